Context: an optimization exercise on an open-source flow, tuned for small area. The choices shown serve that exercise and are no tape-out recipe.
RTL that was checked went through simulation tests only; none was proved equivalent to the original.
The runs stand in the order in which they began. Some may have run side by side, so a run need not build on the results above it, and the first need not be the original design.
Not every run is shown, and edits may drop behaviour that the tests do not exercise.
The RTL of run 3 was laid out without a check of its function.
The clock port is modelled as an ideal driver; clocking choices that lean on that would not hold on a real chip.
Power figures rest on the tool's default switching activity, not on a simulated workload.

`run.sh`:
```
#!/bin/bash
# synth_recipe.tcl (not shown) runs the flow's synth.tcl, then flattens the netlist and writes it again
# the make line also repeats each setting of config.mk as NAME=value (left out here)
make -C /OpenROAD-flow-scripts/flow DESIGN_CONFIG=/design/flow/config.mk WORK_HOME=/design/flow/orfs CLKGATE_MAP_FILE= SYNTH_SCRIPT=/design/flow/synth_recipe.tcl finish
```
`config.mk`:
```
export PLATFORM = sky130hd
export DESIGN_NAME = cdc_codec
export DESIGN_NICKNAME = cdc_codec
export VERILOG_FILES = /design/flow/design.v
export SDC_FILE = /design/flow/constraint.sdc
export NUM_CORES = 4
export LEC_CHECK = 0
export CAP_MARGIN = 20
export CORE_MARGIN = 2
export CORE_UTILIZATION = 40
export SLEW_MARGIN = 20
```
`constraint.sdc`:
```
create_clock -name core_clock -period 10.0 [get_ports {clk}]
set_input_delay 2.0000 -clock core_clock [delete_from_list [all_inputs] [get_ports {clk}]]
set_output_delay 2.0000 -clock core_clock [all_outputs]
set_load 0.01 [all_outputs]
```
`design.v`:
```
module cdc_codec (
    input  wire        clk,
    input  wire        rst,
    input  wire        tick,
    input  wire        rx_in,
    output reg         tx_out,
    input  wire        tx_start,
    input  wire [63:0] tx_msg,
    output reg         tx_busy,
    output reg         tx_done,
    input  wire        rx_start,
    output wire        rx_busy,
    output reg         rx_done,
    output reg         rx_valid,
    output reg  [63:0] rx_msg,
    output reg  [4:0]  rx_nnib,
    output reg  [2:0]  cause,
    output reg         cmd_reject
);
    localparam [11:0] T0H      = 12'd600;
    localparam [11:0] T0L      = 12'd2400;
    localparam [11:0] T1H      = 12'd1800;
    localparam [11:0] T1L      = 12'd1200;
    localparam [11:0] TH_NOISE = 12'd600;
    localparam [11:0] TH_ONE   = 12'd1400;
    localparam [12:0] WINDOW   = 13'd4000;
    localparam [6:0]  CNTMAX   = 7'd68;
    localparam [2:0] C_OK        = 3'd0;
    localparam [2:0] C_FRAMING   = 3'd1;
    localparam [2:0] C_PARITY    = 3'd2;
    localparam [2:0] C_TIMEOUT   = 3'd4;
    localparam [2:0] C_LINE_BUSY = 3'd5;
    localparam [1:0] R_IDLE = 2'd0;
    localparam [1:0] R_LOW  = 2'd1;
    localparam [1:0] R_HIGH = 2'd2;
    reg [3:0]  q [0:16];    
    reg [4:0]  qlen;        
    reg [4:0]  qk;          
    reg [1:0]  bj;          
    reg        ph;          
    reg [11:0] tm;          
    reg [1:0]  rs;
    reg [67:0] acc;
    reg [6:0]  cnt;
    reg        ovf;
    reg [12:0] t;
    reg [11:0] d;
    assign rx_busy = (rs != R_IDLE);
    wire busy = tx_busy | rx_busy;
    reg [4:0] pk_ndata;           
    reg [3:0] pk_par;             
    reg [3:0] pk_q [0:16];        
    integer   i;
    always @(*) begin
        pk_ndata = 5'd0;
        pk_par   = 4'd0;
        for (i = 0; i < 16; i = i + 1) begin
            if (tx_msg[4*i +: 4] != 4'd0)
                pk_ndata = i[4:0] + 5'd1;
            pk_par = pk_par ^ tx_msg[4*i +: 4];
        end
        pk_par = pk_par + 4'd1;
        for (i = 0; i < 17; i = i + 1) begin
            if (i < pk_ndata)
                pk_q[i] = tx_msg[4*(pk_ndata - 1 - i) +: 4];
            else if (i == pk_ndata)
                pk_q[i] = pk_par;
            else
                pk_q[i] = 4'd0;
        end
    end
    wire [3:0] cur_nib = q[qk];
    wire       cur_bit = cur_nib[bj];
    wire [4:0] nk = (bj == 2'd0) ? qk + 5'd1 : qk;
    wire [1:0] nj = bj - 2'd1;
    wire [3:0] next_nib = q[nk];
    wire       next_bit = next_nib[nj];
    wire [12:0] t_inc = t + 13'd1;
    wire [11:0] d_inc = d + 12'd1;
    wire cls_bit   = (d > TH_NOISE) && (d != TH_ONE);
    wire cls_value = (d > TH_ONE);
    reg [3:0] rx_par;
    always @(*) begin
        rx_par = 4'd0;
        for (i = 1; i < 17; i = i + 1)
            rx_par = rx_par ^ acc[4*i +: 4];
        rx_par = rx_par + 4'd1;
    end
    always @(posedge clk) begin
        if (rst) begin
            tx_out     <= 1'b0;
            tx_busy    <= 1'b0;
            tx_done    <= 1'b0;
            rx_done    <= 1'b0;
            rx_valid   <= 1'b0;
            rx_msg     <= 64'd0;
            rx_nnib    <= 5'd0;
            cause      <= C_OK;
            cmd_reject <= 1'b0;
            for (i = 0; i < 17; i = i + 1)
                q[i] <= 4'd0;
            qlen <= 5'd0;
            qk   <= 5'd0;
            bj   <= 2'd0;
            ph   <= 1'b0;
            tm   <= 12'd0;
            rs   <= R_IDLE;
            acc  <= 68'd0;
            cnt  <= 7'd0;
            ovf  <= 1'b0;
            t    <= 13'd0;
            d    <= 12'd0;
        end else if (tick) begin
            cmd_reject <= 1'b0;
            tx_done    <= 1'b0;
            rx_done    <= 1'b0;
            if (busy) begin
                if (tx_start || rx_start)
                    cmd_reject <= 1'b1;
                if (tx_busy) begin
                    if (tm > 12'd1) begin
                        tm <= tm - 12'd1;
                    end else if (ph) begin
                        ph     <= 1'b0;
                        tm     <= cur_bit ? T1L : T0L;
                        tx_out <= 1'b0;
                    end else if (nk == qlen) begin
                        tx_busy <= 1'b0;
                        tx_done <= 1'b1;
                        cause   <= C_OK;
                    end else begin
                        qk     <= nk;
                        bj     <= nj;
                        ph     <= 1'b1;
                        tm     <= next_bit ? T1H : T0H;
                        tx_out <= 1'b1;
                    end
                end
                if (rs != R_IDLE) begin
                    t <= t_inc;
                    if (rs == R_LOW) begin
                        if (t_inc >= WINDOW) begin
                            rx_close(1'b0);
                        end else if (rx_in) begin
                            d  <= 12'd1;
                            rs <= R_HIGH;
                        end
                    end else begin
                        if (rx_in) begin
                            d <= d_inc;
                            if (d_inc >= WINDOW[11:0])
                                rx_close(1'b1);
                        end else begin
                            rs <= R_LOW;
                            if (cls_bit) begin
                                if (cnt == CNTMAX) begin
                                    ovf <= 1'b1;
                                end else begin
                                    acc <= {acc[66:0], cls_value};
                                    cnt <= cnt + 7'd1;
                                end
                                t <= 13'd0;
                            end else if (t_inc >= WINDOW) begin
                                rx_close(1'b0);
                            end
                        end
                    end
                end
            end else if (tx_start && rx_start) begin
                cmd_reject <= 1'b1;
            end else if (tx_start) begin
                for (i = 0; i < 17; i = i + 1)
                    q[i] <= pk_q[i];
                qlen    <= pk_ndata + 5'd1;
                qk      <= 5'd0;
                bj      <= 2'd3;
                ph      <= 1'b1;
                tm      <= pk_q[0][3] ? T1H : T0H;
                tx_busy <= 1'b1;
                tx_out  <= 1'b1;
            end else if (rx_start) begin
                if (rx_in) begin
                    rx_valid <= 1'b0;
                    cause    <= C_LINE_BUSY;
                    rx_done  <= 1'b1;
                end else begin
                    acc <= 68'd0;
                    cnt <= 7'd0;
                    ovf <= 1'b0;
                    t   <= 13'd0;
                    d   <= 12'd0;
                    rs  <= R_LOW;
                end
            end
        end
    end
    task rx_close(input incomplete);
        begin
            rs      <= R_IDLE;
            rx_done <= 1'b1;
            if (incomplete) begin
                rx_valid <= 1'b0;
                cause    <= C_TIMEOUT;
            end else if (ovf || cnt == 7'd0 || cnt[1:0] != 2'd0) begin
                rx_valid <= 1'b0;
                cause    <= C_FRAMING;
            end else if (rx_par != acc[3:0]) begin
                rx_valid <= 1'b0;
                cause    <= C_PARITY;
            end else begin
                rx_valid <= 1'b1;
                cause    <= C_OK;
                rx_msg   <= acc[67:4];
                rx_nnib  <= cnt[6:2] - 5'd1;
            end
        end
    endtask
endmodule
```
==> flow_results.org, run 1 <==
** Clock tree
- Clock latency reported for the late side of the worst-skew pair :: roughly 540 ps
- # H-tree levels :: 2
- TritonCTS built the clock tree.
- The clock passes through at most 3 buffers.
- CTS Hold Bufs :: 0
- The number of clock buffers added by TritonCTS is 34.
- Clk pin slew, worst setup/hold paths :: 60 ps
- Buffers inserted during post-CTS setup optimization :: 0
- The clock net in this run drives a total of roughly 270 sinks.
- In this run the clock root is driven by a sky130_fd_sc_hd__clkbuf_16.
- Post-CTS repair changed the size of 0 cells.

** Layout
- In the final layout, the share of cells above drive strength 1 is 0.0893.
- The finished layout holds 3317 standard cells, fillers aside.
- At the end of the flow, the number of nets in the layout was 2726.
- Layout overhead on the synthesized area :: 15.3%
- Once layout is done, the placed cells without fillers occupy 23400 sq um.
- Count of fill cells added during filler insertion :: ~5000
- Final core utilization :: 0.467

** Worst setup path
- STA classifies the critical path startpoint as an input pin.
- STA puts the critical path data arrival time at a little under 9000 ps.
- Required time at the worst-slack endpoint :: roughly 10000 ps
- Along the worst path, the maximum fanout reaches 14.
- Element type at the critical path end :: register
- Worst setup path class :: in2reg

** Logic synthesis
- Yosys mapped a number of flops with a built-in enable equal to 0.
- The portion of synthesized area spent on multiplexers is 0.136.
- Synthesized-area fraction occupied by xor and xnor cells :: 0.0867
- Of the total synthesized cell area, the portion taken by AND, OR, NAND and NOR gates is 0.210.
- Post-synthesis instance total :: 2571
- Synth warn :: 4
- Dominant combinational cell family by area after synthesis :: compound AO/OA/AOI/OAI gates
- For this run, the leading register cell type out of synthesis is sky130_fd_sc_hd__dfxtp_1.
- The synthesized design contains 274 register bits.
- Counting distinct cell types in the post-synthesis netlist gives roughly 110.
- Share of the synthesized area in compound gates (AO/OA/AOI/OAI) :: 0.229
- Share of synthesized flip-flops with an asynchronous set or reset :: 0
- The share of the Yosys chip area taken by registers is 0.270.
- Net count after synthesis :: around 2700
- The synthesized netlist occupies a cell area of 20300 sq um.
- Of the total synthesized cell area, the portion taken by full adders, half adders and majority gates is 0.0222.
- Each instance of the synthesized netlist takes up on average slightly below 8 sq um.

** Placement
- The congestion estimate from routability-driven global placement came to 1.01.
- Buffers on Ports :: 148
- Before CTS, the worst setup slack after placement is between 1000 and 1500 ps.
- Once detailed placement completed, the half-perimeter wirelength came to 63000 microns.
- Cell Count Post-Placement :: 3256
- Post-place instance area :: about 22000 sq um

** Power
- Share of total power in combinational logic :: 0.271
- Summed over all nets, the switching power comes to about 1.2 mW.
- IR analysis of the VDD net gives a maximum drop of approximately 100 uV.
- Net Sw Frac :: 0.349
- Internal :: roughly 2.1 mW
- Power spread over the standard cell area amounts to between 100 and 150 nW/um^2.
- LEAKAGE :: just under 9 nW
- Of the total power, the clock network draws 0.380.
- Power after layout :: 3.29 mW
- Power share of the sequential group :: 0.349

** Route
- Dividing the detail-routed wire length by the instance count gives between 20 and 30 microns.
- Vias post-DR :: a little over 20000
- After detailed routing, the number of vias per cell comes to around 6.2.
- Wirelength, routed :: roughly 84000 microns
- First-pass iteration count of the detailed router :: 8
- The detail route stage leaves a number of antenna-violating nets equal to 0.
- The detailed router finished its first iteration with between 2000 and 3000 violations.
- After detailed routing, the number of remaining DRC violations is 0.

** GRT
- Global-route wire length before repair :: 126000 microns
- Number of antenna violations at the first check in global routing :: 2
- Maximum number of pins on one net before global-route repair :: 76
- The total overflow left after global routing is 0.
- Total global-route track usage :: 0.311
- Via count of the first global-routing pass :: between 15000 and 20000

** Floorplan
- The floorplan step defined a die boundary enclosing 52600 sq um.
- Effective utilization at floorplan :: 0.405
- Horiz. Die Dim :: 229 microns
- Die height :: 229 microns
- The initialized floorplan defines 82 standard-cell rows.
- The total area inside the core boundary comes to between 50000 and 60000 sq um.
- IO Pins :: between 100 and 150

** STA
- Of the available clock period, the critical path in the final layout requires 0.833.
- Setup slack on the critical path of the routed design comes to roughly 1700 ps.
- Clock skew :: around 18 ps
- Setup repair after global routing left no endpoint under its margin.
- Worst hold slack :: 457 ps
- Final-report max-slew violation count :: 0
- The number of hold violations in the final report was 0.
- Setup-failing EPs final :: 0
- In this run the tightest slew margin relative to its limit is 0.262.
- For this run, the top clock speed supported by timing is between 100 and 150 MHz.
- Final critical path time including I/O delays and setup :: approximately 8300 ps
- Total Neg Setup Slack :: 0 ps
- Worst-margin pin slew :: 1100 ps

** Flow run
- Max-capacitance violation count :: 0

** Hold path
- The tightest min-delay check is of the reg2reg type.

** Outcome
- The flow ran to the end and the layout has no timing, DRC or antenna violations.
## area by class of cell
class	count	area, sq um	share of cell area
Sequential cell	274	5490	0.234
Antenna cell	1	2.50	0.000107
Clock buffer	45	932	0.0398
Clock inverter	15	190	0.00812
Multi-Input combinational cell	2065	13900	0.596
Timing Repair Buffer	193	1820	0.0776
Inverter	52	198	0.00845
Tap cell	672	841	0.0359
## state kept, by name (all words and copies together), names as in the netlist
signal / cells
t: 13
rx_msg: 64
rx_valid: 1
q: 68
cause: 3
cmd_reject: 1
rx_done: 1
ph: 1
qlen: 5
ovf: 1
tx_busy: 1
acc: 68
tx_out: 1
d: 12
tx_done: 1
cnt: 7
bj: 2
tm: 12
rx_nnib: 5
qk: 5
rs: 2
## cells in the mapped netlist, types with 27 or more instances
cell type                  count  area, sq um
sky130_fd_sc_hd__nand2_1     347         1300
sky130_fd_sc_hd__dfxtp_1     274         5490
sky130_fd_sc_hd__nor2_1      249          935
sky130_fd_sc_hd__a21oi_1     234         1170
sky130_fd_sc_hd__mux2i_1     158         1580
sky130_fd_sc_hd__xnor2_1     151         1320
sky130_fd_sc_hd__o21ai_0     141          706
sky130_fd_sc_hd__clkbuf_1    140          526
sky130_fd_sc_hd__nand3_1      55          275
sky130_fd_sc_hd__inv_1        46          173
sky130_fd_sc_hd__nor3_1       41          205
sky130_fd_sc_hd__mux4_2       40          901
sky130_fd_sc_hd__ha_1         36          450
sky130_fd_sc_hd__a31oi_1      34          213
sky130_fd_sc_hd__a211oi_1     32          240
sky130_fd_sc_hd__a22oi_1      31          233
sky130_fd_sc_hd__nor4_1       29          181
sky130_fd_sc_hd__o211ai_1     27          203
## cells by family after synthesis
family | count (synthesis)
AO/OA/AOI/OAI | 715
flip-flops | 274
XOR/XNOR | 187
buffers and inverters | 232
adder cells (fa/ha/maj) | 36
multiplexers | 222
AND/OR/NAND/NOR | 905
## routing by layer
metal  up-vias  global-route usage  wire length, microns
met5         -                   0                    17
met4         2              0.0917                  2490
met3       154              0.0640                  7480
met2       972               0.464                 36000
met1     10096               0.450                 38100
li1       9489                   -                     -
## path summary, 6_finish.rpt
kind	from	to	cells past startpoint	slack [ps]
setup / recovery	tx_msg[42]	q[12][1]$_SDFFE_PP0P_	19	1670
hold / removal	rx_valid$_SDFFE_PP0P_	rx_valid$_SDFFE_PP0P_	2	460
setup reg to reg	qk[0]$_SDFFE_PP0P_	tm[4]$_SDFFE_PP0P_	12	5160
hold reg to reg	rx_valid$_SDFFE_PP0P_	rx_valid$_SDFFE_PP0P_	2	460
## power groups by stage
| stage | sequential (mW) | clock [mW] | combinational [mW] |
|---|---|---|---|
| final | 1.15 | 1.25 | 0.892 |
| after global routing | 1.15 | 1.31 | 0.935 |
| after CTS | 1.15 | 1.27 | 0.862 |
| after detailed placement | 1.17 | 0 | 0.859 |
| after global placement | 1.17 | 0 | 0.858 |
| after floorplan | 1.15 | 0 | 0.521 |
## critical path, cell delays in order
cell	delay, ps
sky130_fd_sc_hd__clkdlybuf4s50_1	550
sky130_fd_sc_hd__nor4_1	720
sky130_fd_sc_hd__nand2_1	170
sky130_fd_sc_hd__o311a_1	390
sky130_fd_sc_hd__buf_4	200
sky130_fd_sc_hd__o21ai_0	650
sky130_fd_sc_hd__ha_1	700
sky130_fd_sc_hd__nand2_1	140
sky130_fd_sc_hd__or4_4	490
sky130_fd_sc_hd__nand2_2	280
sky130_fd_sc_hd__inv_2	190
sky130_fd_sc_hd__ha_1	290
sky130_fd_sc_hd__inv_1	230
sky130_fd_sc_hd__a21oi_1	120
sky130_fd_sc_hd__nor3_2	670
sky130_fd_sc_hd__o21ai_1	210
sky130_fd_sc_hd__a211oi_1	480
sky130_fd_sc_hd__a211o_1	180
sky130_fd_sc_hd__a211oi_1	70
## cell usage in the layout, fill, tap and decap left out, types with 23 or more instances in the layout
master                            instances
sky130_fd_sc_hd__nand4_1                 25
sky130_fd_sc_hd__ha_1                    35
sky130_fd_sc_hd__xor2_1                  25
sky130_fd_sc_hd__a211oi_1                32
sky130_fd_sc_hd__and3_1                  23
sky130_fd_sc_hd__a22oi_1                 31
sky130_fd_sc_hd__nor2_1                 247
sky130_fd_sc_hd__o211ai_1                27
sky130_fd_sc_hd__nor4_1                  27
sky130_fd_sc_hd__nor3_1                  41
sky130_fd_sc_hd__mux2_2                  23
sky130_fd_sc_hd__nand2_1                347
sky130_fd_sc_hd__mux4_2                  40
sky130_fd_sc_hd__a21oi_1                234
sky130_fd_sc_hd__a31oi_1                 34
sky130_fd_sc_hd__buf_4                   46
sky130_fd_sc_hd__o21ai_0                140
sky130_fd_sc_hd__dfxtp_1                274
sky130_fd_sc_hd__xnor2_1                150
sky130_fd_sc_hd__nand3_1                 54
sky130_fd_sc_hd__clkdlybuf4s50_1        147
sky130_fd_sc_hd__inv_1                   46
sky130_fd_sc_hd__clkbuf_16               34
sky130_fd_sc_hd__mux2i_1                157
==> run 2, diff against run 1 <==
==> design.v (replaced) <==
module cdc_codec (
    input  wire        clk,
    input  wire        rst,
    input  wire        tick,
    input  wire        rx_in,
    output wire        tx_out,
    input  wire        tx_start,
    input  wire [63:0] tx_msg,
    output reg         tx_busy,
    output reg         tx_done,
    input  wire        rx_start,
    output reg         rx_busy,
    output reg         rx_done,
    output reg         rx_valid,
    output reg  [63:0] rx_msg,
    output reg  [4:0]  rx_nnib,
    output reg  [2:0]  cause,
    output reg         cmd_reject
);
    localparam [2:0] C_OK        = 3'd0;
    localparam [2:0] C_FRAMING   = 3'd1;
    localparam [2:0] C_PARITY    = 3'd2;
    localparam [2:0] C_TIMEOUT   = 3'd4;
    localparam [2:0] C_LINE_BUSY = 3'd5;
    reg [67:0] sr;      
    reg [6:0]  cnt;     
    reg [11:0] t;       
    reg [11:0] d;       
    reg [3:0]  px;      
    reg        nrm;     
    reg        hi;      
    wire busy = tx_busy | rx_busy;
    wire       t_end   = (t == 12'd2999);
    wire [3:0] par     = px + 4'd1;
    wire       par_bit = par[~cnt[1:0]];
    wire       cur_bit = cnt[6] ? par_bit : sr[67];
    wire       stop    = (cnt[1:0] == 2'd0) && ((sr[67:64] != 4'd0) || cnt[6]);
    assign tx_out = tx_busy && ((t < 12'd600) || (cur_bit && t < 12'd1800));
    wire w_end   = (t == 12'd3999);           
    wire cls_bit = (d > 12'd600) && (d != 12'd1400);
    wire cls_val = (d > 12'd1400);
    wire [3:0] rx_chk = (px ^ sr[3:0]) + 4'd1;
    reg       sh;       
    reg       sh_in;    
    always @(*) begin
        sh    = 1'b0;
        sh_in = 1'b0;
        if (tx_busy) begin
            sh    = nrm ? !stop : t_end;
            sh_in = 1'b0;
        end else if (rx_busy) begin
            sh    = hi && !rx_in && cls_bit;
            sh_in = cls_val;
        end
    end
    always @(posedge clk) begin
        if (rst) begin
            tx_busy    <= 1'b0;
            tx_done    <= 1'b0;
            rx_busy    <= 1'b0;
            rx_done    <= 1'b0;
            rx_valid   <= 1'b0;
            cause      <= C_OK;
            cmd_reject <= 1'b0;
        end else if (tick) begin
            cmd_reject <= 1'b0;
            tx_done    <= 1'b0;
            rx_done    <= 1'b0;
            if (busy) begin
                if (tx_start || rx_start)
                    cmd_reject <= 1'b1;
                if (sh) begin
                    sr <= {sr[66:0], sh_in};
                    if (rx_busy || !cnt[6])
                        px <= {px[2:0], px[3] ^ (tx_busy ? sr[67] : sh_in)};
                    if (cnt != 7'd69)
                        cnt <= cnt + 7'd1;
                end
                if (tx_busy) begin
                    if (nrm && stop)
                        nrm <= 1'b0;
                    t <= t_end ? 12'd0 : t + 12'd1;
                    if (t_end && cnt == 7'd67) begin
                        tx_busy <= 1'b0;
                        tx_done <= 1'b1;
                        cause   <= C_OK;
                    end
                end
                if (rx_busy) begin
                    if (!w_end)
                        t <= t + 12'd1;
                    if (!hi) begin
                        if (w_end) begin
                            rx_close(1'b0);
                        end else if (rx_in) begin
                            d  <= 12'd1;
                            hi <= 1'b1;
                        end
                    end else begin
                        if (rx_in) begin
                            d <= d + 12'd1;
                            if (d == 12'd3999)
                                rx_close(1'b1);
                        end else begin
                            hi <= 1'b0;
                            if (cls_bit)
                                t <= 12'd0;
                            else if (w_end)
                                rx_close(1'b0);
                        end
                    end
                end
            end else if (tx_start && rx_start) begin
                cmd_reject <= 1'b1;
            end else if (tx_start) begin
                sr      <= {tx_msg, 4'd0};
                cnt     <= 7'd0;
                px      <= 4'd0;
                t       <= 12'd0;
                nrm     <= 1'b1;
                tx_busy <= 1'b1;
            end else if (rx_start) begin
                if (rx_in) begin
                    rx_valid <= 1'b0;
                    cause    <= C_LINE_BUSY;
                    rx_done  <= 1'b1;
                end else begin
                    sr      <= 68'd0;
                    cnt     <= 7'd0;
                    px      <= 4'd0;
                    t       <= 12'd0;
                    hi      <= 1'b0;
                    rx_busy <= 1'b1;
                end
            end
        end
    end
    task rx_close(input incomplete);
        begin
            rx_busy <= 1'b0;
            rx_done <= 1'b1;
            if (incomplete) begin
                rx_valid <= 1'b0;
                cause    <= C_TIMEOUT;
            end else if (cnt == 7'd0 || cnt[1:0] != 2'd0) begin
                rx_valid <= 1'b0;
                cause    <= C_FRAMING;
            end else if (rx_chk != sr[3:0]) begin
                rx_valid <= 1'b0;
                cause    <= C_PARITY;
            end else begin
                rx_valid <= 1'b1;
                cause    <= C_OK;
                rx_msg   <= sr[67:4];
                rx_nnib  <= cnt[6:2] - 5'd1;
            end
        end
    endtask
endmodule
==> flow_results.org, run 2 <==
** Outcome
- Outcome: finished clean (unchanged).

** STA
- Clock skew :: 11.8 ps (was 18.5 ps)
- The number of hold violations in the final report was 0 (unchanged).
- Maximum clock frequency :: 202 MHz (was 120 MHz)
- The final critical-path setup slack was 5040 ps (was 1670 ps).
- The relative slew slack is 0.386 (was 0.262).
- Total Neg Setup Slack :: 0 ps (unchanged)
- RSZ-0062 raised after global routing :: no (unchanged)
- The slew of the pin with the lowest slew margin came to 921 ps (was 1100 ps).
- The total of endpoints with negative setup slack in the final report came to 0 (unchanged).
- Final critical path time including I/O delays and setup :: 4960 ps (was 8330 ps)
- The number of pins with negative max-slew slack in the final report was 0 (unchanged).
- The share of the clock period used by the worst path came to 0.496 (was 0.833).

** Clock tree
- The clock latency on the worst-skew pair is 430 ps (was 540 ps).
- Clk pin slew, worst setup/hold paths :: 70 ps (was 60 ps)
- The clock buffer count from CTS was 17 (was 34).
- The number of levels in the clock H-tree came to 4 (was 2).
- The count of buffers added by post-CTS timing repair for setup was 0 (unchanged).
- The number of cells upsized or downsized after cts was 0 (unchanged).
- The clock sink count was 183 (was 274).
- The deepest clock path buffer count is 2 (was 3).
- The count of hold buffers inserted by post-cts repair is 0 (unchanged).
- The clock root buffer is sky130_fd_sc_hd__clkbuf_16 (unchanged).
- The CTS tree was built (unchanged).

** Route
- Vias post-DR :: 5891 (was 20713)
- The post-detailed-route wirelength per cell came to 16.5 microns (was 25.4 microns).
- The DRC violation count after routing is 0 (unchanged).
- The iteration-0 DRC count of the detailed router came to 399 (was 2619).
- Number of nets still failing antenna checks after routing :: 0 (unchanged)
- The post-detailed-routing wire length is 18600 microns (was 84100 microns).
- The via density per instance was 5.24 (was 6.24).
- First-pass iteration count of the detailed router :: 5 (was 8)

** Layout
- Count of fill cells added during filler insertion :: 1765 (was 4991)
- Largest register by flop count :: sr
- The register area is 5410 sq um (was 5490 sq um).
- Share of cells above drive strength 1 :: 0.0667 (was 0.0893)
- The cell area after layout came to 10500 sq um (was 23400 sq um).
- The area added between synthesis and finish came to 27.5% (was 15.3%).
- The most common library cell in the layout ignoring fill and taps is sky130_fd_sc_hd__edfxtp_1 (was sky130_fd_sc_hd__nand2_1).
- The register with the most flip-flops in the layout has 68 of them.
- Top library cells by usage in the layout, fill and taps aside: sky130_fd_sc_hd__edfxtp_1, sky130_fd_sc_hd__nand2_1, sky130_fd_sc_hd__clkdlybuf4s50_1 (was sky130_fd_sc_hd__nand2_1, sky130_fd_sc_hd__dfxtp_1, sky130_fd_sc_hd__nor2_1).
- Largest registers in the final layout :: sr x68, rx_msg x64 (was acc x68, q x68, rx_msg x64)
- Layout Nets :: 923 (was 2726)
- Area used by multi-input combinational logic :: 2630 sq um (was 13900 sq um)
- The number of antenna cells inserted came to 0 (was 1).

** GRT
- The final global-route overflow total was 0 (unchanged).
- Total global-route track usage :: 0.174 (was 0.311)
- Maximum number of pins on one net before global-route repair :: 86 (was 76)
- Number of antenna violations at the first check in global routing :: 0 (was 2)
- The global-route wire length before repair is 29800 microns (was 126000 microns).
- The via count of the first global-routing pass is 5679 (was 19145).

** Logic synthesis
- Top_reg_cell synth :: sky130_fd_sc_hd__edfxtp_1 (was sky130_fd_sc_hd__dfxtp_1)
- The total number of yosys warnings is 1 (was 4).
- Proportion of synthesized chip area in sequential cells :: 0.654 (was 0.270)
- Dominant cell type by area after synthesis :: sky130_fd_sc_hd__edfxtp_1 (was sky130_fd_sc_hd__dfxtp_1)
- Mean cell area of the mapped netlist :: 11.6 sq um (was 7.90 sq um)
- Net count after synthesis :: 792 (was 2677)
- Post-synthesis instance total :: 711 (was 2571)
- Cell types occupying the most area after synthesis: sky130_fd_sc_hd__edfxtp_1, sky130_fd_sc_hd__nand2_1, sky130_fd_sc_hd__nand3_1 (was sky130_fd_sc_hd__dfxtp_1, sky130_fd_sc_hd__mux2i_1, sky130_fd_sc_hd__xnor2_1).
- Yosys reg bits :: 183 (was 274)
- Summed instance area of the synthesized netlist :: 8260 sq um (was 20300 sq um)
- The fraction of registers with async set/reset was 0 (unchanged).
- The number of library cell types mapped by synthesis is 68 (was 108).
- Share of the synthesized area in the top cell type :: 0.632 (was 0.270)
- Cell types with the highest counts after synthesis :: sky130_fd_sc_hd__edfxtp_1, sky130_fd_sc_hd__nand2_1, sky130_fd_sc_hd__nand3_1 (was sky130_fd_sc_hd__nand2_1, sky130_fd_sc_hd__dfxtp_1, sky130_fd_sc_hd__nor2_1)
- Top-count cell post-synth :: sky130_fd_sc_hd__edfxtp_1 (was sky130_fd_sc_hd__nand2_1)
- The number of flops mapped to enable cells by yosys came to 174 (was 0).

** Placement
- The number of port buffers is 148 (unchanged).
- Final Wtd Congestion :: 0.879 (was 1.01)
- Detailed placement HPWL :: 12500 microns (was 63000 microns)
- Post-place instance area :: 9950 sq um (was 22300 sq um)
- The worst slack at placement came to 4650 ps (was 1330 ps).

** Power
- Power after layout :: 1.66 mW (was 3.29 mW)
- Internal :: 1.25 mW (was 2.14 mW)
- LEAKAGE :: 3.76 nW (was 8.68 nW)
- The switching power came to 405 uW (was 1.15 mW).
- Part of the total power dissipated in the clock network :: 0.392 (was 0.380)
- Net Sw Frac :: 0.244 (was 0.349)
- The share of total power in sequential cells came to 0.528 (was 0.349).
- The portion of total power attributed to combinational logic was 0.080 (was 0.271).
- Power density of the placed cells :: 158 nW/um^2 (was 141 nW/um^2)
- Worst VDD drop :: 172 uV (was 105 uV)

** Hold path
- The worst hold path class is reg2reg (unchanged).

** Worst setup path
- The stage delay of the slowest cell on the critical path is 760 ps (was 720 ps).
- Worst setup path class :: in2reg (unchanged)
- The critical path endpoint category is a register (unchanged).
- CP cell instances :: clkdlybuf4s50_1, inv_1, nor2_1, o31a_1, nor2b_4, buf_4 (was clkdlybuf4s50_1, nor4_1, nand2_1, o311a_1, buf_4, o21ai_0, ha_1, nand2_1, or4_4, nand2_2, inv_2, ha_1, inv_1, a21oi_1, nor3_2, o21ai_1, a211oi_1, a211o_1, a211oi_1)
- The cell with the biggest individual delay on the critical path is sky130_fd_sc_hd__clkdlybuf4s50_1 (was sky130_fd_sc_hd__nor4_1).
- Data arrival at the endpoint of the critical path :: 5010 ps (was 8740 ps)
- The worst-path maximum fanout is 68 (was 14).
- The register-to-register setup slack came to 6680 ps (was 5160 ps).
- CP Launch Type :: input pin (unchanged)
- Required time at the worst-slack endpoint :: 10050 ps (was 10410 ps)

** Floorplan
- The I/O pin total came to 149 (unchanged).
- CORE AREA :: 20200 sq um (was 50200 sq um)
- DIE AREA :: 21800 sq um (was 52600 sq um)
- The die extent in x is 148 microns (was 229 microns).
- Row count :: 52 (was 82)
- The die span in y came to 148 microns (was 229 microns).
- Effective utilization at floorplan :: 0.408 (was 0.405)

** Flow run
- Max-capacitance violation count :: 0 (unchanged)
-- run 2: cell count changes in the layout (fill, tap and decap cells not counted), sizes merged, moves of 144 or more --
cell / previous run / this run
a21oi: 235 / 19
dfxtp: 274 / 9
edfxtp: 0 / 174
mux2i: 158 / 2
nand2: 348 / 156
nor2: 250 / 46
xnor2: 157 / 13
-- run 2: cells by family (layout without fill, tap and decap cells) --
logic type      after synthesis  count (layout)  share of synthesized area
buf+inv                      58             202                     0.0292
mux                           2               2                    0.00242
simple gates                351             351                      0.197
compound gates               78              78                     0.0710
fa+ha+maj                    11              11                     0.0167
flops                       183             183                      0.654
xor+xnor                     28              28                     0.0297
-- run 2: routing by layer --
metal	part of all wire	vias to the layer above	GRT usage
met5	0	-	0
met4	0.013	0	0.0630
met3	0.061	18	0.0343
met2	0.48	205	0.287
met1	0.44	2843	0.231
li1	-	2825	-
-- run 2: cell type report --
type                    instances  area share
flip-flops and latches        183       0.513
multi-input cells             470       0.250
repair buffers                153       0.144
clock buffers                  18      0.0407
well taps                     270      0.0321
clock inverters                14      0.0144
inverters                      17     0.00606
-- run 2: worst max-delay path, delay by kind of cell --
kind | cells | cell delay, ps
AOI/OAI and AO/OA | 1 | 710
buffers and inverters | 3 | 1650
and+or+nand+nor | 2 | 560
-- run 2: worst paths after layout --
kind | cells after the start | end | start
worst max-delay path | 6 | sr[12]$_DFFE_PP_ | tick
worst min-delay path | 0 | rx_msg[27]$_DFFE_PP_ | sr[31]$_DFFE_PP_
worst max register to register | 10 | rx_msg[59]$_DFFE_PP_ | px[0]$_SDFFCE_PP0P_
worst min register to register | 0 | rx_msg[27]$_DFFE_PP_ | sr[31]$_DFFE_PP_
-- run 2: power by group through the flow --
stage | registers, mW | logic (mW) | clock network (mW)
2_1_floorplan | 0.889 | 0.0783 | 0
3_3_place_gp | 0.892 | 0.130 | 0
3_5_place_dp | 0.893 | 0.133 | 0
4_1_cts | 0.876 | 0.134 | 0.665
5_1_grt | 0.879 | 0.147 | 0.694
6_report | 0.876 | 0.132 | 0.651
-- run 2: stage by stage --
| stage | util | cells | hold WS, ps |
|---|---|---|---|
| 6_report | 0.521 | 1125 | 450 |
| 5_1_grt | 0.521 | 1125 | 456 |
| 4_1_cts | 0.520 | 1125 | 450 |
| 3_5_place_dp | 0.492 | 1093 | 434 |
| 3_3_place_gp | 0.492 | 1093 | 431 |
| 2_1_floorplan | - | 711 | 426 |
==> run 3, diff against run 2 <==
==> design.v (replaced) <==
module cdc_codec (
    input  wire        clk,
    input  wire        rst,
    input  wire        tick,
    input  wire        rx_in,
    output wire        tx_out,
    input  wire        tx_start,
    input  wire [63:0] tx_msg,
    output reg         tx_busy,
    output wire        tx_done,
    input  wire        rx_start,
    output reg         rx_busy,
    output wire        rx_done,
    output reg         rx_valid,
    output reg  [63:0] rx_msg,
    output reg  [4:0]  rx_nnib,
    output reg  [2:0]  cause,
    output reg         cmd_reject
);
    localparam [2:0] C_OK        = 3'd0;
    localparam [2:0] C_FRAMING   = 3'd1;
    localparam [2:0] C_PARITY    = 3'd2;
    localparam [2:0] C_TIMEOUT   = 3'd4;
    localparam [2:0] C_LINE_BUSY = 3'd5;
    reg [67:0] sr;      
    reg [6:0]  cnt;     
    reg [11:0] t;       
    reg [11:0] d;       
    reg [3:0]  px;      
    reg        sub;     
    reg        f1;      
    reg        f2;      
    reg        done;    
    wire busy = tx_busy | rx_busy;
    assign tx_out  = tx_busy & f1;
    assign tx_done = done & f2;
    assign rx_done = done & ~f2;
    wire [11:0] t_inc  = {t[10:0], ~(t[11] ^ t[5] ^ t[3] ^ t[0])};
    wire        t_599  = (t == 12'h3af);
    wire        t_1799 = (t == 12'h8fc);
    wire        t_2999 = (t == 12'he99);
    wire        t_3999 = (t == 12'h834);     
    wire       pphase  = cnt[6];                        
    wire [3:0] par     = px + 4'd1;
    wire       cur_bit = pphase ? par[~cnt[1:0]] : sr[67];
    wire       found   = (cnt[1:0] == 2'd0) && ((sr[67:64] != 4'd0) || pphase);
    wire       tx_last = (cnt == 7'd67);
    wire [11:0] d_inc  = {d[10:0], ~(d[11] ^ d[5] ^ d[3] ^ d[0])};
    wire        d_600  = (d == 12'h3af);
    wire        d_1400 = (d == 12'h27e);
    wire        d_3999 = (d == 12'h41a);
    wire        cls_bit = f1 && !d_1400;
    wire        cls_val = f2;
    wire        fall    = sub && !rx_in;
    wire        rx_bit  = fall && cls_bit;
    wire [3:0] lst    = sr[3:0];
    wire       par_ok = (px == {~|lst[2:0], ~|lst[1:0], ~lst[0], 1'b1});
    wire       frm_ok = (cnt[1:0] == 2'd0) && (cnt != 7'd124);
    wire sh    = tx_busy ? (sub ? !found : t_2999) : rx_busy & rx_bit;
    wire sh_in = rx_busy & cls_val;
    always @(posedge clk) begin
        if (rst) begin
            tx_busy    <= 1'b0;
            rx_busy    <= 1'b0;
            done       <= 1'b0;
            rx_valid   <= 1'b0;
            cause      <= C_OK;
            cmd_reject <= 1'b0;
        end else if (tick) begin
            cmd_reject <= 1'b0;
            done       <= 1'b0;
            if (busy) begin
                if (tx_start || rx_start)
                    cmd_reject <= 1'b1;
                if (sh) begin
                    sr <= {sr[66:0], sh_in};
                    if (rx_busy || !pphase)
                        px <= {px[2:0], px[3] ^ (tx_busy ? sr[67] : sh_in)};
                    if (cnt != 7'd65 || tx_busy)
                        cnt <= cnt + 7'd1;
                end
                if (tx_busy) begin
                    if (sub && found)
                        sub <= 1'b0;
                    t <= t_2999 ? 12'd0 : t_inc;
                    if ((t_599 && !cur_bit) || (t_1799 && cur_bit))
                        f1 <= 1'b0;
                    if (t_2999) begin
                        f1 <= 1'b1;
                        if (tx_last) begin
                            tx_busy <= 1'b0;
                            done    <= 1'b1;
                            f2      <= 1'b1;
                            cause   <= C_OK;
                        end
                    end
                end
                if (rx_busy) begin
                    if (!t_3999)
                        t <= t_inc;
                    if (!sub) begin
                        if (t_3999) begin
                            rx_close(1'b0);
                        end else if (rx_in) begin
                            d   <= 12'd0;
                            f1  <= 1'b0;
                            f2  <= 1'b0;
                            sub <= 1'b1;
                        end
                    end else begin
                        if (rx_in) begin
                            d <= d_inc;
                            if (d_600)
                                f1 <= 1'b1;
                            if (d_1400)
                                f2 <= 1'b1;
                            if (d_3999)
                                rx_close(1'b1);
                        end else begin
                            sub <= 1'b0;
                            if (cls_bit)
                                t <= 12'd0;
                            else if (t_3999)
                                rx_close(1'b0);
                        end
                    end
                end
            end else if (tx_start && rx_start) begin
                cmd_reject <= 1'b1;
            end else if (tx_start) begin
                sr      <= {tx_msg, 4'd0};
                cnt     <= 7'd0;
                px      <= 4'd0;
                t       <= 12'd0;
                sub     <= 1'b1;
                f1      <= 1'b1;
                tx_busy <= 1'b1;
            end else if (rx_start) begin
                if (rx_in) begin
                    rx_valid <= 1'b0;
                    cause    <= C_LINE_BUSY;
                    done     <= 1'b1;
                    f2       <= 1'b0;
                end else begin
                    sr      <= 68'd0;
                    cnt     <= 7'd124;
                    px      <= 4'd0;
                    t       <= 12'd0;
                    sub     <= 1'b0;
                    rx_busy <= 1'b1;
                end
            end
        end
    end
    task rx_close(input incomplete);
        begin
            rx_busy <= 1'b0;
            done    <= 1'b1;
            f2      <= 1'b0;
            if (incomplete) begin
                rx_valid <= 1'b0;
                cause    <= C_TIMEOUT;
            end else if (!frm_ok) begin
                rx_valid <= 1'b0;
                cause    <= C_FRAMING;
            end else if (!par_ok) begin
                rx_valid <= 1'b0;
                cause    <= C_PARITY;
            end else begin
                rx_valid <= 1'b1;
                cause    <= C_OK;
                rx_msg   <= sr[67:4];
                rx_nnib  <= cnt[6:2];
            end
        end
    endtask
endmodule
==> flow/run.sh (new file) <==
#!/bin/bash
# Standard ORFS layout (standard.sh), with two changes to how the
# layout is built: the port buffers are the smallest buffer (buf_1) instead
# of the default pick, and the clock tree is built from small clock buffers
# without dummy balancing loads.
set -euo pipefail
bash standard.sh \
  BUFFER_PORTS_ARGS="-buffer_cell sky130_fd_sc_hd__buf_1" \
  CTS_ARGS="-sink_clustering_enable -repair_clock_nets -buf_list sky130_fd_sc_hd__clkbuf_8 -dont_use_dummy_load" \
  finish > standard_flow.log 2>&1
==> standard.sh (new file) <==
#!/bin/bash
# synth_recipe.tcl (not shown) runs the flow's synth.tcl, then flattens the netlist and writes it again
# the make line also repeats each setting of config.mk as NAME=value (left out here)
make -C /OpenROAD-flow-scripts/flow DESIGN_CONFIG=/design/flow/config.mk WORK_HOME=/design/flow/orfs CLKGATE_MAP_FILE= SYNTH_SCRIPT=/design/flow/synth_recipe.tcl "${@:-finish}"
--- a/config.mk
+++ b/config.mk
@@ -6,4 +6,5 @@
 export NUM_CORES = 4
 export LEC_CHECK = 0
+export ABC_AREA = 1
 export CAP_MARGIN = 20
 export CORE_MARGIN = 2
removed: run.sh
==> flow_results.org, run 3 <==
** Outcome
- Outcome: finished clean (unchanged).

** Worst setup path
- The kind of critical path is in2reg (unchanged).
- The kind of launch point of the worst setup path was an input pin (unchanged).
- The worst-path maximum fanout was 69 (was 68).
- The critical path endpoint category is a register (unchanged).
- Required time at the worst-slack endpoint :: 10070 ps (was 10050 ps)
- Beginning of the worst register-to-register path :: rx_busy$_SDFFE_PP0P_ (was px[0]$_SDFFCE_PP0P_)
- The origin of the worst setup path was tx_start (was tick).
- Data arrival at the endpoint of the critical path :: 4460 ps (was 5010 ps)

** Logic synthesis
- The sequential element share of the synthesized area was 0.708 (was 0.654).
- Share of the synthesized area in the top cell type :: 0.687 (was 0.632)
- Cell types with the highest counts after synthesis :: sky130_fd_sc_hd__edfxtp_1, sky130_fd_sc_hd__nand2_1, sky130_fd_sc_hd__inv_1 (was sky130_fd_sc_hd__edfxtp_1, sky130_fd_sc_hd__nand2_1, sky130_fd_sc_hd__nand3_1)
- Top-count cell post-synth :: sky130_fd_sc_hd__edfxtp_1 (unchanged)
- Synth warn :: 1 (unchanged)
- Mean cell area of the mapped netlist :: 12.6 sq um (was 11.6 sq um)
- The cell area after synthesis is 7650 sq um (was 8260 sq um).
- Top_reg_cell synth :: sky130_fd_sc_hd__edfxtp_1 (unchanged)
- The biggest area consumer among synthesized cells was sky130_fd_sc_hd__edfxtp_1 (unchanged).
- The number of instances in the synthesized netlist was 607 (was 711).
- Cell types occupying the most area after synthesis :: sky130_fd_sc_hd__edfxtp_1, sky130_fd_sc_hd__a22o_1, sky130_fd_sc_hd__nand2_1 (was sky130_fd_sc_hd__edfxtp_1, sky130_fd_sc_hd__nand2_1, sky130_fd_sc_hd__nand3_1)
- Number of synthesized flops with an enable pin :: 175 (was 174)
- The fraction of registers with async set/reset came to 0 (unchanged).
- Yosys reg bits :: 183 (unchanged)
- Number of different library cells in the post-synthesis netlist :: 35 (was 68)
- The post-synth net total came to 681 (was 792).

** Flow run
- The max-cap violation count is 0 (unchanged).

** STA
- The clock period minus final worst setup slack came to 4390 ps (was 4960 ps).
- Worst-margin pin slew :: 971 ps (was 921 ps)
- The share of the clock period used by the worst path came to 0.439 (was 0.496).
- Total Neg Setup Slack :: 0 ps (unchanged)
- Maximum clock frequency :: 228 MHz (was 202 MHz)
- The largest clock skew in the final design came to 35.9 ps (was 11.8 ps).
- Headroom to the max-slew limit :: 0.353 (was 0.386)
- Fin. Hold Viols :: 0 (unchanged)
- Final-report max-slew violation count :: 0 (unchanged)
- The total of endpoints with negative setup slack in the final report was 0 (unchanged).
- RSZ-0062 raised after global routing :: no (unchanged)
- The minimum hold slack was 434 ps (was 450 ps).

** Floorplan
- Row count :: 50 (was 52)
- The floorplan die area was 20200 sq um (was 21800 sq um).
- CORE AREA :: 18700 sq um (was 20200 sq um)
- Die height :: 142 microns (was 148 microns)
- The starting density of the core is 0.409 (was 0.408).
- The die extent in x came to 142 microns (was 148 microns).
- IO Pins :: 149 (unchanged)

** Route
- The count of nets left with antenna violations after detail routing came to 0 (unchanged).
- The met3 wire length was 1040 microns (was 1130 microns).
- The DRC violation count after routing was 0 (unchanged).
- The detailed-route via count is 5178 (was 5891).
- The iteration-0 DRC count of the detailed router came to 462 (was 399).
- Highest metal layer with signal wires :: met4 (unchanged)
- Met2 routed WL :: 7480 microns (was 8970 microns)
- The post-detailed-routing wire length came to 16500 microns (was 18600 microns).
- Post-detailed-route via-to-cell ratio :: 5.25 (was 5.24)
- Detail-routed net length per standard cell :: 16.7 microns (was 16.5 microns)
- Routed metal-1 wirelength :: 7630 microns (was 8260 microns)
- The first-pass iteration count of the detailed router was 4 (was 5).

** GRT
- Global-route wire length before repair :: 26200 microns (was 29800 microns)
- Number of antenna violations at the first check in global routing :: 0 (unchanged)
- The final global-route overflow total came to 0 (unchanged).
- Maximum number of pins on one net before global-route repair :: 73 (was 86)
- The via count of the first global-routing pass is 5155 (was 5679).
- The global-route usage over all layers is 0.166 (was 0.174).

** Clock tree
- Resized Gates After CTS :: 0 (unchanged)
- The clock latency on the worst-skew pair came to 470 ps (was 430 ps).
- Clk pin slew, worst setup/hold paths :: 100 ps (was 70 ps)
- The clock root buffer is sky130_fd_sc_hd__clkbuf_8 (was sky130_fd_sc_hd__clkbuf_16).
- The count of hold buffers inserted by post-cts repair came to 0 (unchanged).
- The number of levels in the clock H-tree is 4 (unchanged).
- The deepest clock path buffer count is 2 (unchanged).
- The clock buffer count from CTS came to 17 (unchanged).
- The CTS tree is built (unchanged).
- The count of buffers added by post-CTS timing repair for setup came to 0 (unchanged).
- The clock sink count came to 183 (unchanged).

** Placement
- The routability congestion estimate from global placement came to 0.937 (was 0.879).
- Buffers on Ports :: 148 (unchanged)
- Detailed placement HPWL :: 10900 microns (was 12500 microns)

** Layout
- Top library cells by usage in the layout, fill and taps aside: sky130_fd_sc_hd__edfxtp_1, sky130_fd_sc_hd__buf_1, sky130_fd_sc_hd__nand2_1 (was sky130_fd_sc_hd__edfxtp_1, sky130_fd_sc_hd__nand2_1, sky130_fd_sc_hd__clkdlybuf4s50_1).
- Layout Nets :: 829 (was 923)
- Final core utilization :: 0.463 (was 0.521)
- Count of fill cells added during filler insertion :: 1723 (was 1765)
- Largest register by flop count :: sr (unchanged)
- Largest register FFs :: 68 (unchanged)
- The most common library cell in the layout ignoring fill and taps was sky130_fd_sc_hd__edfxtp_1 (unchanged).
- The number of antenna cells inserted was 0 (unchanged).
- The ratio of cells with drive above 1 in the final layout came to 0.0425 (was 0.0667).
- Layout overhead on the synthesized area :: 13.2% (was 27.5%)
- Largest registers in the final layout :: sr x68, rx_msg x64 (unchanged)

** Power
- The power per unit of standard cell area came to 166 nW/um^2 (was 158 nW/um^2).
- Worst VDD drop :: 81.0 uV (was 172 uV)
- LEAKAGE :: 3.17 nW (was 3.76 nW)

** Hold path
- Worst hold path startpoint :: sr[32]$_DFFE_PP_ (was sr[31]$_DFFE_PP_)
- The worst hold path class is reg2reg (unchanged).
run 3: changes by cell type in the layout (fill, tap and decap cells not counted), moves of 57 or more:
cell and delta:
sky130_fd_sc_hd__nand3_1 -57, sky130_fd_sc_hd__nand2_1 -73, sky130_fd_sc_hd__inv_1 +59, sky130_fd_sc_hd__a22o_1 +61, sky130_fd_sc_hd__buf_1 +148, sky130_fd_sc_hd__clkdlybuf4s50_1 -147
run 3: path summary, 6_finish.rpt:
kind / to / slack (ps) / cells past startpoint
worst max-delay path: cnt[0]$_SDFFCE_PP0P_ / 5610 / 12
worst min-delay path: rx_msg[28]$_DFFE_PP_ / 430 / 0
worst max register to register: cnt[0]$_SDFFCE_PP0P_ / 5970 / 12
worst min register to register: rx_msg[28]$_DFFE_PP_ / 430 / 0
run 3: metrics by stage:
step                total power [mW]  setup slack, ps  cells  instance area [sq um]
floorplan                       1.03              477    607                   7650
global placement                1.08             5160    970                   8430
detailed placement              1.08             5070    970                   8430
CTS                             1.45             5540    987                   8660
global route                    1.49             5280    987                   8660
finish                          1.43             5610    987                   8660
run 3: critical path, stage by stage:
cell and delay, ps:
sky130_fd_sc_hd__buf_1 90, sky130_fd_sc_hd__inv_1 150, sky130_fd_sc_hd__nor2_4 50, sky130_fd_sc_hd__buf_4 360
sky130_fd_sc_hd__inv_2 180, sky130_fd_sc_hd__nor2_2 60, sky130_fd_sc_hd__inv_1 50, sky130_fd_sc_hd__nand3_1 80
sky130_fd_sc_hd__nor2_1 100, sky130_fd_sc_hd__and3_4 780, sky130_fd_sc_hd__inv_2 60, sky130_fd_sc_hd__nor2_1 480
run 3: layout make-up:
class / instances / area, sq um / area share
Sequential cell: 183 / 5420 / 0.625
Multi-Input combinational cell: 323 / 1850 / 0.213
Inverter: 80 / 303 / 0.0350
Clock buffer: 17 / 234 / 0.0270
Tap cell: 234 / 293 / 0.0338
Timing Repair Buffer: 150 / 571 / 0.0659
run 3: layer usage:
metal | track usage | up-vias
li1 | - | 2470
met1 | 0.226 | 2492
met2 | 0.262 | 183
met3 | 0.0353 | 33
met4 | 0.0667 | 0
met5 | 0 | -
run 3: cell families after synthesis:
group,count (synthesis),synth area share
AOI/OAI and AO/OA,115,0.110
xor gates and xnor gates,10,0.0114
adders and majority gates,4,0.00654
buffers and inverters,101,0.0530
DFF,183,0.708
and+or+nand+nor,194,0.112
run 3: report_power, final:
group / leakage, nW / internal (mW) / total, mW / switching [mW]
logic: 1.37 / 0.0578 / 0.159 / 0.101
registers: 1.67 / 0.882 / 0.903 / 0.0209
clock network: 0.122 / 0.150 / 0.372 / 0.221
==> run 4, diff against run 3 <==
==> design.v (replaced) <==
module cdc_codec (
    input  wire        clk,
    input  wire        rst,
    input  wire        tick,
    input  wire        rx_in,
    output wire        tx_out,
    input  wire        tx_start,
    input  wire [63:0] tx_msg,
    output reg         tx_busy,
    output wire        tx_done,
    input  wire        rx_start,
    output reg         rx_busy,
    output wire        rx_done,
    output reg         rx_valid,
    output reg  [63:0] rx_msg,
    output reg  [4:0]  rx_nnib,
    output reg  [2:0]  cause,
    output reg         cmd_reject
);
    reg [67:0] sr;      
    reg [6:0]  cnt;     
    reg [11:0] t;       
    reg [11:0] d;       
    reg [3:0]  px;      
    reg        sub;     
    reg        f1;      
    reg        f2;      
    reg        done;    
    assign tx_out  = tx_busy & f1;
    assign tx_done = done & f2;
    assign rx_done = done & ~f2;
    wire go     = tick & ~rst;
    wire idle   = ~tx_busy & ~rx_busy;
    wire acc_tx = go & idle & tx_start & ~rx_start;
    wire arm    = go & idle & rx_start & ~tx_start;
    wire arm_ok = arm & ~rx_in;
    wire arm_bz = arm & rx_in;
    wire gtx    = go & tx_busy;
    wire grx    = go & rx_busy;
    wire [11:0] t_inc  = {t[10:0], ~(t[11] ^ t[5] ^ t[3] ^ t[0])};
    wire        t_599  = (t == 12'h3af);
    wire        t_1799 = (t == 12'h8fc);
    wire        t_2999 = (t == 12'he99);
    wire        t_3999 = (t == 12'h834);     
    wire pphase  = cnt[6];                   
    wire cur_bit = pphase ? (px[3] ^ (&px[2:0])) : sr[67];
    wire found   = (cnt[1:0] == 2'd0) && ((sr[67:64] != 4'd0) || pphase);
    wire tx_sh   = sub ? ~found : t_2999;
    wire tx_fin  = gtx & t_2999 & (cnt == 7'd67);
    wire [11:0] d_inc  = {d[10:0], ~(d[11] ^ d[5] ^ d[3] ^ d[0])};
    wire        d_600  = (d == 12'h3af);
    wire        d_1400 = (d == 12'h27e);
    wire        d_3999 = (d == 12'h41a);
    wire        cls_bit = f1 & ~d_1400;
    wire        rise    = grx & ~sub & rx_in & ~t_3999;
    wire        hi_on   = grx & sub & rx_in;          
    wire        fall    = grx & sub & ~rx_in;
    wire        rx_bit  = fall & cls_bit;
    wire        cl_win  = grx & ~sub & t_3999 | fall & ~cls_bit & t_3999;
    wire        cl_stk  = hi_on & d_3999;
    wire        close   = cl_win | cl_stk;
    wire [3:0] lst    = sr[3:0];
    wire       par_ok = (px == {~|lst[2:0], ~|lst[1:0], ~lst[0], 1'b1});
    wire       frm_ok = (cnt[1:0] == 2'd0) && (cnt != 7'd124);
    wire       good   = cl_win & frm_ok & par_ok;
    wire sh    = gtx & tx_sh | rx_bit;
    wire sh_in = rx_busy & f2;
    wire sr_h = ~(sh | acc_tx | arm_ok);
    always @(posedge clk)
        sr <= ({68{sh}} & {sr[66:0], sh_in}) | ({68{acc_tx}} & {tx_msg, 4'd0}) |
              ({68{sr_h}} & sr);
    wire       cnt_up = sh & ~(rx_busy & (cnt == 7'd65));
    wire       cnt_h  = ~(cnt_up | acc_tx | arm_ok);
    wire [6:0] cnt_n  = cnt + 7'd1;
    always @(posedge clk)
        cnt <= ({7{cnt_up}} & cnt_n) | {{5{arm_ok}}, 2'b00} | ({7{cnt_h}} & cnt);
    wire px_fb = (tx_busy & pphase) | (px[3] ^ (tx_busy ? sr[67] : f2));
    wire px_h  = ~(sh | acc_tx | arm_ok);
    always @(posedge clk)
        px <= ({4{sh}} & {px[2:0], px_fb}) | ({4{px_h}} & px);
    wire t_clr = acc_tx | arm_ok | (gtx & t_2999) | rx_bit;
    wire t_up  = (gtx | grx & ~t_3999) & ~t_clr;
    wire t_h   = ~(t_up | t_clr);
    always @(posedge clk)
        t <= ({12{t_up}} & t_inc) | ({12{t_h}} & t);
    wire d_h = ~(rise | hi_on);
    always @(posedge clk)
        d <= ({12{hi_on}} & d_inc) | ({12{d_h}} & d);
    wire f1_set = acc_tx | gtx & t_2999 | hi_on & d_600;
    wire f1_clr = gtx & ((t_599 & ~cur_bit) | (t_1799 & cur_bit)) | rise;
    always @(posedge clk)
        f1 <= f1_set | (~f1_clr & f1);
    wire f2_set = tx_fin | hi_on & d_1400;
    wire f2_clr = rise | close | arm_bz;
    always @(posedge clk)
        f2 <= f2_set | (~f2_clr & f2);
    wire sub_set = acc_tx | rise;
    wire sub_clr = gtx & sub & found | arm_ok | fall;
    always @(posedge clk)
        sub <= sub_set | (~sub_clr & sub);
    always @(posedge clk)
        tx_busy <= ~rst & (acc_tx | (~tx_fin & tx_busy));
    always @(posedge clk)
        rx_busy <= ~rst & (arm_ok | (~close & rx_busy));
    always @(posedge clk)
        done <= ~rst & (tick ? (tx_fin | close | arm_bz) : done);
    always @(posedge clk)
        cmd_reject <= ~rst & (tick ? ((tx_start | rx_start) & ~idle | tx_start & rx_start) : cmd_reject);
    wire rv_upd = close | arm_bz;
    always @(posedge clk)
        rx_valid <= ~rst & (rv_upd ? good : rx_valid);
    wire [2:0] rx_cause = cl_stk ? 3'd4 : ~frm_ok ? 3'd1 : ~par_ok ? 3'd2 : 3'd0;
    wire [2:0] cause_n  = arm_bz ? 3'd5 : close ? rx_cause : 3'd0;
    wire       cause_u  = tx_fin | close | arm_bz;
    always @(posedge clk)
        cause <= {3{~rst}} & (cause_u ? cause_n : cause);
    always @(posedge clk)
        if (good) begin
            rx_msg  <= sr[67:4];
            rx_nnib <= cnt[6:2];
        end
endmodule
==> flow/run.sh (replaced) <==
#!/bin/bash
# Layout flow: the standard flow (standard.sh) with three changes to how
# the layout is built:
#  1. after the standard synthesis, its combinational gates are mapped again
#     for area (flow/resynth.sh); the registers are left as they are;
#  2. the port buffers are the smallest buffer (buf_1);
#  3. the clock tree uses small clock buffers and no dummy balancing loads.
# Each tool's output goes to a log file in this folder.
set -euo pipefail
res=orfs/results/$FLOW_PLATFORM/cdc_codec/base
bash standard.sh synth > flow_synth.log 2>&1
bash flow/resynth.sh $res/1_2_yosys.v
rm -f $res/1_synth.odb $res/1_synth.sdc
bash standard.sh \
  BUFFER_PORTS_ARGS="-buffer_cell sky130_fd_sc_hd__buf_1" \
  CTS_ARGS="-sink_clustering_enable -repair_clock_nets -buf_list sky130_fd_sc_hd__clkbuf_8 -dont_use_dummy_load" \
  finish > flow_finish.log 2>&1
==> flow/area.abc (new file) <==
strash
&get -n
&st
&syn2
&dch -f
&nf -R 2000 -a
&put
==> flow/resynth.sh (new file) <==
#!/bin/bash
# Re-map the combinational logic of the standard synthesis netlist for area.
# The flip-flops are kept as they are (same cells, same instance names); only
# the gates between them are taken apart and mapped again by ABC with
# flow/area.abc.
set -euo pipefail
net=$1
lib=$FLOW_HOME/platforms/$FLOW_PLATFORM/lib/sky130_fd_sc_hd__tt_025C_1v80.lib
here=$(cd "$(dirname "$0")" && pwd)
du=""
for c in $(sed -n '/DONT_USE_CELLS += /,/^#/p' $FLOW_HOME/platforms/$FLOW_PLATFORM/config.mk | grep -o 'sky130_fd_sc_hd__[a-z0-9_]*'); do
  du="$du -dont_use $c"
done
ffs=$(grep -o 'sky130_fd_sc_hd__[a-z0-9_]*df[a-z0-9_]*' $net | sort -u | tr '\n' ' ')
cp $net $net.standard
cat > resynth.ys <<X
read_liberty -ignore_miss_func -overwrite -setattr liberty_cell $lib
read_verilog $net.standard
hierarchy -top $FLOW_TOP
blackbox $ffs
flatten
opt -purge
abc -liberty $lib $du -script $here/area.abc
opt_clean -purge
hilomap -singleton -hicell sky130_fd_sc_hd__conb_1 HI -locell sky130_fd_sc_hd__conb_1 LO
stat -liberty $lib
write_verilog -noattr -nohex -nodec $net
X
yosys -s resynth.ys > resynth.log 2>&1
--- a/config.mk
+++ b/config.mk
@@ -6,5 +6,4 @@
 export NUM_CORES = 4
 export LEC_CHECK = 0
-export ABC_AREA = 1
 export CAP_MARGIN = 20
 export CORE_MARGIN = 2
==> flow_results.org, run 4 <==
** Clock tree
- Clock latency reported for the late side of the worst-skew pair :: 450 ps (was 470 ps)
- # H-tree levels :: 4 (unchanged)
- CTS tree :: built (unchanged)
- Buffers inserted during post-CTS setup optimization :: 0 (unchanged)
- CTS Hold Bufs :: 0 (unchanged)
- Resized Gates After CTS :: 0 (unchanged)
- Total number of clock tree sinks :: 183 (unchanged)
- CTS root buffer :: sky130_fd_sc_hd__clkbuf_8 (unchanged)
- Clk pin slew, worst setup/hold paths :: 90 ps (was 100 ps)
- Number of buffers on the longest clock path :: 2 (unchanged)
- Number of CTS-inserted buffers :: 17 (unchanged)

** Floorplan
- DIE AREA :: 17100 sq um (was 20200 sq um)
- Horiz. Die Dim :: 131 microns (was 142 microns)
- The core outline area came to 15800 sq um (was 18700 sq um).
- The number of rows created at floorplan came to 46 (was 50).
- The die span in y was 131 microns (was 142 microns).
- The I/O pin total is 149 (unchanged).
- The starting density of the core is 0.407 (was 0.409).

** STA
- The clock period minus final worst setup slack is 5110 ps (was 4390 ps).
- Headroom to the max-slew limit :: 0.374 (was 0.353)
- Total Neg Setup Slack :: 0 ps (unchanged)
- Fin. Hold Viols :: 0 (unchanged)
- The total of endpoints with negative setup slack in the final report is 0 (unchanged).
- Period utilization :: 0.511 (was 0.439)
- Clock skew :: 30.3 ps (was 35.9 ps)
- The final critical-path setup slack came to 4890 ps (was 5610 ps).
- Maximum clock frequency :: 196 MHz (was 228 MHz)
- RSZ-0062 raised after global routing :: no (unchanged)
- The slew of the pin with the lowest slew margin was 939 ps (was 971 ps).
- Final-report max-slew violation count :: 0 (unchanged)

** Layout
- Largest register FFs :: 68 (unchanged)
- Top library cells by usage in the layout, fill and taps aside :: sky130_fd_sc_hd__buf_1, sky130_fd_sc_hd__dfxtp_1, sky130_fd_sc_hd__edfxtp_1 (was sky130_fd_sc_hd__edfxtp_1, sky130_fd_sc_hd__buf_1, sky130_fd_sc_hd__nand2_1)
- Area used by multi-input combinational logic :: 1830 sq um (was 1850 sq um)
- The area added between synthesis and finish was 17.4% (was 13.2%).
- Largest registers in the final layout: sr x68, rx_msg x64 (unchanged).
- Number of antenna repair diodes :: 0 (unchanged)
- The register area came to 4350 sq um (was 5420 sq um).
- Count of fill cells added during filler insertion :: 1488 (was 1723)
- Largest register by flop count :: sr (unchanged)
- Share of cells above drive strength 1 :: 0.0375 (was 0.0425)
- The most common library cell in the layout ignoring fill and taps is sky130_fd_sc_hd__buf_1 (was sky130_fd_sc_hd__edfxtp_1).
- Layout Nets :: 765 (was 829)

** Logic synthesis
- Synth warn :: 1 (unchanged)
- The cell area after synthesis was 6420 sq um (was 7650 sq um).
- Post-synthesis instance total :: 523 (was 607)
- The post-synth net total is 593 (was 681).
- Mean cell area of the mapped netlist :: 12.3 sq um (was 12.6 sq um)

** Route
- Final routed DRC violation total :: 0 (unchanged)
- The via density per instance was 5.42 (was 5.25).
- Vias post-DR :: 4924 (was 5178)
- Number of nets still failing antenna checks after routing :: 0 (unchanged)
- Detail-routed net length per standard cell :: 16.1 microns (was 16.7 microns)
- Wirelength, routed :: 14700 microns (was 16500 microns)
- The first-pass iteration count of the detailed router came to 6 (was 4).
- Starting DRT DRC Count :: 584 (was 462)

** Power
- Part of the total power dissipated in the clock network :: 0.263 (was 0.259)
- LEAKAGE :: 2.60 nW (was 3.17 nW)
- Net Switching :: 334 uW (was 343 uW)
- The switching power share of the total came to 0.240 (was 0.239).
- Share of total power in combinational logic :: 0.082 (was 0.111)
- Power share of the sequential group :: 0.655 (was 0.630)
- The overall power consumption came to 1.40 mW (was 1.43 mW).
- Worst VDD drop :: 78.4 uV (was 81.0 uV)
- The power per unit of standard cell area came to 185 nW/um^2 (was 166 nW/um^2).
- Internal :: 1.06 mW (was 1.09 mW)

** Worst setup path
- The worst-path maximum fanout was 81 (was 69).
- The arrival time at the worst endpoint came to 5430 ps (was 4460 ps).
- The critical path endpoint category is a register (unchanged).
- CP Launch Type :: input pin (unchanged)
- Required time at the worst-slack endpoint :: 10320 ps (was 10070 ps)
- The kind of critical path was in2reg (unchanged).

** Placement
- The routability congestion estimate from global placement came to 0.811 (was 0.937).
- The worst slack at placement was 4460 ps (was 5070 ps).
- Buffers on Ports :: 148 (unchanged)
- Detailed placement HPWL :: 9740 microns (was 10900 microns)

** Outcome
- Outcome :: finished clean (unchanged)

** GRT
- Via count of the first global-routing pass :: 4444 (was 5155)
- The pin count of the biggest net entering global routing was 82 (was 73).
- Total global-route track usage :: 0.168 (was 0.166)
- The final global-route overflow total is 0 (unchanged).
- Global-route wire length before repair :: 22200 microns (was 26200 microns)
- The initial antenna violation count is 0 (unchanged).

** Flow run
- The max-cap violation count is 0 (unchanged).

** Hold path
- The worst hold path class is reg2reg (unchanged).
[run 4: power groups by stage]
stage	clock network, mW	registers, mW	logic (mW)
after global routing	0.409	0.925	0.132
after CTS	0.381	0.914	0.116
final	0.367	0.914	0.115
after detailed placement	0	0.931	0.115
after floorplan	0	0.911	0.0865
after global placement	0	0.927	0.111
[run 4: final cells by class]
| type | count | share of cell area |
|---|---|---|
| sequential | 183 | 0.578 |
| multi-input combinational | 272 | 0.243 |
| timing repair buffer | 153 | 0.0787 |
| tap | 216 | 0.0359 |
| inverter | 68 | 0.0339 |
| clock buffer | 17 | 0.0310 |
[run 4: worst paths after layout]
check                           slack [ps]           start  cells past startpoint                    to
worst min-delay path                   450  sr[43]$_DFF_P_                      0  rx_msg[39]$_DFFE_PP_
worst min register to register         450  sr[43]$_DFF_P_                      0  rx_msg[39]$_DFFE_PP_
worst max-delay path                  4890            tick                     11        sr[34]$_DFF_P_
worst max register to register        6320    d[8]$_DFF_P_                      9   rx_msg[6]$_DFFE_PP_
[run 4: metrics by stage]
step	hold WS (ps)	area, sq um	std cells	utilization
2_1_floorplan	430	6420	523	-
3_3_place_gp	442	7300	892	0.463
3_5_place_dp	446	7300	892	0.463
4_1_cts	453	7540	909	0.478
5_1_grt	458	7540	909	0.478
6_report	453	7540	909	0.478
[run 4: per-layer routing]
metal  routed length (microns)  vias up  track usage  share of wire
met1                      6520     2352        0.221           0.44
met3                      1080       12       0.0472          0.074
met4                       146        0       0.0482          0.010
li1                          -     2360            -              -
met5                         0        -            0              0
met2                      6910      200        0.274           0.47
[run 4: critical path: stages]
cell	delay, ps
sky130_fd_sc_hd__buf_1	170
sky130_fd_sc_hd__nor2b_1	350
sky130_fd_sc_hd__nand2_1	180
sky130_fd_sc_hd__or4_1	640
sky130_fd_sc_hd__nor2_1	140
sky130_fd_sc_hd__a211o_2	110
sky130_fd_sc_hd__buf_4	650
sky130_fd_sc_hd__nor2_4	260
sky130_fd_sc_hd__buf_4	380
sky130_fd_sc_hd__a222oi_1	400
sky130_fd_sc_hd__clkinv_1	110
==> run 5, diff against run 4 <==
--- a/flow/run.sh
+++ b/flow/run.sh
@@ -14,4 +14,4 @@
 bash standard.sh \
   BUFFER_PORTS_ARGS="-buffer_cell sky130_fd_sc_hd__buf_1" \
-  CTS_ARGS="-sink_clustering_enable -repair_clock_nets -buf_list sky130_fd_sc_hd__clkbuf_8 -dont_use_dummy_load" \
+  CTS_ARGS="-sink_clustering_enable -repair_clock_nets -buf_list {sky130_fd_sc_hd__clkbuf_4 sky130_fd_sc_hd__clkbuf_8} -dont_use_dummy_load" \
   finish > flow_finish.log 2>&1
--- a/config.mk
+++ b/config.mk
@@ -8,4 +8,5 @@
 export CAP_MARGIN = 20
 export CORE_MARGIN = 2
-export CORE_UTILIZATION = 40
+export CORE_UTILIZATION = 50
+export PLACE_DENSITY = 0.65
 export SLEW_MARGIN = 20
==> flow_results.org, run 5 <==
** Outcome
- Outcome: finished clean (unchanged).

** Worst setup path
- CP cell instances: buf_1, nor2b_1, nand2_1, or4_1, nor2_1, a211o_2, buf_4, nor2_4, buf_4, a222oi_1, clkinv_1 (unchanged).
- Data arrival at the endpoint of the critical path :: 5220 ps (was 5430 ps)
- Worst setup path class :: in2reg (unchanged)
- The required time reported for the critical path endpoint came to 10330 ps (was 10320 ps).
- Largest fanout on the critical path :: 81 (unchanged)
- Critical path buffer and inverter count :: 4 (unchanged)
- Worst path max stage delay :: 650 ps (about the same)
- Critical-path cell with the highest stage delay :: sky130_fd_sc_hd__buf_4 (unchanged)
- The register-to-register setup slack came to 6230 ps (was 6320 ps).
- Most common cell type on the critical path :: sky130_fd_sc_hd__buf_4 (unchanged)
- The critical path endpoint category is a register (unchanged).
- The dominant delay contributor by cell family on the critical path was simple AND/OR/NAND/NOR gates (unchanged).
- The kind of launch point of the worst setup path was an input pin (unchanged).

** Layout
- The register with the most flip-flops was sr (unchanged).
- The footprint of the multi-input gates was 1830 sq um (unchanged).
- The end-of-flow core utilization came to 0.595 (was 0.478).
- The number of antenna cells inserted came to 0 (unchanged).
- Most common library cell in the layout ignoring fill and taps :: sky130_fd_sc_hd__buf_1 (unchanged)
- Count of fill cells added during filler insertion :: 1089 (was 1488)
- Top library cells by usage in the layout, fill and taps aside: sky130_fd_sc_hd__buf_1, sky130_fd_sc_hd__dfxtp_1, sky130_fd_sc_hd__edfxtp_1 (unchanged).
- Largest registers in the final layout :: sr x68, rx_msg x64 (unchanged)
- Final design instance area without fill :: 7480 sq um (was 7540 sq um)
- Storage element area :: 4350 sq um (unchanged)
- Layout Nets :: 765 (unchanged)
- The area added between synthesis and finish was 16.5% (was 17.4%).
- The final cell count without fillers is 865 (was 909).
- The ratio of cells with drive above 1 in the final layout came to 0.0375 (unchanged).
- The number of flip-flops under the largest register name came to 68 (unchanged).

** Logic synthesis
- The average cell area after synthesis was 12.3 sq um (unchanged).
- Synth warn :: 1 (unchanged)
- The post-synth net total is 593 (unchanged).
- The cell area after synthesis came to 6420 sq um (unchanged).
- Post-synthesis instance total :: 523 (unchanged)

** STA
- RSZ-0062 raised after global routing :: no (unchanged)
- The accumulated negative setup slack was 0 ps (unchanged).
- Headroom to the max-slew limit :: 0.444 (was 0.374)
- Clock skew :: 21.2 ps (was 30.3 ps)
- Final critical path time including I/O delays and setup :: 4890 ps (was 5110 ps)
- The maximum clock frequency was 204 MHz (was 196 MHz).
- Fin. Hold Viols :: 0 (unchanged)
- Final-report max-slew violation count :: 0 (unchanged)
- Worst-margin pin slew :: 835 ps (was 939 ps)
- The total of endpoints with negative setup slack in the final report was 0 (unchanged).
- The share of the clock period used by the worst path was 0.489 (was 0.511).

** Placement
- Final Wtd Congestion :: 0.803 (was 0.811)
- Cell Count Post-Placement :: 848 (was 892)
- The cell area after placement came to 7250 sq um (was 7300 sq um).
- The number of port buffers came to 148 (unchanged).
- The HPWL reported at the end of detailed placement was 8830 microns (was 9740 microns).

** Floorplan
- DIE AREA :: 13800 sq um (was 17100 sq um)
- Row count :: 41 (was 46)
- Effective utilization at floorplan :: 0.511 (was 0.407)
- Die height :: 117 microns (was 131 microns)
- The I/O pin total came to 149 (unchanged).
- CORE AREA :: 12600 sq um (was 15800 sq um)
- The die extent in x came to 117 microns (was 131 microns).

** Route
- Wirelength, routed :: 13500 microns (was 14700 microns)
- The first-pass iteration count of the detailed router came to 6 (unchanged).
- Detail-routed net length per standard cell :: 15.6 microns (was 16.1 microns)
- The detailed-route via count was 4803 (was 4924).
- Post-detailed-route via-to-cell ratio :: 5.55 (was 5.42)
- The iteration-0 DRC count of the detailed router was 570 (was 584).
- Number of nets still failing antenna checks after routing :: 0 (unchanged)
- Final routed DRC violation total :: 0 (unchanged)

** Clock tree
- The count of buffers added by post-CTS timing repair for setup came to 0 (unchanged).
- Total number of clock tree sinks :: 183 (unchanged)
- CTS tree :: built (unchanged)
- CTS Hold Bufs :: 0 (unchanged)
- Clock latency reported for the late side of the worst-skew pair :: 450 ps (about the same)
- The clock root buffer is sky130_fd_sc_hd__clkbuf_8 (unchanged).
- The number of cells upsized or downsized after cts came to 0 (unchanged).
- The clock buffer count from CTS came to 17 (unchanged).
- Number of buffers on the longest clock path :: 2 (unchanged)
- # H-tree levels :: 4 (unchanged)
- Clk pin slew, worst setup/hold paths :: 80 ps (was 90 ps)

** Power
- Power density of the placed cells :: 186 nW/um^2 (was 185 nW/um^2)
- The maximum VDD drop was 76.4 uV (was 78.4 uV).
- LEAKAGE :: 2.60 nW (unchanged)

** GRT
- Maximum number of pins on one net before global-route repair :: 82 (unchanged)
- The final global-route overflow total is 0 (unchanged).
- The initial antenna violation count was 0 (unchanged).
- Via count of the first global-routing pass :: 4362 (was 4444)
- Global-route wire length before repair :: 21800 microns (was 22200 microns)
- The global-route usage over all layers is 0.197 (was 0.168).

** Flow run
- Max-capacitance violation count :: 0 (unchanged)

** Hold path
- The worst hold path class is reg2reg (unchanged).
## run 5: where the power goes
group | switching (mW) | internal (mW) | leakage [nW]
Clock | 0.215 | 0.150 | 0.122
Sequential | 0.0574 | 0.854 | 1.57
Combinational | 0.0579 | 0.0569 | 0.912
## run 5: area by class of cell
class	count	share of cell area
flip-flops and latches	183	0.582
repair buffers	153	0.0793
inverters	68	0.0341
clock buffers	17	0.0313
multi-input cells	272	0.245
well taps	172	0.0288
## run 5: metrics by stage
step                worst slack [ps]  total power [mW]  hold WS (ps)
floorplan                       3540             0.998           430
global route                    4770              1.45           470
global placement                4830              1.03           440
finish                          5110              1.39           454
detailed placement              4640              1.04           442
CTS                             5170              1.40           452
## run 5: worst paths after layout
check / from / endpoint / cells after the start
worst max-delay path: tick / sr[34]$_DFF_P_ / 11
worst min-delay path: sr[63]$_DFF_P_ / rx_msg[59]$_DFFE_PP_ / 0
worst max register to register: t[1]$_DFF_P_ / rx_msg[39]$_DFFE_PP_ / 8
worst min register to register: sr[63]$_DFF_P_ / rx_msg[59]$_DFFE_PP_ / 0
## run 5: per-layer routing
| layer | global-route usage | wire length, microns | vias up |
|---|---|---|---|
| met1 | 0.259 | 6160 | 2245 |
| met2 | 0.312 | 6210 | 171 |
| li1 | - | - | 2368 |
| met3 | 0.0545 | 839 | 19 |
| met5 | 0 | 0 | - |
| met4 | 0.0753 | 260 | 0 |
## run 5: worst register-to-register path: cells and delay by family (launching register included)
kind | cells | cell delay, ps
flip-flops | 1 | 350
AND/OR/NAND/NOR | 7 | 2320
buffers and inverters | 1 | 700
==> run 6, diff against run 5 <==
--- a/flow/run.sh
+++ b/flow/run.sh
@@ -5,5 +5,7 @@
 #     for area (flow/resynth.sh); the registers are left as they are;
 #  2. the port buffers are the smallest buffer (buf_1);
-#  3. the clock tree uses small clock buffers and no dummy balancing loads.
+#  3. the clock tree uses small clock buffers and no dummy balancing loads;
+#     after it is built, flow/fix_clk.tcl sizes up the clock buffers whose
+#     flip-flop clock pins would see a slow edge.
 # Each tool's output goes to a log file in this folder.
 set -euo pipefail
@@ -14,4 +16,5 @@
 bash standard.sh \
   BUFFER_PORTS_ARGS="-buffer_cell sky130_fd_sc_hd__buf_1" \
-  CTS_ARGS="-sink_clustering_enable -repair_clock_nets -buf_list {sky130_fd_sc_hd__clkbuf_4 sky130_fd_sc_hd__clkbuf_8} -dont_use_dummy_load" \
+  POST_CTS_TCL="$PWD/flow/fix_clk.tcl" \
+  CTS_ARGS="-sink_clustering_enable -repair_clock_nets -buf_list sky130_fd_sc_hd__clkbuf_4 -dont_use_dummy_load" \
   finish > flow_finish.log 2>&1
==> flow/fix_clk.tcl (new file) <==
# POST_CTS hook: size up the clock buffers whose flip-flop clock pins would
# see a slow edge, then legalize the placement again.
proc clk_worst_sink_slew { inst } {
  set worst 0.0
  foreach out [get_pins -of_objects $inst -filter "direction==output"] {
    set net [get_nets -of_objects $out]
    foreach p [get_pins -of_objects $net -filter "direction==input"] {
      set s [get_property $p slew_max]
      if { $s > $worst } { set worst $s }
    }
  }
  return $worst
}
for { set pass 0 } { $pass < 3 } { incr pass } {
  estimate_parasitics -placement
  set changed 0
  foreach inst [get_cells *] {
    set m [get_property $inst ref_name]
    if { $m eq "sky130_fd_sc_hd__clkbuf_4" || $m eq "sky130_fd_sc_hd__clkbuf_8" } {
      if { [clk_worst_sink_slew $inst] > 0.110 } {
        set to [expr { $m eq "sky130_fd_sc_hd__clkbuf_4" ? "sky130_fd_sc_hd__clkbuf_8" : "sky130_fd_sc_hd__clkbuf_16" }]
        puts "fix_clk: [get_full_name $inst] $m -> $to"
        replace_cell $inst $to
        incr changed
      }
    }
  }
  if { $changed == 0 } { break }
  detailed_placement
}
estimate_parasitics -placement
==> flow_results.org, run 6 <==
** Outcome
- Outcome: finished clean (unchanged).

** Layout
- The most common library cell in the layout ignoring fill and taps is sky130_fd_sc_hd__buf_1 (unchanged).
- Layout Nets :: 765 (unchanged)
- The area added between synthesis and finish came to 16.1% (was 16.5%).
- The number of antenna cells inserted is 0 (unchanged).
- Largest registers in the final layout :: sr x68, rx_msg x64 (unchanged)
- Top library cells by usage in the layout, fill and taps aside: sky130_fd_sc_hd__buf_1, sky130_fd_sc_hd__dfxtp_1, sky130_fd_sc_hd__edfxtp_1 (unchanged).
- Largest register by flop count :: sr (unchanged)
- The number of flip-flops under the largest register name was 68 (unchanged).
- The ratio of cells with drive above 1 in the final layout came to 0.0375 (unchanged).

** GRT
- The via count of the first global-routing pass is 4360 (was 4362).
- The initial antenna violation count was 0 (unchanged).
- Maximum number of pins on one net before global-route repair :: 82 (unchanged)
- The global-route wire length before repair came to 21700 microns (was 21800 microns).
- Total global-route track usage :: 0.196 (was 0.197)
- Total overflow reported by the global router :: 0 (unchanged)

** STA
- RSZ-0062 raised after global routing: no (unchanged).
- The final critical-path setup slack came to 5040 ps (was 5110 ps).
- Final critical path time including I/O delays and setup :: 4960 ps (was 4890 ps)
- Clock skew :: 34.2 ps (was 21.2 ps)
- The relative slew slack came to 0.434 (was 0.444).
- Worst-margin pin slew :: 849 ps (was 835 ps)
- Final-report max-slew violation count :: 0 (unchanged)
- The number of hold violations in the final report is 0 (unchanged).
- The share of the clock period used by the worst path was 0.496 (was 0.489).
- Worst hold slack :: 450 ps (was 454 ps)
- Maximum clock frequency :: 202 MHz (was 204 MHz)
- Total Neg Setup Slack :: 0 ps (unchanged)
- The total of endpoints with negative setup slack in the final report came to 0 (unchanged).

** Route
- The post-detailed-routing wire length is 13400 microns (was 13500 microns).
- Starting DRT DRC Count :: 636 (was 570)
- The via density per instance is 5.59 (was 5.55).
- Detail-routed net length per standard cell :: 15.5 microns (was 15.6 microns)
- Number of nets still failing antenna checks after routing :: 0 (unchanged)
- First-pass iteration count of the detailed router :: 8 (was 6)
- The DRC violation count after routing was 0 (unchanged).
- The detailed-route via count was 4839 (was 4803).

** Power
- The portion of total power attributed to combinational logic is 0.083 (was 0.082).
- The static leakage power is 2.59 nW (was 2.60 nW).
- The power share of the clock group is 0.253 (was 0.263).
- Net Sw Frac :: 0.237 (was 0.238)
- Power after layout :: 1.37 mW (was 1.39 mW)
- Net Switching :: 326 uW (was 331 uW)
- Power density of the placed cells :: 184 nW/um^2 (was 186 nW/um^2)
- Power share of the sequential group :: 0.664 (was 0.655)
- The maximum VDD drop is 75.1 uV (was 76.4 uV).
- Internal :: 1.05 mW (was 1.06 mW)

** Floorplan
- The die extent in x is 117 microns (unchanged).
- The number of rows created at floorplan came to 41 (unchanged).
- The die span in y is 117 microns (unchanged).
- DIE AREA :: 13800 sq um (unchanged)
- The core outline area is 12600 sq um (unchanged).
- Effective utilization at floorplan :: 0.511 (unchanged)
- The I/O pin total was 149 (unchanged).

** Clock tree
- The clock sink count is 183 (unchanged).
- CTS tree :: built (unchanged)
- The clock latency on the worst-skew pair came to 390 ps (was 450 ps).
- The clock slew seen by the registers of the worst setup and hold paths was 100 ps (was 80 ps).

** Worst setup path
- Largest fanout on the critical path :: 81 (unchanged)
- The arrival time at the worst endpoint came to 5200 ps (was 5220 ps).
- The required time reported for the critical path endpoint is 10240 ps (was 10330 ps).
- The kind of launch point of the worst setup path is an input pin (unchanged).
- Worst setup path class :: in2reg (unchanged)
- The critical path endpoint category was a register (unchanged).

** Logic synthesis
- Net count after synthesis :: 593 (unchanged)
- Summed instance area of the synthesized netlist :: 6420 sq um (unchanged)
- Synth warn :: 1 (unchanged)
- The average cell area after synthesis is 12.3 sq um (unchanged).
- The number of instances in the synthesized netlist was 523 (unchanged).

** Placement
- The number of port buffers is 148 (unchanged).
- The routability congestion estimate from global placement was 0.803 (unchanged).
- Detailed placement HPWL :: 8830 microns (unchanged)
- The worst slack at placement is 4640 ps (unchanged).

** Hold path
- The worst hold path class is reg2reg (unchanged).

** Flow run
- The max-cap violation count is 0 (unchanged).
-- run 6: cell count changes in the layout (fill, tap and decap cells not counted) --
cell and change:
sky130_fd_sc_hd__clkbuf_16 +1, sky130_fd_sc_hd__clkbuf_4 +6, sky130_fd_sc_hd__clkbuf_8 -7
-- run 6: final timing paths --
check,start,end,slack [ps],cells past startpoint
worst min register to register,sr[11]$_DFF_P_,rx_msg[7]$_DFFE_PP_,450,0
worst min-delay path,sr[11]$_DFF_P_,rx_msg[7]$_DFFE_PP_,450,0
worst max register to register,t[4]$_DFF_P_,rx_msg[9]$_DFFE_PP_,6230,7
worst max-delay path,tick,sr[34]$_DFF_P_,5040,11
-- run 6: final cells by class --
type / count / area (sq um)
Multi-Input combinational cell: 272 / 1830
Clock buffer: 17 / 208
Tap cell: 172 / 215
Sequential cell: 183 / 4350
Timing Repair Buffer: 153 / 593
Fill cell: 1089 / 5110
Inverter: 68 / 255
-- run 6: metal layers --
layer | track usage | up-vias | wire (microns)
met1 | 0.261 | 2282 | 6080
met3 | 0.0530 | 18 | 863
li1 | - | 2362 | -
met2 | 0.307 | 177 | 6270
met5 | 0 | - | 0
met4 | 0.0753 | 0 | 229
-- run 6: metrics by stage --
| stage | instance area (sq um) | util | std cells |
|---|---|---|---|
| final | 7460 | 0.593 | 865 |
| after floorplan | 6420 | - | 523 |
| after global placement | 7250 | 0.577 | 848 |
| after global routing | 7460 | 0.593 | 865 |
| after detailed placement | 7250 | 0.577 | 848 |
-- run 6: critical path, stage by stage --
cell                       delay [ps]
sky130_fd_sc_hd__buf_1            160
sky130_fd_sc_hd__nor2b_1          360
sky130_fd_sc_hd__nand2_1          180
sky130_fd_sc_hd__or4_1            630
sky130_fd_sc_hd__nor2_1           130
sky130_fd_sc_hd__a211o_2          110
sky130_fd_sc_hd__buf_4            640
sky130_fd_sc_hd__nor2_4            60
sky130_fd_sc_hd__buf_4            350
sky130_fd_sc_hd__a222oi_1         400
sky130_fd_sc_hd__clkinv_1         130
-- run 6: power by group through the flow --
stage	combinational, mW	sequential (mW)	clock (mW)
after floorplan	0.0865	0.911	0
after detailed placement	0.115	0.928	0
final	0.114	0.911	0.346
after global placement	0.110	0.925	0
after global routing	0.131	0.921	0.384
==> run 7, diff against run 6 <==
==> flow/area.abc (replaced) <==
strash
&get -n
&st
&syn2
&dch -f
&nf -R 1000
&put
strash
&get -n
&st
&syn2
&dch -f
&nf -R 1000
&put
--- a/flow/fix_clk.tcl
+++ b/flow/fix_clk.tcl
@@ -6,4 +6,5 @@
     set net [get_nets -of_objects $out]
     foreach p [get_pins -of_objects $net -filter "direction==input"] {
+      if { ![string match "*CLK" [get_full_name $p]] } { continue }
       set s [get_property $p slew_max]
       if { $s > $worst } { set worst $s }
@@ -18,5 +19,5 @@
     set m [get_property $inst ref_name]
     if { $m eq "sky130_fd_sc_hd__clkbuf_4" || $m eq "sky130_fd_sc_hd__clkbuf_8" } {
-      if { [clk_worst_sink_slew $inst] > 0.110 } {
+      if { [clk_worst_sink_slew $inst] > 0.118 } {
         set to [expr { $m eq "sky130_fd_sc_hd__clkbuf_4" ? "sky130_fd_sc_hd__clkbuf_8" : "sky130_fd_sc_hd__clkbuf_16" }]
         puts "fix_clk: [get_full_name $inst] $m -> $to"
==> flow_results.org, run 7 <==
** Worst setup path
- CP top delay family :: simple AND/OR/NAND/NOR gates (unchanged)
- The arrival time at the worst endpoint is 5210 ps (was 5200 ps).
- Slack of the worst reg-to-reg path :: 5940 ps (was 6230 ps)
- Critical path buffer and inverter count :: 3 (was 4)
- Required time at the worst-slack endpoint :: 10420 ps (was 10240 ps)
- Largest fanout on the critical path :: 77 (was 81)
- Worst path max stage delay :: 670 ps (was 640 ps)
- CP cell instances: buf_1, nor2b_1, nand2_1, or4_1, o211ai_1, buf_4, nor3_2, buf_4, o21ai_0, o311ai_0 (was buf_1, nor2b_1, nand2_1, or4_1, nor2_1, a211o_2, buf_4, nor2_4, buf_4, a222oi_1, clkinv_1).
- Element type at the critical path end :: register (unchanged)
- Critical-path cell with the highest stage delay :: sky130_fd_sc_hd__buf_4 (unchanged)
- The cell type with the highest occurrence count on the critical path was sky130_fd_sc_hd__buf_4 (unchanged).
- The kind of launch point of the worst setup path was an input pin (unchanged).
- Worst setup path class :: in2reg (unchanged)

** Logic synthesis
- Summed instance area of the synthesized netlist :: 6510 sq um (was 6420 sq um)
- Synth warn :: 1 (unchanged)
- Mean cell area of the mapped netlist :: 11.2 sq um (was 12.3 sq um)
- The number of instances in the synthesized netlist was 582 (was 523).
- Net count after synthesis :: 652 (was 593)

** Clock tree
- The clock latency on the worst-skew pair is 580 ps (was 390 ps).
- Clk pin slew, worst setup/hold paths :: 110 ps (was 100 ps)
- The clock sink count was 183 (unchanged).
- CTS tree :: built (unchanged)

** Layout
- Final design instance area without fill :: 7490 sq um (was 7460 sq um)
- Share of cells above drive strength 1 :: 0.0320 (was 0.0375)
- The footprint of the multi-input gates is 2150 sq um (was 1830 sq um).
- The end-of-flow core utilization is 0.591 (was 0.593).
- The filler cell count in the final layout came to 1124 (was 1089).
- Storage element area :: 4350 sq um (unchanged)
- Largest registers in the final layout: sr x68, rx_msg x64 (unchanged).
- The area added between synthesis and finish is 15.1% (was 16.1%).
- Largest register by flop count :: sr (unchanged)
- Top library cells by usage in the layout, fill and taps aside :: sky130_fd_sc_hd__nand2_1, sky130_fd_sc_hd__buf_1, sky130_fd_sc_hd__dfxtp_1 (was sky130_fd_sc_hd__buf_1, sky130_fd_sc_hd__dfxtp_1, sky130_fd_sc_hd__edfxtp_1)
- The number of flip-flops under the largest register name is 68 (unchanged).
- The most common library cell in the layout ignoring fill and taps is sky130_fd_sc_hd__nand2_1 (was sky130_fd_sc_hd__buf_1).
- Layout Nets :: 823 (was 765)
- Number of antenna repair diodes :: 0 (unchanged)

** Route
- The via density per instance was 5.42 (was 5.59).
- The post-detailed-routing wire length came to 13800 microns (was 13400 microns).
- The first-pass iteration count of the detailed router was 5 (was 8).
- Starting DRT DRC Count :: 420 (was 636)
- Number of nets still failing antenna checks after routing :: 0 (unchanged)
- Final routed DRC violation total :: 0 (unchanged)
- The post-detailed-route wirelength per cell came to 14.9 microns (was 15.5 microns).
- Vias post-DR :: 5003 (was 4839)

** Placement
- Post-place instance area :: 7320 sq um (was 7250 sq um)
- Final Wtd Congestion :: 0.796 (was 0.803)
- The HPWL reported at the end of detailed placement was 8900 microns (was 8830 microns).
- Buffers on Ports :: 148 (unchanged)
- Minimum setup slack after placement :: 4610 ps (was 4640 ps)

** Power
- Net Sw Frac :: 0.243 (was 0.237)
- Share of total power in combinational logic :: 0.071 (was 0.083)
- The maximum VDD drop was 64.2 uV (was 75.1 uV).
- Power share of the sequential group :: 0.689 (was 0.664)
- Part of the total power dissipated in the clock network :: 0.240 (was 0.253)
- Net Switching :: 321 uW (was 326 uW)
- The internal power is 1.00 mW (was 1.05 mW).
- LEAKAGE :: 2.79 nW (was 2.59 nW)
- The overall power consumption is 1.32 mW (was 1.37 mW).
- The power per unit of standard cell area was 177 nW/um^2 (was 184 nW/um^2).

** STA
- Worst-margin pin slew :: 954 ps (was 849 ps)
- The clock period minus final worst setup slack is 4790 ps (was 4960 ps).
- The total of endpoints with negative setup slack in the final report is 0 (unchanged).
- The final critical-path setup slack is 5210 ps (was 5040 ps).
- Maximum clock frequency :: 209 MHz (was 202 MHz)
- The share of the clock period used by the worst path is 0.479 (was 0.496).
- The number of hold violations in the final report came to 0 (unchanged).
- The largest clock skew in the final design came to 38.5 ps (was 34.2 ps).
- The accumulated negative setup slack was 0 ps (unchanged).
- RSZ-0062 raised after global routing: no (unchanged).
- Headroom to the max-slew limit :: 0.364 (was 0.434)
- The number of pins with negative max-slew slack in the final report is 0 (unchanged).

** GRT
- The pin count of the biggest net entering global routing is 78 (was 82).
- Global routing's busiest layer :: met2 (unchanged)
- The global-route usage over all layers is 0.203 (was 0.196).
- The initial antenna violation count is 0 (unchanged).
- Met1 global-route usage :: 0.266 (was 0.261)
- Global-route wire length before repair :: 22700 microns (was 21700 microns)
- Met3 usage :: 0.0523 (was 0.0530)
- The fraction of met2 tracks used by global routing is 0.326 (was 0.307).
- The final global-route overflow total came to 0 (unchanged).
- The via count of the first global-routing pass is 4622 (was 4360).

** Floorplan
- IO Pins :: 149 (unchanged)
- CORE AREA :: 12700 sq um (was 12600 sq um)
- Die height :: 118 microns (was 117 microns)
- DIE AREA :: 13900 sq um (was 13800 sq um)
- Row count :: 41 (unchanged)
- The die extent in x was 118 microns (was 117 microns).
- The starting density of the core was 0.514 (was 0.511).

** Flow run
- The max-cap violation count was 0 (unchanged).

** Hold path
- Worst hold-check path type :: reg2reg (unchanged)

** Outcome
- Outcome :: finished clean (unchanged)
run 7: final cells by class:
cell class,instances,share of cell area
Timing Repair Buffer,152,0.0782
Sequential cell,183,0.581
Clock buffer,17,0.0229
Multi-Input combinational cell,397,0.288
Inverter,2,0.00100
Tap cell,172,0.0287
run 7: layer usage:
layer / up-vias / routed length [microns]
li1: 2484 / -
met4: 0 / 217
met5: - / 0
met3: 18 / 808
met2: 162 / 6760
met1: 2339 / 5970
run 7: power groups by stage:
stage	Clock, mW	Sequential (mW)	Combinational, mW
after floorplan	0	0.912	0.0673
after global placement	0	0.924	0.0903
after detailed placement	0	0.928	0.0949
after global routing	0.358	0.922	0.112
final	0.317	0.910	0.0945
run 7: worst paths after layout:
path,depth (start not counted),to,startpoint
setup reg to reg,7,rx_nnib[0]$_DFFE_PP_,t[8]$_DFF_P_
setup / recovery,10,cnt[4]$_DFF_P_,tick
hold / removal,0,rx_msg[10]$_DFFE_PP_,sr[14]$_DFF_P_
hold reg to reg,0,rx_msg[10]$_DFFE_PP_,sr[14]$_DFF_P_
run 7: worst reg2reg max path, stage by stage, from the launching register on:
cell and delay [ps]:
sky130_fd_sc_hd__dfxtp_1 360, sky130_fd_sc_hd__nor2_1 100, sky130_fd_sc_hd__nand3_1 100, sky130_fd_sc_hd__or4_1 500, sky130_fd_sc_hd__nor4_1 420, sky130_fd_sc_hd__nand4_1 360, sky130_fd_sc_hd__a2111oi_0 860, sky130_fd_sc_hd__and2_4 900
run 7: per-stage QoR:
stage          cells  hold WS, ps
2_1_floorplan    582          429
3_3_place_gp     906          438
3_5_place_dp     906          439
5_1_grt          923          448
6_report         923          428
==> run 8, diff against run 7 <==
--- a/config.mk
+++ b/config.mk
@@ -6,7 +6,7 @@
 export NUM_CORES = 4
 export LEC_CHECK = 0
-export CAP_MARGIN = 20
+export CAP_MARGIN = 0
 export CORE_MARGIN = 2
 export CORE_UTILIZATION = 50
 export PLACE_DENSITY = 0.65
-export SLEW_MARGIN = 20
+export SLEW_MARGIN = 0
==> flow_results.org, run 8 <==
** Floorplan
- Horiz. Die Dim :: 118 microns (unchanged)
- The number of rows created at floorplan is 41 (unchanged).
- The core outline area came to 12700 sq um (unchanged).
- The die span in y was 118 microns (unchanged).
- The floorplan die area was 13900 sq um (unchanged).
- IO Pins :: 149 (unchanged)
- The starting density of the core was 0.514 (unchanged).

** Layout
- Layout Nets :: 823 (unchanged)
- Largest register by flop count :: sr (unchanged)
- Top library cells by usage in the layout, fill and taps aside: sky130_fd_sc_hd__nand2_1, sky130_fd_sc_hd__buf_1, sky130_fd_sc_hd__dfxtp_1 (unchanged).
- The number of flip-flops under the largest register name came to 68 (unchanged).
- Layout overhead on the synthesized area :: 15.1% (unchanged)
- Finished Layout Cells :: 923 (unchanged)
- Most common library cell in the layout ignoring fill and taps :: sky130_fd_sc_hd__nand2_1 (unchanged)
- Final design instance area without fill :: 7490 sq um (unchanged)
- Largest registers in the final layout :: sr x68, rx_msg x64 (unchanged)
- The number of antenna cells inserted is 0 (unchanged).
- The ratio of cells with drive above 1 in the final layout came to 0.0320 (unchanged).

** STA
- The slew of the pin with the lowest slew margin was 954 ps (unchanged).
- Final critical path time including I/O delays and setup :: 4790 ps (unchanged)
- The minimum hold slack was 428 ps (unchanged).
- Least setup slack across all paths after layout :: 5210 ps (unchanged)
- RSZ-0062 raised after global routing :: no (unchanged)
- The number of hold violations in the final report came to 0 (unchanged).
- Final-report max-slew violation count :: 0 (unchanged)
- Maximum clock frequency :: 209 MHz (unchanged)
- Clock skew :: 38.5 ps (unchanged)
- The accumulated negative setup slack is 0 ps (unchanged).
- The relative slew slack was 0.364 (unchanged).
- Setup-failing EPs final :: 0 (unchanged)
- Period utilization :: 0.479 (unchanged)

** Route
- Detail-routed net length per standard cell :: 14.9 microns (unchanged)
- Post-detailed-route via-to-cell ratio :: 5.42 (unchanged)
- The count of nets left with antenna violations after detail routing came to 0 (unchanged).
- The post-detailed-routing wire length is 13800 microns (unchanged).
- The DRC violation count after routing is 0 (unchanged).
- The iteration-0 DRC count of the detailed router is 420 (unchanged).
- Vias post-DR :: 5003 (unchanged)
- First-pass iteration count of the detailed router :: 5 (unchanged)

** Power
- The static leakage power came to 2.79 nW (unchanged).
- Net Sw Frac :: 0.243 (unchanged)
- The power per unit of standard cell area is 177 nW/um^2 (unchanged).
- Internal :: 1.00 mW (unchanged)
- The power share of the clock group came to 0.240 (about the same).
- The switching power is 321 uW (unchanged).
- The share of total power in sequential cells is 0.689 (about the same).
- The portion of total power attributed to combinational logic was 0.071 (about the same).
- Worst VDD drop :: 64.2 uV (unchanged)

** Placement
- The worst slack at placement came to 4610 ps (unchanged).
- Final Wtd Congestion :: 0.796 (unchanged)
- The HPWL reported at the end of detailed placement is 8900 microns (unchanged).
- The total instance count after detailed placement was 906 (unchanged).
- The cell area after placement is 7320 sq um (unchanged).
- Buffers on Ports :: 148 (unchanged)

** GRT
- The initial antenna violation count is 0 (unchanged).
- Total overflow reported by the global router :: 0 (unchanged)
- Maximum number of pins on one net before global-route repair :: 78 (unchanged)
- The via count of the first global-routing pass is 4622 (unchanged).
- The global-route wire length before repair was 22700 microns (unchanged).
- Total global-route track usage :: 0.203 (unchanged)

** Worst setup path
- The critical path endpoint category is a register (unchanged).
- The required time reported for the critical path endpoint is 10420 ps (about the same).
- The kind of critical path was in2reg (unchanged).
- The arrival time at the worst endpoint is 5210 ps (about the same).
- CP Launch Type :: input pin (unchanged)
- The worst-path maximum fanout came to 77 (unchanged).

** Clock tree
- The clock slew seen by the registers of the worst setup and hold paths came to 110 ps (about the same).
- CTS tree :: built (unchanged)
- Clock latency reported for the late side of the worst-skew pair :: 580 ps (about the same)
- The clock sink count was 183 (unchanged).

** Logic synthesis
- Net count after synthesis :: 652 (unchanged)
- The total number of yosys warnings came to 1 (unchanged).
- Summed instance area of the synthesized netlist :: 6510 sq um (unchanged)
- The average cell area after synthesis came to 11.2 sq um (unchanged).
- Post-synthesis instance total :: 582 (unchanged)

** Flow run
- Max-capacitance violation count :: 0 (unchanged)

** Outcome
- Outcome :: finished clean (unchanged)

** Hold path
- The worst hold path class is reg2reg (unchanged).
## run 8: cell counts in the layout (fill, tap and decap cells not counted)
No cell type changed its count.
## run 8: worst paths after layout
check / from / to / slack, ps / cells after the start
max: tick / cnt[4]$_DFF_P_ / 5210 / 10
max reg2reg: t[8]$_DFF_P_ / rx_nnib[0]$_DFFE_PP_ / 5940 / 7
min reg2reg: sr[14]$_DFF_P_ / rx_msg[10]$_DFFE_PP_ / 430 / 0
min: sr[14]$_DFF_P_ / rx_msg[10]$_DFFE_PP_ / 430 / 0
## run 8: layout make-up
| cell class | instances | area, sq um |
|---|---|---|
| Clock buffer | 17 | 171 |
| Fill cell | 1124 | 5180 |
| Inverter | 2 | 7.51 |
| Multi-Input combinational cell | 397 | 2150 |
| Sequential cell | 183 | 4350 |
| Tap cell | 172 | 215 |
| Timing Repair Buffer | 152 | 586 |
## run 8: power by group through the flow
stage	combinational, mW	clock [mW]	sequential, mW
6_report	0.0945	0.317	0.910
5_1_grt	0.112	0.358	0.922
2_1_floorplan	0.0673	0	0.912
3_3_place_gp	0.0903	0	0.924
3_5_place_dp	0.0949	0	0.928
## run 8: metal layers
metal,vias to the layer above,global-route usage,part of all wire
li1,2484,-,-
met1,2339,0.266,0.43
met2,162,0.326,0.49
met3,18,0.0523,0.059
met4,0,0.0708,0.016
met5,-,0,0
## run 8: worst max-delay path, stage by stage
cell,delay (ps)
sky130_fd_sc_hd__buf_1,180
sky130_fd_sc_hd__nor2b_1,430
sky130_fd_sc_hd__nand2_1,180
sky130_fd_sc_hd__or4_1,640
sky130_fd_sc_hd__o211ai_1,200
sky130_fd_sc_hd__buf_4,670
sky130_fd_sc_hd__nor3_2,100
sky130_fd_sc_hd__buf_4,390
sky130_fd_sc_hd__o21ai_0,250
sky130_fd_sc_hd__o311ai_0,160
## run 8: through the flow
| step | total power, mW | utilization |
|---|---|---|
| floorplan | 0.980 | - |
| global placement | 1.01 | 0.577 |
| detailed placement | 1.02 | 0.577 |
| global route | 1.39 | 0.591 |
| finish | 1.32 | 0.591 |
==> run 9, diff against run 8 <==
==> flow/area1.abc (new file) <==
strash
&get -n
&st
&syn2
&dch -f
&nf -R 2000 -a
&put
==> flow/area2.abc (new file) <==
strash
&get -n
&st
&syn2
&dch -f
&nf -R 1000
&put
strash
&get -n
&st
&syn2
&dch -f
&nf -R 1000
&put
==> flow/area3.abc (new file) <==
strash
&get -n
&deepsyn -T 60
&dch -f
&nf -R 1000
&put
==> flow/resynth.sh (replaced) <==
#!/bin/bash
# Re-map the combinational logic of the standard synthesis netlist for area.
# The flip-flops are kept as they are (same cells, same instance names); only
# the gates between them are taken apart and mapped again by ABC. Each script
# flow/area*.abc is tried and the smallest netlist is kept.
set -euo pipefail
net=$1
lib=$FLOW_HOME/platforms/$FLOW_PLATFORM/lib/sky130_fd_sc_hd__tt_025C_1v80.lib
here=$(cd "$(dirname "$0")" && pwd)
du=""
for c in $(sed -n '/DONT_USE_CELLS += /,/^#/p' $FLOW_HOME/platforms/$FLOW_PLATFORM/config.mk | grep -o 'sky130_fd_sc_hd__[a-z0-9_]*'); do
  du="$du -dont_use $c"
done
ffs=$(grep -o 'sky130_fd_sc_hd__[a-z0-9_]*df[a-z0-9_]*' $net | sort -u | tr '\n' ' ')
cp $net $net.standard
best=""
best_area=""
for script in $here/area*.abc; do
  tag=$(basename $script .abc)
  cat > resynth_$tag.ys <<X
read_liberty -ignore_miss_func -overwrite -setattr liberty_cell $lib
read_verilog $net.standard
hierarchy -top $FLOW_TOP
blackbox $ffs
flatten
opt -purge
abc -liberty $lib $du -script $script
opt_clean -purge
hilomap -singleton -hicell sky130_fd_sc_hd__conb_1 HI -locell sky130_fd_sc_hd__conb_1 LO
tee -o resynth_$tag.stat stat -liberty $lib
write_verilog -noattr -nohex -nodec resynth_$tag.v
X
  if yosys -s resynth_$tag.ys > resynth_$tag.log 2>&1; then
    area=$(grep 'Chip area' resynth_$tag.stat | awk '{print $NF}')
    nff=$(grep -c 'sky130_fd_sc_hd__[a-z0-9_]*df' resynth_$tag.v || true)
    echo "$tag area $area flops $nff" >> resynth.log
    if [[ -z "$best_area" ]] || awk "BEGIN{exit !($area < $best_area)}"; then
      best=resynth_$tag.v; best_area=$area
    fi
  fi
done
echo "kept $best ($best_area)" >> resynth.log
[[ -n "$best" ]] && cp $best $net
--- a/config.mk
+++ b/config.mk
@@ -6,7 +6,8 @@
 export NUM_CORES = 4
 export LEC_CHECK = 0
-export CAP_MARGIN = 0
+export ABC_AREA = 1
+export CAP_MARGIN = 20
 export CORE_MARGIN = 2
 export CORE_UTILIZATION = 50
 export PLACE_DENSITY = 0.65
-export SLEW_MARGIN = 0
+export SLEW_MARGIN = 20
removed: flow/area.abc
==> flow_results.org, run 9 <==
** Outcome
- Outcome :: finished clean (unchanged)

** Worst setup path
- Slack of the worst reg-to-reg path :: 6310 ps (was 5940 ps)
- Start point of the critical path :: tick (unchanged)
- Required time at the worst-slack endpoint :: 10190 ps (was 10420 ps)
- The arrival time at the worst endpoint was 5050 ps (was 5210 ps).
- Last element of the critical path :: rx_nnib[2]$_DFFE_PP_ (was cnt[4]$_DFF_P_)
- The depth of the most critical reg-to-reg path came to 7 (unchanged).
- The cell with the biggest individual delay on the critical path is sky130_fd_sc_hd__nor2_4 (was sky130_fd_sc_hd__buf_4).
- The worst-path maximum fanout is 41 (was 77).
- The critical path endpoint category is a register (unchanged).
- The kind of critical path is in2reg (unchanged).
- Reg-to-reg endpoint :: rx_nnib[2]$_DFFE_PP_ (was rx_nnib[0]$_DFFE_PP_)
- Worst path max stage delay :: 680 ps (was 670 ps)
- CP cell instances :: buf_1, nor2b_1, nand4b_1, a21oi_1, nor2_1, or3_1, nor2_4, buf_4 (was buf_1, nor2b_1, nand2_1, or4_1, o211ai_1, buf_4, nor3_2, buf_4, o21ai_0, o311ai_0)
- CP Launch Type :: input pin (unchanged)
- The startpoint of the lowest-slack register-to-register path is t[1]$_DFF_P_ (was t[8]$_DFF_P_).

** STA
- Total Neg Setup Slack :: 0 ps (unchanged)
- Clock skew :: 40.2 ps (was 38.5 ps)
- The relative slew slack came to 0.306 (was 0.364).
- Final-report max-slew violation count :: 0 (unchanged)
- Maximum clock frequency :: 206 MHz (was 209 MHz)
- The number of hold violations in the final report was 0 (unchanged).
- The clock period minus final worst setup slack is 4850 ps (was 4790 ps).
- RSZ-0062 raised after global routing :: no (unchanged)
- The share of the clock period used by the worst path is 0.485 (was 0.479).
- The slew of the pin with the lowest slew margin came to 1040 ps (was 954 ps).
- Setup-failing EPs final :: 0 (unchanged)

** Layout
- Largest register FFs :: 68 (unchanged)
- Top library cells by usage in the layout, fill and taps aside: sky130_fd_sc_hd__buf_1, sky130_fd_sc_hd__dfxtp_1, sky130_fd_sc_hd__clkinv_1 (was sky130_fd_sc_hd__nand2_1, sky130_fd_sc_hd__buf_1, sky130_fd_sc_hd__dfxtp_1).
- Largest registers in the final layout :: sr x68, rx_msg x64 (unchanged)
- The number of antenna cells inserted came to 0 (unchanged).
- Final core utilization :: 0.590 (was 0.591)
- Layout Nets :: 739 (was 823)
- The register with the most flip-flops is sr (unchanged).
- Share of cells above drive strength 1 :: 0.0375 (was 0.0320)
- Finished Layout Cells :: 839 (was 923)
- The filler cell count in the final layout is 1112 (was 1124).
- The most common library cell in the layout ignoring fill and taps is sky130_fd_sc_hd__buf_1 (was sky130_fd_sc_hd__nand2_1).
- The area added between synthesis and finish was 15.7% (was 15.1%).

** Power
- Net Switching :: 334 uW (was 321 uW)
- The power share of the clock group is 0.238 (was 0.240).
- LEAKAGE :: 2.54 nW (was 2.79 nW)
- The switching power share of the total was 0.244 (was 0.243).
- Power density of the placed cells :: 185 nW/um^2 (was 177 nW/um^2)
- The portion of total power attributed to combinational logic is 0.088 (was 0.071).
- The maximum VDD drop came to 73.6 uV (was 64.2 uV).
- The share of total power in sequential cells came to 0.674 (was 0.689).
- The internal power came to 1.03 mW (was 1.00 mW).

** Route
- Wirelength, routed :: 13600 microns (was 13800 microns)
- Detail-routed net length per standard cell :: 16.2 microns (was 14.9 microns)
- Routed metal-1 wirelength :: 5910 microns (was 5970 microns)
- The top routing layer in use is met4 (unchanged).
- Post-detailed-route via-to-cell ratio :: 5.69 (was 5.42)
- Met2 routed WL :: 6350 microns (was 6760 microns)
- The count of nets left with antenna violations after detail routing was 0 (unchanged).
- The detailed-route via count was 4775 (was 5003).
- The first-pass iteration count of the detailed router came to 8 (was 5).
- The iteration-0 DRC count of the detailed router came to 746 (was 420).
- The met3 wire length was 1150 microns (was 808 microns).
- Final routed DRC violation total :: 0 (unchanged)

** Placement
- Buffers on Ports :: 148 (unchanged)
- The total instance count after detailed placement was 822 (was 906).
- Final Wtd Congestion :: 0.816 (was 0.796)
- The HPWL reported at the end of detailed placement came to 8850 microns (was 8900 microns).

** GRT
- Maximum number of pins on one net before global-route repair :: 76 (was 78)
- Number of antenna violations at the first check in global routing :: 0 (unchanged)
- The final global-route overflow total came to 0 (unchanged).
- The via count of the first global-routing pass is 4307 (was 4622).
- Global-route wire length before repair :: 21500 microns (was 22700 microns)
- The global-route usage over all layers is 0.204 (was 0.203).

** Clock tree
- The clock latency on the worst-skew pair was 590 ps (was 580 ps).
- The CTS tree was built (unchanged).
- The clock slew seen by the registers of the worst setup and hold paths came to 110 ps (about the same).
- The clock sink count is 183 (unchanged).

** Floorplan
- The die span in y came to 117 microns (was 118 microns).
- DIE AREA :: 13700 sq um (was 13900 sq um)
- The I/O pin total is 149 (unchanged).
- Effective utilization at floorplan :: 0.510 (was 0.514)
- Row count :: 41 (unchanged)
- Horiz. Die Dim :: 117 microns (was 118 microns)
- The core outline area was 12500 sq um (was 12700 sq um).

** Hold path
- Worst hold-check path type :: reg2reg (unchanged)

** Logic synthesis
- Mean cell area of the mapped netlist :: 12.8 sq um (was 11.2 sq um)
- Summed instance area of the synthesized netlist :: 6380 sq um (was 6510 sq um)
- Net count after synthesis :: 568 (was 652)
- Post-synthesis instance total :: 498 (was 582)
- Synth warn :: 1 (unchanged)

** Flow run
- The max-cap violation count is 0 (unchanged).
-- run 9: power by group through the flow --
stage                     clock (mW)  sequential, mW  combinational [mW]
after floorplan                    0           0.918              0.0905
after global placement             0           0.932               0.115
after detailed placement           0           0.936               0.120
after global routing           0.361           0.933               0.137
final                          0.326           0.921               0.120
-- run 9: layout make-up --
type / instances / area, sq um / area share
well taps: 172 / 215 / 0.0292
clock buffers: 17 / 184 / 0.0249
flip-flops and latches: 183 / 4350 / 0.590
inverters: 70 / 263 / 0.0356
repair buffers: 152 / 586 / 0.0793
multi-input cells: 245 / 1780 / 0.241
-- run 9: stage by stage --
| step | area [sq um] | hold slack (ps) | setup slack (ps) | total power [mW] |
|---|---|---|---|---|
| final | 7380 | 439 | 5150 | 1.37 |
| after global routing | 7380 | 450 | 4840 | 1.43 |
| after detailed placement | 7200 | 441 | 4580 | 1.06 |
| after global placement | 7200 | 435 | 4660 | 1.05 |
| after floorplan | 6380 | 429 | 3320 | 1.01 |
-- run 9: worst min path at each step --
stage / start / end / cells after the start
after detailed placement: sr[10]$_DFF_P_ / rx_msg[6]$_DFFE_PP_ / 0
after global placement: sr[36]$_DFF_P_ / rx_msg[32]$_DFFE_PP_ / 0
after global routing: sr[52]$_DFF_P_ / rx_msg[48]$_DFFE_PP_ / 0
final: sr[14]$_DFF_P_ / rx_msg[10]$_DFFE_PP_ / 0
after floorplan: sr[29]$_DFF_P_ / rx_msg[25]$_DFFE_PP_ / 0
-- run 9: routing by layer --
layer	up-vias	GRT usage
li1	2298	-
met1	2282	0.272
met2	180	0.316
met3	15	0.0572
met4	0	0.0839
met5	-	0
-- run 9: critical path, delay by kind of cell --
kind	cells	cell delay [ps]
buffers and inverters	2	760
and+or+nand+nor	5	2070
AOI/OAI and AO/OA	1	170
==> run 10, diff against run 9 <==
--- a/config.mk
+++ b/config.mk
@@ -9,5 +9,5 @@
 export CAP_MARGIN = 20
 export CORE_MARGIN = 2
-export CORE_UTILIZATION = 50
-export PLACE_DENSITY = 0.65
+export CORE_UTILIZATION = 60
+export PLACE_DENSITY = 0.75
 export SLEW_MARGIN = 20
==> flow_results.org, run 10 <==
** Floorplan
- Horiz. Die Dim :: 107 microns (was 117 microns)
- Effective utilization at floorplan :: 0.618 (was 0.510)
- The core outline area came to 10300 sq um (was 12500 sq um).
- The die span in y was 107 microns (was 117 microns).
- Row count :: 37 (was 41)
- The floorplan die area came to 11500 sq um (was 13700 sq um).
- IO Pins :: 149 (unchanged)

** GRT
- The initial antenna violation count was 1 (was 0).
- The final global-route overflow total is 0 (unchanged).
- Global-route wire length before repair :: 21400 microns (was 21500 microns)
- The global-route usage over all layers was 0.238 (was 0.204).
- The via count of the first global-routing pass is 4384 (was 4307).
- The pin count of the biggest net entering global routing was 76 (unchanged).

** Worst setup path
- The register-to-register setup slack is 6670 ps (was 6310 ps).
- CP cell instances :: buf_1, nor2b_1, nand2_1, nor4_1, a31oi_1, a21o_1, nand2_2, buf_4, nand4_1, nand3_1, o211ai_1 (was buf_1, nor2b_1, nand4b_1, a21oi_1, nor2_1, or3_1, nor2_4, buf_4)
- CP Launch Type :: input pin (unchanged)
- Worst path max stage delay :: 600 ps (was 680 ps)
- The kind of critical path is in2reg (unchanged).
- The required time reported for the critical path endpoint came to 10430 ps (was 10190 ps).
- The total buffers and inverters traversed by the critical path came to 2 (unchanged).
- Largest fanout on the critical path :: 75 (was 41)
- The dominant delay contributor by cell family on the critical path is simple AND/OR/NAND/NOR gates (unchanged).
- Element type at the critical path end :: register (unchanged)
- The arrival time at the worst endpoint came to 4930 ps (was 5050 ps).
- The cell with the biggest individual delay on the critical path is sky130_fd_sc_hd__buf_4 (was sky130_fd_sc_hd__nor2_4).

** Route
- The detailed-route via count came to 4965 (was 4775).
- Wirelength, routed :: 13600 microns (about the same)
- The first-pass iteration count of the detailed router is 14 (was 8).
- Post-detailed-route via-to-cell ratio :: 6.18 (was 5.69)
- Number of nets still failing antenna checks after routing :: 0 (unchanged)
- The iteration-0 DRC count of the detailed router was 725 (was 746).
- The DRC violation count after routing was 0 (unchanged).
- The post-detailed-route wirelength per cell is 16.9 microns (was 16.2 microns).

** Placement
- The cell area after placement is 7150 sq um (was 7200 sq um).
- The HPWL reported at the end of detailed placement came to 9050 microns (was 8850 microns).
- Final Wtd Congestion :: 0.837 (was 0.816)
- Buffers on Ports :: 148 (unchanged)

** Clock tree
- Total number of clock tree sinks :: 183 (unchanged)
- Clock latency reported for the late side of the worst-skew pair :: 560 ps (was 590 ps)
- Clk pin slew, worst setup/hold paths :: 110 ps (about the same)
- CTS tree :: built (unchanged)

** Power
- Internal :: 1.02 mW (was 1.03 mW)
- Net Switching :: 332 uW (was 334 uW)
- Power share of the sequential group :: 0.682 (was 0.674)
- The power share of the clock group is 0.228 (was 0.238).
- Worst VDD drop :: 99.7 uV (was 73.6 uV)
- Power density of the placed cells :: 185 nW/um^2 (about the same)
- The static leakage power came to 2.53 nW (was 2.54 nW).
- The portion of total power attributed to combinational logic came to 0.090 (was 0.088).
- The switching power share of the total is 0.245 (was 0.244).

** Flow run
- Max-capacitance violation count :: 0 (unchanged)

** STA
- The accumulated negative setup slack came to 0 ps (unchanged).
- The number of hold violations in the final report was 0 (unchanged).
- RSZ-0062 raised after global routing :: no (unchanged)
- Period utilization :: 0.449 (was 0.485)
- The clock period minus final worst setup slack is 4490 ps (was 4850 ps).
- Clock skew :: 36.8 ps (was 40.2 ps)
- The total of endpoints with negative setup slack in the final report was 0 (unchanged).
- Worst hold slack :: 446 ps (was 439 ps)
- Maximum clock frequency :: 223 MHz (was 206 MHz)
- The number of pins with negative max-slew slack in the final report is 0 (unchanged).
- The slew of the pin with the lowest slew margin came to 1000 ps (was 1040 ps).
- The relative slew slack came to 0.329 (was 0.306).

** Layout
- The area added between synthesis and finish was 14.8% (was 15.7%).
- Top library cells by usage in the layout, fill and taps aside :: sky130_fd_sc_hd__buf_1, sky130_fd_sc_hd__dfxtp_1, sky130_fd_sc_hd__clkinv_1 (unchanged)
- Most common library cell in the layout ignoring fill and taps :: sky130_fd_sc_hd__buf_1 (unchanged)
- Largest registers in the final layout: sr x68, rx_msg x64 (unchanged).
- Share of cells above drive strength 1 :: 0.0375 (unchanged)
- Largest register FFs :: 68 (unchanged)
- Final design instance area without fill :: 7320 sq um (was 7380 sq um)
- The register with the most flip-flops is sr (unchanged).
- The number of nets in the layout is 739 (unchanged).

** Hold path
- The worst hold path class was reg2reg (unchanged).

** Logic synthesis
- The average cell area after synthesis is 12.8 sq um (unchanged).
- Net count after synthesis :: 568 (unchanged)
- Synth warn :: 1 (unchanged)
- The number of instances in the synthesized netlist is 498 (unchanged).
- Summed instance area of the synthesized netlist :: 6380 sq um (unchanged)

** Outcome
- Outcome :: finished clean (unchanged)
[run 10: layout make-up]
type,instances,area (sq um)
multi-input cells,245,1780
diodes,1,2.50
repair buffers,152,586
flip-flops and latches,183,4350
well taps,136,170
clock buffers,17,165
fillers,797,3000
inverters,70,263
[run 10: worst paths after layout]
check,cells past startpoint,to,startpoint
worst min register to register,0,rx_msg[1]$_DFFE_PP_,sr[5]$_DFF_P_
worst min-delay path,0,rx_msg[1]$_DFFE_PP_,sr[5]$_DFF_P_
worst max-delay path,11,cnt[3]$_DFF_P_,tick
worst max register to register,7,rx_msg[46]$_DFFE_PP_,t[1]$_DFF_P_
[run 10: layer usage]
metal	GRT usage	wire length, microns
met5	0	0
met3	0.0663	1080
met4	0.0779	199
met1	0.327	5840
met2	0.367	6480
[run 10: metrics by stage]
step                setup slack (ps)   util  total power, mW  cells
floorplan                       3320      -             1.01    498
global placement                5060  0.693             1.05    786
detailed placement              4960  0.693             1.06    786
global route                    5170  0.709             1.41    804
finish                          5510  0.709             1.35    804
[run 10: power groups by stage]
stage,logic (mW),registers [mW],clock network (mW)
2_1_floorplan,0.0905,0.918,0
3_3_place_gp,0.115,0.932,0
3_5_place_dp,0.122,0.937,0
5_1_grt,0.138,0.932,0.342
6_report,0.122,0.922,0.308
==> run 11, diff against run 10 <==
--- a/design.v
+++ b/design.v
@@ -39,17 +39,16 @@
     wire grx    = go & rx_busy;
     wire [11:0] t_inc  = {t[10:0], ~(t[11] ^ t[5] ^ t[3] ^ t[0])};
-    wire        t_599  = (t == 12'h3af);
-    wire        t_1799 = (t == 12'h8fc);
-    wire        t_2999 = (t == 12'he99);
     wire        t_3999 = (t == 12'h834);     
+    wire [11:0] d_inc  = {d[10:0], ~(d[11] ^ d[5] ^ d[3] ^ d[0])};
+    wire        d_599  = (d == 12'h3af);     
+    wire        d_1799 = (d == 12'h8fc);
+    wire        d_2999 = (d == 12'he99);
+    wire        d_1400 = (d == 12'h27e);
+    wire        d_3999 = (d == 12'h41a);
     wire pphase  = cnt[6];                   
     wire cur_bit = pphase ? (px[3] ^ (&px[2:0])) : sr[67];
     wire found   = (cnt[1:0] == 2'd0) && ((sr[67:64] != 4'd0) || pphase);
-    wire tx_sh   = sub ? ~found : t_2999;
-    wire tx_fin  = gtx & t_2999 & (cnt == 7'd67);
-    wire [11:0] d_inc  = {d[10:0], ~(d[11] ^ d[5] ^ d[3] ^ d[0])};
-    wire        d_600  = (d == 12'h3af);
-    wire        d_1400 = (d == 12'h27e);
-    wire        d_3999 = (d == 12'h41a);
+    wire tx_sh   = sub ? ~found : d_2999;
+    wire tx_fin  = gtx & d_2999 & (cnt == 7'd67);
     wire        cls_bit = f1 & ~d_1400;
     wire        rise    = grx & ~sub & rx_in & ~t_3999;
@@ -79,14 +78,16 @@
     always @(posedge clk)
         px <= ({4{sh}} & {px[2:0], px_fb}) | ({4{px_h}} & px);
-    wire t_clr = acc_tx | arm_ok | (gtx & t_2999) | rx_bit;
-    wire t_up  = (gtx | grx & ~t_3999) & ~t_clr;
+    wire t_clr = arm_ok | rx_bit;
+    wire t_up  = grx & ~t_3999 & ~t_clr;
     wire t_h   = ~(t_up | t_clr);
     always @(posedge clk)
         t <= ({12{t_up}} & t_inc) | ({12{t_h}} & t);
-    wire d_h = ~(rise | hi_on);
+    wire d_clr = acc_tx | (gtx & d_2999) | rise;
+    wire d_up  = (gtx | hi_on) & ~d_clr;
+    wire d_h   = ~(d_up | d_clr);
     always @(posedge clk)
-        d <= ({12{hi_on}} & d_inc) | ({12{d_h}} & d);
-    wire f1_set = acc_tx | gtx & t_2999 | hi_on & d_600;
-    wire f1_clr = gtx & ((t_599 & ~cur_bit) | (t_1799 & cur_bit)) | rise;
+        d <= ({12{d_up}} & d_inc) | ({12{d_h}} & d);
+    wire f1_set = acc_tx | gtx & d_2999 | hi_on & d_599;
+    wire f1_clr = gtx & ((d_599 & ~cur_bit) | (d_1799 & cur_bit)) | rise;
     always @(posedge clk)
         f1 <= f1_set | (~f1_clr & f1);
--- a/config.mk
+++ b/config.mk
@@ -9,5 +9,5 @@
 export CAP_MARGIN = 20
 export CORE_MARGIN = 2
-export CORE_UTILIZATION = 60
-export PLACE_DENSITY = 0.75
+export CORE_UTILIZATION = 50
+export PLACE_DENSITY = 0.65
 export SLEW_MARGIN = 20
==> flow_results.org, run 11 <==
** Outcome
- Outcome: finished clean (unchanged).

** Route
- Post-detailed-route via-to-cell ratio :: 5.65 (was 6.18)
- The top routing layer in use is met4 (unchanged).
- The iteration-0 DRC count of the detailed router was 794 (was 725).
- The DRC violation count after routing is 0 (unchanged).
- Number of nets still failing antenna checks after routing :: 0 (unchanged)
- Detail-routed net length per standard cell :: 16.1 microns (was 16.9 microns)
- The detailed-routed wire length on met2 came to 6410 microns (was 6480 microns).
- The first-pass iteration count of the detailed router came to 6 (was 14).
- Vias post-DR :: 4720 (was 4965)
- The post-detailed-routing wire length was 13500 microns (was 13600 microns).
- Met3 wire len :: 1070 microns (was 1080 microns)
- The wire length on met1 is 5810 microns (was 5840 microns).

** Layout
- Layout Nets :: 735 (was 739)
- Largest registers in the final layout :: sr x68, rx_msg x64 (unchanged)
- The area added between synthesis and finish came to 15.7% (was 14.8%).
- Largest register by flop count :: sr (unchanged)
- Most common library cell in the layout ignoring fill and taps :: sky130_fd_sc_hd__buf_1 (unchanged)
- The end-of-flow core utilization was 0.588 (was 0.709).
- Top library cells by usage in the layout, fill and taps aside :: sky130_fd_sc_hd__buf_1, sky130_fd_sc_hd__dfxtp_1, sky130_fd_sc_hd__edfxtp_1 (was sky130_fd_sc_hd__buf_1, sky130_fd_sc_hd__dfxtp_1, sky130_fd_sc_hd__clkinv_1)
- The ratio of cells with drive above 1 in the final layout was 0.0377 (was 0.0375).
- The filler cell count in the final layout came to 1091 (was 797).
- The final cell count without fillers came to 836 (was 804).
- Largest register FFs :: 68 (unchanged)
- The cell area after layout was 7330 sq um (was 7320 sq um).

** Power
- Internal :: 1.06 mW (was 1.02 mW)
- Worst VDD drop :: 70.3 uV (was 99.7 uV)
- The power per unit of standard cell area came to 193 nW/um^2 (was 185 nW/um^2).
- Share of total power in combinational logic :: 0.103 (was 0.090)
- The power share of the clock group came to 0.223 (was 0.228).
- LEAKAGE :: 2.61 nW (was 2.53 nW)
- Power share of the sequential group :: 0.673 (was 0.682)
- The switching power share of the total is 0.249 (was 0.245).
- Net Switching :: 352 uW (was 332 uW)

** Floorplan
- Row count :: 41 (was 37)
- DIE AREA :: 13600 sq um (was 11500 sq um)
- Horiz. Die Dim :: 117 microns (was 107 microns)
- The starting density of the core is 0.508 (was 0.618).
- IO Pins :: 149 (unchanged)
- Die height :: 117 microns (was 107 microns)
- The core outline area came to 12500 sq um (was 10300 sq um).

** STA
- Worst-margin pin slew :: 932 ps (was 1000 ps)
- Least setup slack across all paths after layout :: 5530 ps (was 5510 ps)
- RSZ-0062 raised after global routing: no (unchanged).
- Headroom to the max-slew limit :: 0.379 (was 0.329)
- The number of hold violations in the final report is 0 (unchanged).
- The maximum clock frequency came to 224 MHz (was 223 MHz).
- The clock period minus final worst setup slack is 4470 ps (was 4490 ps).
- The accumulated negative setup slack came to 0 ps (unchanged).
- Period utilization :: 0.447 (was 0.449)
- The total of endpoints with negative setup slack in the final report was 0 (unchanged).
- Clock skew :: 43.3 ps (was 36.8 ps)
- The number of pins with negative max-slew slack in the final report was 0 (unchanged).

** GRT
- Total overflow reported by the global router :: 0 (unchanged)
- Total global-route track usage :: 0.199 (was 0.238)
- Via count of the first global-routing pass :: 4342 (was 4384)
- Number of antenna violations at the first check in global routing :: 1 (unchanged)
- The global-route wire length before repair was 20800 microns (was 21400 microns).
- Maximum number of pins on one net before global-route repair :: 75 (was 76)

** Worst setup path
- Element type at the critical path end :: register (unchanged)
- Worst Reg2Reg Path Length in Cells :: 11 (was 7)
- Data arrival at the endpoint of the critical path :: 4880 ps (was 4930 ps)
- The required time reported for the critical path endpoint was 10410 ps (was 10430 ps).
- The worst-path maximum fanout is 74 (was 75).
- CP Launch Type :: input pin (unchanged)
- The kind of critical path is in2reg (unchanged).

** Logic synthesis
- The number of instances in the synthesized netlist was 494 (was 498).
- Synth warn :: 1 (unchanged)
- The average cell area after synthesis came to 12.8 sq um (about the same).
- The post-synth net total came to 564 (was 568).
- Summed instance area of the synthesized netlist :: 6330 sq um (was 6380 sq um)

** Placement
- The number of port buffers came to 148 (unchanged).
- The cell area after placement is 7150 sq um (about the same).
- Detailed placement HPWL :: 8920 microns (was 9050 microns)
- The worst slack at placement is 4990 ps (was 4960 ps).
- The routability congestion estimate from global placement came to 0.844 (was 0.837).
- The total instance count after detailed placement was 818 (was 786).

** Flow run
- Max-capacitance violation count :: 0 (unchanged)

** Hold path
- WHS Path Cells :: 0 (unchanged)
- Worst hold-check path type :: reg2reg (unchanged)

** Clock tree
- Clk pin slew, worst setup/hold paths :: 120 ps (was 110 ps)
- Clock latency reported for the late side of the worst-skew pair :: 560 ps (about the same)
- The CTS tree is built (unchanged).
- Total number of clock tree sinks :: 183 (unchanged)
## run 11: cell type report
class,instances,area [sq um],area share
flip-flops and latches,183,4350,0.594
clock buffers,17,178,0.0243
repair buffers,152,586,0.0799
inverters,68,255,0.0348
multi-input cells,243,1740,0.237
well taps,172,215,0.0294
diodes,1,2.50,0.000342
## run 11: stage by stage
stage | power [mW] | hold slack [ps]
after global routing | 1.49 | 437
after detailed placement | 1.11 | 439
final | 1.41 | 422
after floorplan | 1.06 | 429
after global placement | 1.10 | 439
## run 11: final timing paths
| kind | from | to | slack [ps] |
|---|---|---|---|
| min | sr[38]$_DFF_P_ | rx_msg[34]$_DFFE_PP_ | 420 |
| max | rst | sr[59]$_DFF_P_ | 5530 |
| min reg2reg | sr[38]$_DFF_P_ | rx_msg[34]$_DFFE_PP_ | 420 |
| max reg2reg | d[10]$_DFF_P_ | sr[59]$_DFF_P_ | 6700 |
## run 11: power by group through the flow
stage	clock network [mW]	registers, mW	logic [mW]
after floorplan	0	0.946	0.114
after detailed placement	0	0.968	0.147
final	0.316	0.952	0.146
after global routing	0.356	0.965	0.168
after global placement	0	0.965	0.140
## run 11: critical path: stages
cell and delay (ps):
sky130_fd_sc_hd__buf_1 120, sky130_fd_sc_hd__nor2b_1 440, sky130_fd_sc_hd__nand2_1 210, sky130_fd_sc_hd__or3_1 410
sky130_fd_sc_hd__nand2_2 80, sky130_fd_sc_hd__buf_4 610, sky130_fd_sc_hd__nor3_2 80, sky130_fd_sc_hd__buf_4 360
sky130_fd_sc_hd__a222oi_1 420, sky130_fd_sc_hd__clkinv_1 100
## run 11: per-layer routing
metal  vias up  global-route usage
met1      2250               0.259
met5         -                   0
li1       2266                   -
met4         0              0.0706
met2       192               0.320
met3        12              0.0545
==> run 12, diff against run 11 <==
--- a/config.mk
+++ b/config.mk
@@ -9,5 +9,5 @@
 export CAP_MARGIN = 20
 export CORE_MARGIN = 2
-export CORE_UTILIZATION = 50
-export PLACE_DENSITY = 0.65
+export CORE_UTILIZATION = 60
+export PLACE_DENSITY = 0.75
 export SLEW_MARGIN = 20
==> flow_results.org, run 12 <==
** Outcome
- Outcome :: finished clean (unchanged)

** GRT
- Maximum number of pins on one net before global-route repair :: 75 (unchanged)
- Total global-route track usage :: 0.239 (was 0.199)
- The final global-route overflow total was 0 (unchanged).
- Number of antenna violations at the first check in global routing :: 0 (was 1)
- Global-route wire length before repair :: 21200 microns (was 20800 microns)
- The via count of the first global-routing pass was 4427 (was 4342).

** STA
- The final critical-path setup slack is 5550 ps (was 5530 ps).
- Maximum clock frequency :: 225 MHz (was 224 MHz)
- The accumulated negative setup slack is 0 ps (unchanged).
- Headroom to the max-slew limit :: 0.480 (was 0.379)
- The largest clock skew in the final design is 39.4 ps (was 43.3 ps).
- The number of hold violations in the final report is 0 (unchanged).
- RSZ-0062 raised after global routing :: no (unchanged)
- Period utilization :: 0.445 (was 0.447)
- Final-report max-slew violation count :: 0 (unchanged)
- Final critical path time including I/O delays and setup :: 4450 ps (was 4470 ps)
- Setup-failing EPs final :: 0 (unchanged)
- Worst-margin pin slew :: 780 ps (was 932 ps)

** Clock tree
- Clock latency reported for the late side of the worst-skew pair :: 550 ps (was 560 ps)
- The clock sink count was 183 (unchanged).
- Clk pin slew, worst setup/hold paths :: 110 ps (was 120 ps)
- CTS tree :: built (unchanged)

** Layout
- Layout Nets :: 736 (was 735)
- Share of cells above drive strength 1 :: 0.0392 (was 0.0377)
- Top library cells by usage in the layout, fill and taps aside: sky130_fd_sc_hd__buf_1, sky130_fd_sc_hd__dfxtp_1, sky130_fd_sc_hd__edfxtp_1 (unchanged).
- Largest registers in the final layout: sr x68, rx_msg x64 (unchanged).
- The final cell count without fillers was 801 (was 836).
- The area added between synthesis and finish came to 15.0% (was 15.7%).
- Largest register FFs :: 68 (unchanged)
- The most common library cell in the layout ignoring fill and taps was sky130_fd_sc_hd__buf_1 (unchanged).
- Largest register by flop count :: sr (unchanged)
- The filler cell count in the final layout was 759 (was 1091).

** Hold path
- Worst hold path startpoint :: sr[52]$_DFF_P_ (was sr[38]$_DFF_P_)
- WHS Path Cells :: 0 (unchanged)
- The hold path endpoint is rx_msg[48]$_DFFE_PP_ (was rx_msg[34]$_DFFE_PP_).
- The worst hold path class is reg2reg (unchanged).

** Route
- Highest metal layer with signal wires :: met4 (unchanged)
- Number of nets still failing antenna checks after routing :: 0 (unchanged)
- The wire length on met1 came to 5400 microns (was 5810 microns).
- The DRC violation count after routing came to 0 (unchanged).
- The detailed-route via count is 4766 (was 4720).
- The via density per instance was 5.95 (was 5.65).
- Met2 routed WL :: 6700 microns (was 6410 microns)
- First-pass iteration count of the detailed router :: 9 (was 6)
- The met3 wire length came to 1310 microns (was 1070 microns).
- Wirelength, routed :: 13600 microns (was 13500 microns)
- The iteration-0 DRC count of the detailed router came to 461 (was 794).
- The post-detailed-route wirelength per cell was 16.9 microns (was 16.1 microns).

** Power
- The power per unit of standard cell area came to 194 nW/um^2 (was 193 nW/um^2).
- The switching power was 358 uW (was 352 uW).
- The share of total power in sequential cells was 0.675 (was 0.673).
- The power share of the clock group was 0.220 (was 0.223).
- The internal power came to 1.06 mW (about the same).
- Net Sw Frac :: 0.253 (was 0.249)
- The maximum VDD drop came to 90.8 uV (was 70.3 uV).
- The static leakage power was 2.62 nW (was 2.61 nW).
- Share of total power in combinational logic :: 0.105 (was 0.103)
- Power after layout :: 1.41 mW (about the same)

** Placement
- The total instance count after detailed placement was 783 (was 818).
- Buffers on Ports :: 148 (unchanged)
- The routability congestion estimate from global placement is 0.826 (was 0.844).
- Detailed placement HPWL :: 9130 microns (was 8920 microns)
- The worst slack at placement is 5010 ps (was 4990 ps).

** Floorplan
- The floorplan die area came to 11400 sq um (was 13600 sq um).
- The number of rows created at floorplan was 37 (was 41).
- The starting density of the core came to 0.616 (was 0.508).
- CORE AREA :: 10300 sq um (was 12500 sq um)
- The I/O pin total was 149 (unchanged).
- Die height :: 107 microns (was 117 microns)
- Horiz. Die Dim :: 107 microns (was 117 microns)

** Worst setup path
- Required time at the worst-slack endpoint :: 10410 ps (about the same)
- The depth of the most critical reg-to-reg path is 11 (unchanged).
- Reg-to-reg endpoint :: sr[39]$_DFF_P_ (was sr[59]$_DFF_P_)
- Data arrival at the endpoint of the critical path :: 4850 ps (was 4880 ps)
- The kind of launch point of the worst setup path was an input pin (unchanged).
- Element type at the critical path end :: register (unchanged)
- Slack of the worst reg-to-reg path :: 6720 ps (was 6700 ps)
- The worst-path maximum fanout was 74 (unchanged).
- The startpoint of the lowest-slack register-to-register path was d[10]$_DFF_P_ (unchanged).
- The kind of critical path is in2reg (unchanged).

** Flow run
- The max-cap violation count came to 0 (unchanged).

** Logic synthesis
- The number of instances in the synthesized netlist was 494 (unchanged).
- Synth warn :: 1 (unchanged)
- The post-synth net total is 564 (unchanged).
- Summed instance area of the synthesized netlist :: 6330 sq um (unchanged)
- Mean cell area of the mapped netlist :: 12.8 sq um (unchanged)
[run 12: cell count changes in the layout (fill, tap and decap cells not counted), sizes merged]
cell and delta:
buf +1
[run 12: worst max-delay path: stages]
cell and delay [ps]:
sky130_fd_sc_hd__buf_1 110, sky130_fd_sc_hd__nor2b_1 450, sky130_fd_sc_hd__nand2_1 210, sky130_fd_sc_hd__or3_1 410, sky130_fd_sc_hd__nand2_2 70, sky130_fd_sc_hd__buf_4 580
sky130_fd_sc_hd__nor3_2 80, sky130_fd_sc_hd__buf_4 370, sky130_fd_sc_hd__a222oi_1 410, sky130_fd_sc_hd__clkinv_1 110
[run 12: how the worst max path moves through the flow]
stage | startpoint | endpoint | slack, ps
2_1_floorplan | tick | rx_msg[0]$_DFFE_PP_ | 1530
3_3_place_gp | rst | sr[63]$_DFF_P_ | 5170
3_5_place_dp | rst | sr[65]$_DFF_P_ | 5010
5_1_grt | rst | sr[7]$_DFF_P_ | 5310
6_report | rst | sr[39]$_DFF_P_ | 5550
[run 12: power groups by stage]
stage               registers [mW]  clock network [mW]  logic (mW)
floorplan                    0.946                   0       0.114
global placement             0.965                   0       0.139
global route                 0.966               0.343       0.168
finish                       0.955               0.311       0.149
detailed placement           0.970                   0       0.149
[run 12: cell type report]
cell class	count	area [sq um]	area share
multi-input combinational	243	1740	0.238
sequential	183	4350	0.598
timing repair buffer	153	593	0.0814
tap	136	170	0.0234
antenna	1	2.50	0.000344
inverter	68	255	0.0351
clock buffer	17	171	0.0235
[run 12: routing by layer]
layer	vias to the layer above	track usage
li1	2266	-
met1	2242	0.309
met2	244	0.383
met3	14	0.0711
met4	0	0.0872
met5	-	0
[run 12: stage by stage]
step / area (sq um) / util / hold slack (ps)
after global routing: 7280 / 0.708 / 458
after floorplan: 6330 / - / 429
final: 7280 / 0.709 / 449
after global placement: 7110 / 0.692 / 438
after detailed placement: 7110 / 0.692 / 445

-- separate check: timing with driven ports --
How much do the figures lean on ideal ports? The routed layouts below were timed once more, with nothing changed but the port constraints.
Step 1 (the two cells are an assumption about what drives the block):
set clk [get_ports {clk}]
set_driving_cell -lib_cell sky130_fd_sc_hd__clkbuf_16 $clk
set_driving_cell -lib_cell sky130_fd_sc_hd__buf_2 [delete_from_list [all_inputs] $clk]
Step 2 adds t to the input delays and takes it off the output delays; t is the mean of the earliest and latest rising clock arrival at the registers after step 1. Input paths then give back, and output paths get back, about the clock's delay inside the block.
Slacks: no drivers / after step 1 / after step 2; pairs: no drivers / after step 1.
run | t (ns) | slack for setup (ns) | worst setup path at the end | latest minus earliest clock arrival (ns)
run 1 | 0.595 | 1.670 / 1.706 / 1.111 | input to register | 0.020 / 0.020
run 2 | 0.470 | 5.040 / 5.059 / 4.589 | input to register | 0.013 / 0.013
run 3 | 0.487 | 5.610 / 5.624 / 5.137 | input to register | 0.036 / 0.036
run 4 | 0.468 | 4.893 / 4.907 / 4.439 | input to register | 0.030 / 0.031
run 5 | 0.476 | 5.106 / 5.117 / 4.641 | input to register | 0.022 / 0.022
run 6 | 0.407 | 5.038 / 5.054 / 4.647 | input to register | 0.034 / 0.034
run 7 | 0.587 | 5.208 / 5.179 / 4.592 | input to register | 0.038 / 0.039
run 8 | 0.587 | 5.208 / 5.179 / 4.592 | input to register | 0.038 / 0.039
run 9 | 0.600 | 5.147 / 5.137 / 4.537 | input to register | 0.040 / 0.040
run 10 | 0.585 | 5.506 / 5.524 / 4.939 | input to register | 0.037 / 0.037
run 11 | 0.573 | 5.532 / 5.545 / 4.972 | input to register | 0.044 / 0.044
run 12 | 0.567 | 5.552 / 5.563 / 4.996 | input to register | 0.040 / 0.040
After both steps every run listed still meets setup and hold.
